Context: an optimization exercise on an open-source flow, tuned for small area, a short achievable clock period and few clock cycles. The choices shown serve that exercise and are no tape-out recipe.
Only simulation tests tie the RTL to the original design; equivalence was not proved.
Runs are listed by start time; runs that overlapped did not see each other's results, and the first one shown may already differ from the original design.
Not every run is shown, and edits may drop behaviour that the tests do not exercise.
No activity file was given, so power comes from the tool's default toggle rates.

===== flow/design.v =====
module axfc_rx (
    input  wire       clk,
    input  wire       rst,
    input  wire       op_valid,
    output wire       op_ready,
    input  wire [3:0] op_code,
    input  wire [8:0] op_arg,
    output reg        rsp_valid,
    output reg  [3:0] rsp_status,
    output reg  [8:0] rsp_len,
    output reg  [7:0] rsp_addr,
    output reg  [7:0] rsp_plen,
    output reg  [7:0] rsp_cmd,
    output reg  [7:0] rsp_ck,
    output reg  [7:0] rsp_expected,
    output reg        rsp_ck_ok,
    output reg  [7:0] rsp_data,
    input  wire       t_open,
    input  wire       rx_valid,
    input  wire [7:0] rx_data,
    output wire       rx_ready
);
    localparam [8:0] CAP  = 9'd260;
    localparam [7:0] SYNC = 8'h55;
    localparam [3:0] OP_STAT   = 4'h0,
                     OP_FILL   = 4'h2,
                     OP_DECODE = 4'h3,
                     OP_DROP   = 4'h4,
                     OP_FLUSH  = 4'h5,
                     OP_CFGWR  = 4'h6,
                     OP_PEEK   = 4'h7;
    localparam [3:0] ST_OK         = 4'd0,
                     ST_INCOMPLETE = 4'd1,
                     ST_FRAME      = 4'd2,
                     ST_DESYNC     = 4'd3,
                     ST_CKSUM      = 4'd4,
                     ST_TRANSPORT  = 4'd6,
                     ST_BADDROP    = 4'd10,
                     ST_BADOP      = 4'd11;
    localparam [2:0] S_IDLE = 3'd0,
                     S_FILL = 3'd1,
                     S_SYNC = 3'd2,
                     S_LEN  = 3'd3,
                     S_SCAN = 3'd4,
                     S_SUM  = 3'd5;
    reg [7:0] mem [0:CAP-1];
    reg [8:0] head;
    reg [8:0] count;
    reg       strict;
    reg [2:0] state;
    reg [8:0] idx;        
    reg [8:0] fill_rem;   
    reg [8:0] fill_n;     
    reg [8:0] need;       
    reg [7:0] sum;        
    wire [8:0] rd_off  = (state == S_IDLE) ? op_arg : idx;
    wire [9:0] rd_sum  = {1'b0, head} + {1'b0, rd_off};
    wire [8:0] rd_addr = (rd_sum >= {1'b0, CAP}) ? rd_sum[8:0] - CAP : rd_sum[8:0];
    wire [7:0] rd_byte = mem[rd_addr];
    wire [9:0] wr_sum  = {1'b0, head} + {1'b0, count};
    wire [8:0] wr_addr = (wr_sum >= {1'b0, CAP}) ? wr_sum[8:0] - CAP : wr_sum[8:0];
    wire [9:0] drop_sum  = {1'b0, head} + {1'b0, op_arg};
    wire [8:0] drop_head = (drop_sum >= {1'b0, CAP}) ? drop_sum[8:0] - CAP : drop_sum[8:0];
    wire [8:0] room = CAP - count;
    assign op_ready = (state == S_IDLE);
    assign rx_ready = (state == S_FILL) && (fill_rem != 9'd0);
    wire accept = op_valid && op_ready;
    wire pull   = rx_valid && rx_ready;
    always @(posedge clk) begin
        if (pull)
            mem[wr_addr] <= rx_data;
    end
    always @(posedge clk) begin
        if (rst) begin
            state        <= S_IDLE;
            head         <= 9'd0;
            count        <= 9'd0;
            strict       <= 1'b1;
            idx          <= 9'd0;
            fill_rem     <= 9'd0;
            fill_n       <= 9'd0;
            need         <= 9'd0;
            sum          <= 8'd0;
            rsp_valid    <= 1'b0;
            rsp_status   <= 4'd0;
            rsp_len      <= 9'd0;
            rsp_addr     <= 8'd0;
            rsp_plen     <= 8'd0;
            rsp_cmd      <= 8'd0;
            rsp_ck       <= 8'd0;
            rsp_expected <= 8'd0;
            rsp_ck_ok    <= 1'b0;
            rsp_data     <= 8'd0;
        end else begin
            rsp_valid <= 1'b0;
            case (state)
            S_IDLE: begin
                if (accept) begin
                    case (op_code)
                    OP_STAT: begin
                        rsp_valid  <= 1'b1;
                        rsp_status <= ST_OK;
                        rsp_len    <= count;
                        rsp_data   <= {7'd0, strict};
                    end
                    OP_FILL: begin
                        if (!t_open) begin
                            rsp_valid  <= 1'b1;
                            rsp_status <= ST_TRANSPORT;
                        end else begin
                            fill_rem <= (op_arg < room) ? op_arg : room;
                            fill_n   <= 9'd0;
                            state    <= S_FILL;
                        end
                    end
                    OP_DECODE: begin
                        if (count < 9'd5) begin
                            rsp_valid  <= 1'b1;
                            rsp_status <= ST_INCOMPLETE;
                        end else begin
                            idx   <= 9'd0;
                            state <= S_SYNC;
                        end
                    end
                    OP_DROP: begin
                        rsp_valid <= 1'b1;
                        if (op_arg > count) begin
                            rsp_status <= ST_BADDROP;
                        end else begin
                            rsp_status <= ST_OK;
                            head       <= drop_head;
                            count      <= count - op_arg;
                        end
                    end
                    OP_FLUSH: begin
                        rsp_valid  <= 1'b1;
                        rsp_status <= ST_OK;
                        count      <= 9'd0;
                    end
                    OP_CFGWR: begin
                        rsp_valid  <= 1'b1;
                        rsp_status <= ST_OK;
                        strict     <= op_arg[0];
                    end
                    OP_PEEK: begin
                        rsp_valid <= 1'b1;
                        if (op_arg >= count) begin
                            rsp_status <= ST_BADDROP;
                        end else begin
                            rsp_status <= ST_OK;
                            rsp_data   <= rd_byte;
                        end
                    end
                    default: begin
                        rsp_valid  <= 1'b1;
                        rsp_status <= ST_BADOP;
                    end
                    endcase
                end
            end
            S_FILL: begin
                if (pull) begin
                    count    <= count + 9'd1;
                    fill_rem <= fill_rem - 9'd1;
                    fill_n   <= fill_n + 9'd1;
                end else begin
                    rsp_valid  <= 1'b1;
                    rsp_status <= ST_OK;
                    rsp_len    <= fill_n;
                    state      <= S_IDLE;
                end
            end
            S_SYNC: begin
                if (rd_byte == SYNC) begin
                    idx   <= 9'd2;
                    state <= S_LEN;
                end else begin
                    idx   <= 9'd1;
                    state <= S_SCAN;
                end
            end
            S_SCAN: begin
                if (idx == count || rd_byte == SYNC) begin
                    rsp_valid  <= 1'b1;
                    rsp_status <= ST_DESYNC;
                    rsp_len    <= idx;
                    state      <= S_IDLE;
                end else begin
                    idx <= idx + 9'd1;
                end
            end
            S_LEN: begin
                if (count < 9'd5 + {1'b0, rd_byte}) begin
                    rsp_valid  <= 1'b1;
                    rsp_status <= ST_INCOMPLETE;
                    state      <= S_IDLE;
                end else begin
                    need  <= 9'd5 + {1'b0, rd_byte};
                    sum   <= 8'd0;
                    idx   <= 9'd1;
                    state <= S_SUM;
                end
            end
            S_SUM: begin
                if (idx == need - 9'd1) begin
                    rsp_valid    <= 1'b1;
                    rsp_len      <= need;
                    rsp_ck       <= rd_byte;
                    rsp_expected <= sum;
                    rsp_ck_ok    <= (sum == rd_byte);
                    rsp_plen     <= need[7:0] - 8'd5;
                    if (sum != rd_byte && strict)
                        rsp_status <= ST_CKSUM;
                    else
                        rsp_status <= ST_FRAME;
                    state <= S_IDLE;
                end else begin
                    sum <= sum + rd_byte;
                    if (idx == 9'd1) rsp_addr <= rd_byte;
                    if (idx == 9'd3) rsp_cmd  <= rd_byte;
                    idx <= idx + 9'd1;
                end
            end
            default: state <= S_IDLE;
            endcase
        end
    end
endmodule

===== flow/run.sh =====
#!/bin/bash
# synth_recipe.tcl (not shown) runs the flow's synth.tcl, then flattens the netlist and writes it again
# the make line also repeats each setting of config.mk as NAME=value (left out here)
make -C /OpenROAD-flow-scripts/flow DESIGN_CONFIG=/design/flow/config.mk WORK_HOME=/design/flow/orfs CLKGATE_MAP_FILE= SYNTH_SCRIPT=/design/flow/synth_recipe.tcl finish

===== flow/config.mk =====
export PLATFORM = sky130hd
export DESIGN_NAME = axfc_rx
export DESIGN_NICKNAME = axfc_rx
export VERILOG_FILES = /design/flow/design.v
export SDC_FILE = /design/flow/constraint.sdc
export NUM_CORES = 4
export LEC_CHECK = 0
export CAP_MARGIN = 20
export CORE_MARGIN = 2
export CORE_UTILIZATION = 40
export SLEW_MARGIN = 20
export SYNTH_MEMORY_MAX_BITS = 8192

===== flow/constraint.sdc =====
create_clock -name core_clock -period 12.0 [get_ports {clk}]
set_input_delay 2.4000 -clock core_clock [delete_from_list [all_inputs] [get_ports {clk}]]
set_output_delay 2.4000 -clock core_clock [all_outputs]
set_load 0.01 [all_outputs]

==> results of run 1 <==
metrics by stage:
step           instance area, um^2  setup WS, ns  hold slack [ns]
2_1_floorplan                93800          1.42            0.444
3_3_place_gp                 98400         0.404            0.442
3_5_place_dp                 98400         0.384            0.452
4_1_cts                     106000          1.01            0.460
5_1_grt                     106000         0.365            0.474
6_report                    106000         0.775            0.460
cells in the mapped netlist (12+ instances only):
library cell,instances
inv_1,74
a31oi_1,40
o221ai_1,17
o2111ai_1,16
nor2b_1,14
o2111a_1,21
buf_2,75
nand4_1,31
buf_4,51
mux4_2,523
o31ai_1,15
a211oi_1,93
o21ai_0,126
edfxtp_1,2080
and2_1,12
and3_1,42
buf_1,13
nand3_1,78
a22oi_1,35
o22ai_1,39
a221oi_1,12
mux2_2,40
dfxtp_1,129
clkbuf_1,192
a2111oi_0,13
ha_1,75
a311oi_1,19
o211ai_1,20
a211o_1,16
a21oi_1,171
nor4_1,27
buf_6,26
a21o_1,12
xor2_1,41
nor3_1,63
xnor2_1,45
mux2i_1,131
nand2b_1,14
or3_1,28
nand2_1,421
nor2_1,491
o21bai_1,12
power groups by stage:
stage	clock (mW)	combinational (mW)	sequential, mW
after floorplan	0	1.00	8.59
after global placement	0	1.76	8.59
after detailed placement	0	1.76	8.59
after CTS	6.98	1.77	8.43
after global routing	7.27	1.87	8.43
final	6.88	1.80	8.43
tightest hold or removal path: stages (launching register included):
cell and delay [ns]:
dfxtp_1 0.31, nand2_1 0.05, a21oi_1 0.05
metal layers:
metal	up-vias	GRT usage
met5	-	0
met4	2	0.0900
met3	519	0.0461
met2	2907	0.355
met1	28600	0.344
li1	22600	-
how the worst max path moves through the flow:
stage	from	endpoint	slack (ns)	cells after the start
global route	state[1]	rsp_status[3]	0.36	40
floorplan	op_arg[0]	rsp_status[3]	1.42	45
CTS	state[1]	sum[2]	1.01	39
global placement	op_arg[1]	rsp_status[3]	0.40	39
detailed placement	op_arg[1]	sum[2]	0.38	38
finish	state[1]	sum[2]	0.78	39
cell families after synthesis:
group,synth area share
DFF,0.693
AOI/OAI and AO/OA,0.0607
buffers and inverters,0.0233
xor gates and xnor gates,0.00832
muxes,0.145
and+or+nand+nor,0.0587
adders and majority gates,0.0111
final cells by class:
cell class	count	share of cell area
Multi-Input combinational cell	2933	0.253
Inverter	76	0.00272
Clock inverter	122	0.0131
Sequential cell	2209	0.616
Tap cell	3132	0.0371
Clock buffer	279	0.0552
Antenna cell	2	0.0000474
Timing Repair Buffer	252	0.0227
flip-flops by register name (all words and copies together) (netlist names):
signal / cells
mem: 2080
count: 9
fill_n: 9
fill_rem: 9
head: 9
idx: 9
need: 9
rsp_len: 9
rsp_addr: 8
rsp_ck: 8
rsp_cmd: 8
rsp_data: 8
rsp_expected: 8
rsp_plen: 8
sum: 8
rsp_status: 4
state: 3
rsp_ck_ok: 1
rsp_valid: 1
strict: 1
==> results.cfg, run 1 <==
[drt]
routedWlPerCell_um = 31.7
finalWirelength_um = 286000
met3_length_um = 26300
ant_nets = 0
viasPerCell = 6.07
met2_length_um = 128000
dr.max_layer_used = met5
drt_pass1_iterations = 8
wl_met1_um = 119000
drtIter0Drc = 7487
vias = 54600
drc = 0

[worst_setup_path]
critical_path.max_fanout = 31
cp.required_ns = 12.81
r2r-end = sum[2]
crit_family = compound AO/OA/AOI/OAI gates
critPathArrivalTime_ns = 12.04
cp_slowest_cell = dfxtp_1
end_kind = flip-flop
crit_type = reg2reg
setup.worst_path.start_class = flip-flop
r2r_start = state[1]
critical_path.n_buffers_inverters = 6
cp_slowest_stage_delay_ns = 0.78
r2r_slack_ns = 0.78
crit_path_frequent_cell = ha_1
r2r_cells = 39

[power]
p_clk_frac = 0.402
pwr-share-seq = 0.493
power_mw = 17.1
power.switching_mw = 4.21
p_per_area_nw_per_um2 = 162
p_int_mw = 12.9
ir_worst_vdd_mv = 0.149
leakagePower_nw = 33.1
power.share.switching = 0.246
comb_power_share = 0.105

[logic_synthesis]
yosysSeqAreaShare = 0.693
synth_area_leaders = edfxtp_1, mux4_2, dfxtp_1
synth_top_area_frac = 0.666
syn_inst = 5581
synth_edf_count = 2080
synth_area_um2 = 93800
yosys.area.top_type = edfxtp_1
synth_area_per_cell_um2 = 16.8
synth_seq_cells = 2209
syn_nets = 5687
synth_warnings = 1
async_reset_ff_frac = 0
synth.distinct_cells = 107
ys.flop_type = edfxtp_1

[final_layout]
multi_input_area_um2 = 26800
fin_nets = 5799
synthToLayoutAreaGrowth_pct = 12.6
final_common_cell = edfxtp_1
drive_gt1_frac = 0.190
regArea_um2 = 65000
final_core_util = 0.453
num-fill-cells = 20100
layout_common_cells = edfxtp_1, mux4_2, nor2_1
final_cells = 9005

[die]
die_h_um = 488
core_area_um2 = 233000
io_pins = 91
die_w_um = 488
initial_core_util = 0.403
row_count = 177
die_area_um2 = 238000

[cts]
ctsLongestPathBuffers = 3
htreeDepth = 4
cts_sinks = 2209
post-cts-setup-buffers = 0
cts_tree = built
postCtsHoldBufs = 0
postCtsResizedCells = 0
clk-insertion-delay-late_ns = 0.93
cts_buffers = 221
cts-root-buf = clkbuf_16
clkTransAtPathRegs_ns = 0.06

[timing]
tns_ns = 0
finalCritPeriodShare = 0.935
min_period_ns = 11.22
finalSetupViolCount = 0
hold_violations = 0
max_freq_mhz = 89.1
slew_headroom = 0.226
worst_pin_slew_ns = 1.16
rsz0062_at_grt = no
slew_viol_final = 0
finClkSkew_ns = 0.0954

[placement]
dp_hpwl_um = 189000
dpl.cell_count = 8602
place_congestion = 1.03
port_buffers = 90

[grt]
grt_usage = 0.237
overflow = 0
grt_antenna_before_repair = 12
grt_pass1_wl_um = 403000
grt_max_degree = 157
grt_pass1_vias = 52200

[run_status]
status = timing/DRC/antenna clean

[worst_hold_path]
hold_path_depth = 2
hold_end = rsp_data[7]
hold_path_class = reg2reg
min-delay-start = rsp_data[7]

[run]
max_cap_viol_count = 0
Testbench counts, summed over its fixed seeds: cycles 322,926.
==> run 2, diff against run 1 <==
==> flow/design.v (replaced) <==
module axfc_rx (
    input  wire       clk,
    input  wire       rst,
    input  wire       op_valid,
    output wire       op_ready,
    input  wire [3:0] op_code,
    input  wire [8:0] op_arg,
    output reg        rsp_valid,
    output reg  [3:0] rsp_status,
    output reg  [8:0] rsp_len,
    output reg  [7:0] rsp_addr,
    output reg  [7:0] rsp_plen,
    output reg  [7:0] rsp_cmd,
    output reg  [7:0] rsp_ck,
    output reg  [7:0] rsp_expected,
    output reg        rsp_ck_ok,
    output reg  [7:0] rsp_data,
    input  wire       t_open,
    input  wire       rx_valid,
    input  wire [7:0] rx_data,
    output wire       rx_ready
);
    localparam [8:0] CAP  = 9'd260;
    localparam [7:0] SYNC = 8'h55;
    localparam [3:0] OP_STAT   = 4'h0,
                     OP_FILL   = 4'h2,
                     OP_DECODE = 4'h3,
                     OP_DROP   = 4'h4,
                     OP_FLUSH  = 4'h5,
                     OP_CFGWR  = 4'h6,
                     OP_PEEK   = 4'h7;
    localparam [3:0] ST_OK         = 4'd0,
                     ST_INCOMPLETE = 4'd1,
                     ST_FRAME      = 4'd2,
                     ST_DESYNC     = 4'd3,
                     ST_CKSUM      = 4'd4,
                     ST_TRANSPORT  = 4'd6,
                     ST_BADDROP    = 4'd10,
                     ST_BADOP      = 4'd11;
    reg [7:0] mem [0:CAP-1];
    reg [8:0] head;
    reg [8:0] count;
    reg [8:0] wp;         
    reg       strict;
    reg       idle;       
    reg       fill_st;    
    reg       pk_st;      
    reg       dw_st;      
    reg       ex_drop;    
    reg       ex_flush;   
    reg [8:0] arg_q;
    reg [8:0] rem;        
    reg       rxr;
    reg [8:0] ra;         
    reg [8:0] ia;         
    reg [8:0] ic;         
    reg [7:0] rb;
    reg       rb_v;
    reg       e_st;       
    reg       e_sync;     
    reg       e_fin;      
    reg [8:0] e_p;        
    reg [7:0] e_addr, e_plen, e_cmd, e_sum, e_ck;
    reg       e_ok;
    reg       v_full;
    reg       v_desync;
    reg [8:0] v_len;
    assign op_ready = idle;
    assign rx_ready = rxr;
    wire       accept = op_valid && idle;
    wire       pull   = rx_valid && rxr;
    wire [7:0] rd     = mem[ra];
    function [8:0] inc260(input [8:0] a);
        inc260 = (a == CAP - 9'd1) ? 9'd0 : a + 9'd1;
    endfunction
    function [8:0] add260(input [8:0] a, input [8:0] b);
        reg [9:0] s;
        begin
            s = {1'b0, a} + {1'b0, b};
            add260 = (s >= {1'b0, CAP}) ? s[8:0] - CAP : s[8:0];
        end
    endfunction
    wire [8:0] e_need = {1'b0, e_plen} + 9'd5;
    wire       cnt_lt5 = (count < 9'd5);
    wire       dec_ready = cnt_lt5 || v_full ||
                           (e_st && !e_sync && e_p == count) ||
                           (e_st && e_sync && e_p >= 9'd3 && count < e_need);
    wire [3:0] dec_status = cnt_lt5 ? ST_INCOMPLETE :
                            v_full  ? (v_desync ? ST_DESYNC :
                                       (!rsp_ck_ok && strict) ? ST_CKSUM : ST_FRAME) :
                            e_sync  ? ST_INCOMPLETE : ST_DESYNC;
    wire [8:0] dec_len = v_full ? v_len : count;
    wire       ex      = ex_drop || ex_flush;
    wire       e_go    = rb_v && !e_fin && !ex;
    wire       b55     = (rb == SYNC);
    wire [8:0] e_plen4 = {1'b0, e_plen} + 9'd4;
    wire       at_ck   = (e_p == e_plen4);
    wire       fin_frm = e_go && e_st && e_sync && at_ck;
    wire       fin_des = e_go && e_st && !e_sync && b55;
    wire       fin     = fin_frm || fin_des;
    wire [7:0] sum_nx  = e_sum + rb;
    wire       can_issue = !pk_st && !ex && (!rb_v || e_go);
    wire       iss_mem   = can_issue && (ic < count);
    wire       iss_fwd   = can_issue && (ic == count) && pull;
    wire       iss       = iss_mem || iss_fwd;
    wire [8:0] drop_head = add260(head, arg_q);
    wire       promote   = ex_drop && v_full && (arg_q == v_len);
    wire       restart   = (ex_drop && arg_q != 9'd0 && !promote) || ex_flush;
    wire [8:0] rs_addr   = ex_flush ? wp : drop_head;
    wire [8:0] ia_nx = restart ? rs_addr : iss ? inc260(ia) : ia;
    wire       peek_acc = accept && (op_code == OP_PEEK);
    always @(posedge clk) begin
        if (rxr)
            mem[wp] <= rx_data;
    end
    always @(posedge clk) begin
        if (rst) begin
            idle      <= 1'b1;
            fill_st   <= 1'b0;
            pk_st     <= 1'b0;
            dw_st     <= 1'b0;
            ex_drop   <= 1'b0;
            ex_flush  <= 1'b0;
            rxr       <= 1'b0;
            rsp_valid <= 1'b0;
            head      <= 9'd0;
            count     <= 9'd0;
            wp        <= 9'd0;
            strict    <= 1'b1;
            ra        <= 9'd0;
            ia        <= 9'd0;
            ic        <= 9'd0;
            rb_v      <= 1'b0;
            e_st      <= 1'b0;
            e_fin     <= 1'b0;
            v_full    <= 1'b0;
        end else begin
            rsp_valid <= 1'b0;
            ex_drop   <= 1'b0;
            ex_flush  <= 1'b0;
            ia <= ia_nx;
            ra <= peek_acc ? add260(head, op_arg) : ia_nx;
            if (restart) begin
                ic   <= 9'd0;
                rb_v <= 1'b0;
            end else begin
                if (iss)
                    ic <= (promote ? ic - arg_q : ic) + 9'd1;
                else if (promote)
                    ic <= ic - arg_q;
                if (iss_mem) begin
                    rb   <= rd;
                    rb_v <= 1'b1;
                end else if (iss_fwd) begin
                    rb   <= rx_data;
                    rb_v <= 1'b1;
                end else if (e_go) begin
                    rb_v <= 1'b0;
                end
            end
            if (restart) begin
                e_st   <= 1'b0;
                e_fin  <= 1'b0;
                v_full <= 1'b0;
            end else if (promote) begin
                if (e_fin) begin
                    v_desync     <= !e_sync;
                    v_len        <= e_p;
                    rsp_addr     <= e_addr;
                    rsp_plen     <= e_plen;
                    rsp_cmd      <= e_cmd;
                    rsp_expected <= e_sum;
                    rsp_ck       <= e_ck;
                    rsp_ck_ok    <= e_ok;
                    e_fin        <= 1'b0;
                    e_st         <= !e_sync;
                    e_sync       <= 1'b1;
                    e_p          <= 9'd1;
                end else begin
                    v_full <= 1'b0;
                end
            end else if (e_go) begin
                if (!e_st) begin
                    e_st   <= 1'b1;
                    e_sync <= b55;
                    e_p    <= 9'd1;
                end else if (fin) begin
                    if (!v_full) begin
                        v_full       <= 1'b1;
                        v_desync     <= fin_des;
                        v_len        <= fin_frm ? e_p + 9'd1 : e_p;
                        rsp_addr     <= e_addr;
                        rsp_plen     <= e_plen;
                        rsp_cmd      <= e_cmd;
                        rsp_expected <= e_sum;
                        rsp_ck       <= rb;
                        rsp_ck_ok    <= (e_sum == rb);
                        e_st         <= fin_des;
                        e_sync       <= 1'b1;
                        e_p          <= 9'd1;
                    end else begin
                        e_fin <= 1'b1;
                        e_ck  <= rb;
                        e_ok  <= (e_sum == rb);
                        if (fin_frm) e_p <= e_p + 9'd1;
                    end
                end else begin
                    e_p <= e_p + 9'd1;
                    if (e_sync) begin
                        e_sum <= (e_p == 9'd1) ? rb : sum_nx;
                        if (e_p == 9'd1) e_addr <= rb;
                        if (e_p == 9'd2) e_plen <= rb;
                        if (e_p == 9'd3) e_cmd  <= rb;
                    end
                end
            end
            if (ex_drop) begin
                head  <= drop_head;
                count <= count - arg_q;
            end
            if (ex_flush) begin
                head  <= wp;
                count <= 9'd0;
            end
            if (pull) begin
                count <= count + 9'd1;
                wp    <= inc260(wp);
            end
            if (ex) idle <= 1'b1;
            if (accept) begin
                case (op_code)
                OP_STAT: begin
                    rsp_valid  <= 1'b1;
                    rsp_status <= ST_OK;
                    rsp_len    <= count;
                    rsp_data   <= {7'd0, strict};
                end
                OP_FILL: begin
                    if (!t_open) begin
                        rsp_valid  <= 1'b1;
                        rsp_status <= ST_TRANSPORT;
                    end else begin
                        rsp_status <= ST_OK;
                        rsp_len    <= 9'd0;
                        rem        <= op_arg;
                        rxr        <= (op_arg != 9'd0) && (count != CAP);
                        fill_st    <= 1'b1;
                        idle       <= 1'b0;
                    end
                end
                OP_DECODE: begin
                    if (dec_ready) begin
                        rsp_valid  <= 1'b1;
                        rsp_status <= dec_status;
                        rsp_len    <= dec_len;
                    end else begin
                        dw_st <= 1'b1;
                        idle  <= 1'b0;
                    end
                end
                OP_DROP: begin
                    rsp_valid <= 1'b1;
                    if (op_arg > count) begin
                        rsp_status <= ST_BADDROP;
                    end else begin
                        rsp_status <= ST_OK;
                        arg_q      <= op_arg;
                        ex_drop    <= 1'b1;
                        idle       <= 1'b0;
                    end
                end
                OP_FLUSH: begin
                    rsp_valid  <= 1'b1;
                    rsp_status <= ST_OK;
                    ex_flush   <= 1'b1;
                    idle       <= 1'b0;
                end
                OP_CFGWR: begin
                    rsp_valid  <= 1'b1;
                    rsp_status <= ST_OK;
                    strict     <= op_arg[0];
                end
                OP_PEEK: begin
                    rsp_status <= (op_arg >= count) ? ST_BADDROP : ST_OK;
                    pk_st      <= 1'b1;
                    idle       <= 1'b0;
                end
                default: begin
                    rsp_valid  <= 1'b1;
                    rsp_status <= ST_BADOP;
                end
                endcase
            end
            if (fill_st) begin
                if (pull) begin
                    rem     <= rem - 9'd1;
                    rsp_len <= rsp_len + 9'd1;
                end
                if (!pull || rem == 9'd1 || count == CAP - 9'd1) begin
                    rsp_valid <= 1'b1;
                    fill_st   <= 1'b0;
                    rxr       <= 1'b0;
                    idle      <= 1'b1;
                end
            end
            if (pk_st) begin
                rsp_valid <= 1'b1;
                rsp_data  <= rd;
                pk_st     <= 1'b0;
                idle      <= 1'b1;
            end
            if (dw_st && dec_ready) begin
                rsp_valid  <= 1'b1;
                rsp_status <= dec_status;
                rsp_len    <= dec_len;
                dw_st      <= 1'b0;
                idle       <= 1'b1;
            end
        end
    end
endmodule
==> run 2 against run 1 <==
Count of clock-buffer cells in the layout fell by 12. Sequential share of layout area rose by 3.2 points. Routed wire length fell by 18%. Sequential power rose by 5.5%. Worst setup slack better by 5.8 ns. Critical path type unchanged. Maximum frequency is 110% higher. First-iteration DRC count decreased by 31%. Synthesized cell count shrank 9.2%. Combinational power rose by about 20%. Final cell count shrank 6.3%. Largest power group unchanged. Still clean on timing, DRC and antenna.
==> results.cfg, run 2 <==
[placement]
dp_hpwl_um = 144000
port_buffers = 90
dpl_cell_area_um2 = 97800
place_congestion = 0.881

[cts]
cts_buffers = 224
postCtsHoldBufs = 0
clkTransAtPathRegs_ns = 0.07
cts_tree = built
ctsLongestPathBuffers = 3
htreeDepth = 4
cts_sinks = 2296
postCtsResizedCells = 0
post-cts-setup-buffers = 0
cts-root-buf = clkbuf_16
clk-insertion-delay-late_ns = 0.87

[power]
ir_worst_vdd_mv = 0.164
p_per_area_nw_per_um2 = 173
leakagePower_nw = 32.1

[grt]
grt_usage = 0.196
grt_pass1_wl_um = 342000
grt_antenna_before_repair = 5
grt_pass1_vias = 48600
grt_max_degree = 152
overflow = 0

[timing]
worst_pin_slew_ns = 1.12
finalCritPeriodShare = 0.449
min_period_ns = 5.39
max_freq_mhz = 186
hold_violations = 0
finalSetupViolCount = 0
slew_headroom = 0.248
finClkSkew_ns = 0.0539
slew_viol_final = 0
rsz0062_at_grt = no
tns_ns = 0

[drt]
vias = 49200
viasPerCell = 5.82
drc = 0
drt_pass1_iterations = 6
finalWirelength_um = 235000
ant_nets = 0
routedWlPerCell_um = 27.9
drtIter0Drc = 5140

[final_layout]
drive_gt1_frac = 0.183
regMostFlops = mem
final_area_um2 = 105000
fin_nets = 5315
layout_common_cells = edfxtp_1, mux4_2, nor2_1
largest_reg_flops = 2080
final_common_cell = edfxtp_1
synthToLayoutAreaGrowth_pct = 12.8

[logic_synthesis]
async_reset_ff_frac = 0
yosysSeqAreaShare = 0.731
synth_area_um2 = 93400
synth_warnings = 1
syn_nets = 5188
synth.distinct_cells = 86
synth_top_area_frac = 0.716
yosys.area.top_type = edfxtp_1
synth_most_common_cell = edfxtp_1
ys.flop_type = edfxtp_1
synth_edf_count = 2229
yosys-top-cells-count = edfxtp_1, mux4_2, nor2_1, nand2_1, clkbuf_1
synth_area_leaders = edfxtp_1, mux4_2, nor2_1
syn_inst = 5069
synth_area_per_cell_um2 = 18.4
synth_seq_cells = 2296

[worst_setup_path]
critical_path.max_fanout = 43
r2r_cells = 10
setup.worst_path.start_class = flip-flop
end_kind = flip-flop
r2r_slack_ns = 6.61
critPathArrivalTime_ns = 5.96
crit_type = reg2reg
r2r-end = rb[4]
cp.required_ns = 12.57

[worst_hold_path]
hold_end = rsp_addr[3]
hold_path_depth = 0
hold_path_class = reg2reg
min-delay-start = e_addr[3]

[run]
max_cap_viol_count = 0

[die]
die_area_um2 = 237000
initial_core_util = 0.402
die_w_um = 487
io_pins = 91
die_h_um = 487
row_count = 177
core_area_um2 = 232000

[run_status]
status = timing/DRC/antenna clean
[run 2: cell types whose count changed after synthesis, moves of 24 or more]
cell,delta
a211oi_1,-67
a21oi_1,-31
a22oi_1,+105
buf_1,+24
buf_4,-38
clkbuf_1,-35
dfxtp_1,-62
edfxtp_1,+149
mux2_2,-28
nand2_1,-247
nor2_1,-78
o21ai_0,-48
[run 2: final cells by class]
class | instances | area (um^2)
clock inverter | 158 | 1680
timing repair buffer | 179 | 1700
clock buffer | 267 | 5870
antenna | 2 | 5.00
multi-input combinational | 2428 | 23800
inverter | 67 | 251
sequential | 2296 | 68300
tap | 3043 | 3810
fill | 19600 | 127000
[run 2: cell families after synthesis]
| logic type | Yosys count | synth area share |
|---|---|---|
| AO/OA/AOI/OAI | 657 | 0.0485 |
| XOR/XNOR | 101 | 0.00947 |
| adder cells (fa/ha/maj) | 93 | 0.0129 |
| buffers and inverters | 345 | 0.0158 |
| flip-flops | 2296 | 0.731 |
| multiplexers | 649 | 0.137 |
| AND/OR/NAND/NOR | 928 | 0.0457 |
[run 2: how the worst max path moves through the flow]
stage	endpoint	slack, ns	depth (start not counted)
finish	rb[4]	6.61	10
global route	rb[2]	6.27	9
CTS	rb[5]	6.43	9
detailed placement	flip-flop	6.20	12
global placement	flip-flop	6.24	12
floorplan	rsp_addr[0]	7.09	4
[run 2: worst max-delay path: stages, from the launching register on]
cell	delay, ns
dfxtp_4	0.61
buf_4	0.77
buf_4	0.69
and2_1	0.80
a22oi_1	0.15
a31oi_1	0.32
a31oi_1	0.26
a41oi_1	0.42
nand3_1	0.37
a31o_1	0.34
mux2_2	0.27
[run 2: routing by layer]
layer,track usage,part of all wire,vias up,wire length (um)
li1,-,-,20900,-
met1,0.285,0.43,26000,102000
met2,0.310,0.47,1905,112000
met3,0.0307,0.070,312,16400
met4,0.0489,0.022,0,5160
met5,0,0,-,0
[run 2: where the power goes]
part	switching (mW)	internal (mW)	total, mW	leakage, nW
combinational	1.13	1.03	2.16	7.80
clock	3.08	4.12	7.20	3.67
sequential	0.0690	8.82	8.89	20.6
total	4.27	14.0	18.3	32.1
[run 2: metrics by stage]
step | utilization | instances | total power, mW | hold WS (ns) | worst slack (ns)
3_3_place_gp | 0.421 | 8012 | 11.2 | 0.404 | 6.24
6_report | 0.454 | 8440 | 18.3 | 0.401 | 6.61
4_1_cts | 0.454 | 8437 | 18.4 | 0.403 | 6.43
3_5_place_dp | 0.421 | 8012 | 11.3 | 0.405 | 6.20
5_1_grt | 0.454 | 8439 | 18.8 | 0.403 | 6.27
2_1_floorplan | - | 5069 | 10.6 | 0.400 | 7.09
Testbench counts for the RTL of run 2, summed over its fixed seeds: cycles 188,386.
==> run 3, diff against run 2 <==
--- a/flow/design.v
+++ b/flow/design.v
@@ -23,4 +23,5 @@
     localparam [8:0] CAP  = 9'd260;
     localparam [7:0] SYNC = 8'h55;
+    localparam       NBC  = 33;          
     localparam [3:0] OP_STAT   = 4'h0,
                      OP_FILL   = 4'h2,
@@ -38,5 +39,5 @@
                      ST_BADDROP    = 4'd10,
                      ST_BADOP      = 4'd11;
-    reg [7:0] mem [0:CAP-1];
+    reg [8*CAP-1:0] mem;
     reg [8:0] head;
     reg [8:0] count;
@@ -45,15 +46,22 @@
     reg       idle;       
     reg       fill_st;    
-    reg       pk_st;      
+    reg       pk1_st;     
+    reg       pk2_st;     
+    reg       st_st;      
     reg       dw_st;      
     reg       ex_drop;    
     reg       ex_flush;   
     reg [8:0] arg_q;
+    reg       prom_q;     
     reg [8:0] rem;        
     reg       rxr;
-    reg [8:0] ra;         
+    reg [7:0]     ra_a;
+    reg [NBC-1:0] ra_bc;
+    reg           ra_cfg;   
     reg [8:0] ia;         
-    reg [8:0] ic;         
-    reg [7:0] rb;
+    reg [8:0] diff;       
+    reg [7:0] rb;         
+    reg [7:0] rxq;        
+    reg       rb_src;     
     reg       rb_v;
     reg       e_st;       
@@ -61,4 +69,9 @@
     reg       e_fin;      
     reg [8:0] e_p;        
+    reg       e_hdr;      
+    reg [2:0] e_pos;      
+    reg [8:0] e_left;     
+    reg       e_atck;     
+    reg [8:0] e_need;     
     reg [7:0] e_addr, e_plen, e_cmd, e_sum, e_ck;
     reg       e_ok;
@@ -70,20 +83,51 @@
     wire       accept = op_valid && idle;
     wire       pull   = rx_valid && rxr;
-    wire [7:0] rd     = mem[ra];
-    function [8:0] inc260(input [8:0] a);
-        inc260 = (a == CAP - 9'd1) ? 9'd0 : a + 9'd1;
+    function [8:0] inc9(input [8:0] x);
+        integer i;
+        reg c;
+        begin
+            c = 1'b1;
+            for (i = 0; i < 9; i = i + 1) begin
+                inc9[i] = x[i] ^ c;
+                c = c & x[i];
+            end
+        end
     endfunction
-    function [8:0] add260(input [8:0] a, input [8:0] b);
-        reg [9:0] s;
+    function [8:0] dec9(input [8:0] x);
+        integer i;
+        reg b;
         begin
-            s = {1'b0, a} + {1'b0, b};
-            add260 = (s >= {1'b0, CAP}) ? s[8:0] - CAP : s[8:0];
+            b = 1'b1;
+            for (i = 0; i < 9; i = i + 1) begin
+                dec9[i] = x[i] ^ b;
+                b = b & ~x[i];
+            end
         end
     endfunction
-    wire [8:0] e_need = {1'b0, e_plen} + 9'd5;
+    function [8:0] inc260(input [8:0] a);
+        inc260 = (a == CAP - 9'd1) ? 9'd0 : inc9(a);
+    endfunction
+    function [7:0] oh8(input [2:0] x);
+        integer i;
+        for (i = 0; i < 8; i = i + 1)
+            oh8[i] = (x == i);
+    endfunction
+    function [NBC-1:0] oh33(input [5:0] x);
+        integer i;
+        for (i = 0; i < NBC; i = i + 1)
+            oh33[i] = (x == i);
+    endfunction
+    reg [7:0] rd;
+    integer k;
+    always @* begin
+        rd = {7'd0, strict & ra_cfg};
+        for (k = 0; k < CAP; k = k + 1)
+            rd = rd | (mem[8*k +: 8] & {8{ra_a[k % 8] & ra_bc[k / 8]}});
+    end
     wire       cnt_lt5 = (count < 9'd5);
+    wire       caught  = (diff == 9'd0) && !rb_v;
     wire       dec_ready = cnt_lt5 || v_full ||
-                           (e_st && !e_sync && e_p == count) ||
-                           (e_st && e_sync && e_p >= 9'd3 && count < e_need);
+                           (e_st && !e_sync && caught) ||
+                           (e_hdr && count < e_need);
     wire [3:0] dec_status = cnt_lt5 ? ST_INCOMPLETE :
                             v_full  ? (v_desync ? ST_DESYNC :
@@ -93,30 +137,44 @@
     wire       ex      = ex_drop || ex_flush;
     wire       e_go    = rb_v && !e_fin && !ex;
-    wire       b55     = (rb == SYNC);
-    wire [8:0] e_plen4 = {1'b0, e_plen} + 9'd4;
-    wire       at_ck   = (e_p == e_plen4);
-    wire       fin_frm = e_go && e_st && e_sync && at_ck;
+    wire [7:0] pb      = rb_src ? rxq : rb;
+    wire       b55     = (pb == SYNC);
+    wire       fin_frm = e_go && e_hdr && e_atck;
     wire       fin_des = e_go && e_st && !e_sync && b55;
     wire       fin     = fin_frm || fin_des;
-    wire [7:0] sum_nx  = e_sum + rb;
-    wire       can_issue = !pk_st && !ex && (!rb_v || e_go);
-    wire       iss_mem   = can_issue && (ic < count);
-    wire       iss_fwd   = can_issue && (ic == count) && pull;
+    wire [7:0] sum_nx  = e_sum + pb;
+    wire       can_issue = !pk2_st && !st_st && !ex && (!rb_v || e_go);
+    wire       iss_mem   = can_issue && (diff != 9'd0);
+    wire       iss_fwd   = can_issue && (diff == 9'd0) && pull;
     wire       iss       = iss_mem || iss_fwd;
-    wire [8:0] drop_head = add260(head, arg_q);
-    wire       promote   = ex_drop && v_full && (arg_q == v_len);
+    reg  [9:0] hneg;
+    wire [9:0] sm1      = {1'b0, head} + {1'b0, arg_q};
+    wire [9:0] sm2      = hneg + {1'b0, arg_q};
+    wire       wrap     = !sm2[9];
+    wire [8:0] sum_head = wrap ? sm2[8:0] : sm1[8:0];
+    wire [7:0]     sum_a  = wrap ? oh8(sm2[2:0]) : oh8(sm1[2:0]);
+    wire [NBC-1:0] sum_bc = wrap ? oh33(sm2[8:3]) : oh33(sm1[8:3]);
+    wire       promote   = ex_drop && prom_q;
     wire       restart   = (ex_drop && arg_q != 9'd0 && !promote) || ex_flush;
-    wire [8:0] rs_addr   = ex_flush ? wp : drop_head;
-    wire [8:0] ia_nx = restart ? rs_addr : iss ? inc260(ia) : ia;
-    wire       peek_acc = accept && (op_code == OP_PEEK);
-    always @(posedge clk) begin
-        if (rxr)
-            mem[wp] <= rx_data;
-    end
+    wire [8:0] rs_addr   = ex_flush ? wp : sum_head;
+    wire [8:0] ia_inc = inc260(ia);
+    wire [8:0] ia_nx = restart ? rs_addr : iss ? ia_inc : ia;
+    wire       use_sum = pk1_st || (ex_drop && restart);
+    wire       stat_acc = accept && (op_code == OP_STAT);
+    wire [8:0] ra_oth  = ex_flush ? wp : iss_mem ? ia_inc : ia;
+    genvar gi;
+    generate
+        for (gi = 0; gi < CAP; gi = gi + 1) begin : g_mem
+            always @(posedge clk) begin
+                if (rxr && wp == gi)
+                    mem[8*gi +: 8] <= rx_data;
+            end
+        end
+    endgenerate
     always @(posedge clk) begin
         if (rst) begin
             idle      <= 1'b1;
             fill_st   <= 1'b0;
-            pk_st     <= 1'b0;
+            pk1_st    <= 1'b0;
+            pk2_st    <= 1'b0;
             dw_st     <= 1'b0;
             ex_drop   <= 1'b0;
@@ -128,9 +186,13 @@
             wp        <= 9'd0;
             strict    <= 1'b1;
-            ra        <= 9'd0;
+            ra_a      <= 8'd1;
+            ra_bc     <= {{(NBC-1){1'b0}}, 1'b1};
+            ra_cfg    <= 1'b0;
+            st_st     <= 1'b0;
             ia        <= 9'd0;
-            ic        <= 9'd0;
+            diff      <= 9'd0;
             rb_v      <= 1'b0;
             e_st      <= 1'b0;
+            e_hdr     <= 1'b0;
             e_fin     <= 1'b0;
             v_full    <= 1'b0;
@@ -139,20 +201,23 @@
             ex_drop   <= 1'b0;
             ex_flush  <= 1'b0;
-            ia <= ia_nx;
-            ra <= peek_acc ? add260(head, op_arg) : ia_nx;
+            ia    <= ia_nx;
+            ra_a  <= use_sum ? sum_a  : oh8(ra_oth[2:0]);
+            ra_bc <= stat_acc ? {NBC{1'b0}} : use_sum ? sum_bc : oh33(ra_oth[8:3]);
+            ra_cfg <= stat_acc;
+            hneg  <= {1'b0, head} - {1'b0, CAP};
             if (restart) begin
-                ic   <= 9'd0;
+                diff <= ex_flush ? 9'd0 : count - arg_q;
                 rb_v <= 1'b0;
             end else begin
-                if (iss)
-                    ic <= (promote ? ic - arg_q : ic) + 9'd1;
-                else if (promote)
-                    ic <= ic - arg_q;
+                if (pull != iss)
+                    diff <= pull ? inc9(diff) : dec9(diff);
                 if (iss_mem) begin
-                    rb   <= rd;
-                    rb_v <= 1'b1;
+                    rb     <= rd;
+                    rb_src <= 1'b0;
+                    rb_v   <= 1'b1;
                 end else if (iss_fwd) begin
-                    rb   <= rx_data;
-                    rb_v <= 1'b1;
+                    rxq    <= rx_data;
+                    rb_src <= 1'b1;
+                    rb_v   <= 1'b1;
                 end else if (e_go) begin
                     rb_v <= 1'b0;
@@ -161,4 +226,5 @@
             if (restart) begin
                 e_st   <= 1'b0;
+                e_hdr  <= 1'b0;
                 e_fin  <= 1'b0;
                 v_full <= 1'b0;
@@ -174,7 +240,9 @@
                     rsp_ck_ok    <= e_ok;
                     e_fin        <= 1'b0;
+                    e_hdr        <= 1'b0;
                     e_st         <= !e_sync;
                     e_sync       <= 1'b1;
                     e_p          <= 9'd1;
+                    e_pos        <= 3'b001;
                 end else begin
                     v_full <= 1'b0;
@@ -185,36 +253,49 @@
                     e_sync <= b55;
                     e_p    <= 9'd1;
+                    e_pos  <= 3'b001;
                 end else if (fin) begin
                     if (!v_full) begin
                         v_full       <= 1'b1;
                         v_desync     <= fin_des;
-                        v_len        <= fin_frm ? e_p + 9'd1 : e_p;
+                        v_len        <= fin_frm ? inc9(e_p) : e_p;
                         rsp_addr     <= e_addr;
                         rsp_plen     <= e_plen;
                         rsp_cmd      <= e_cmd;
                         rsp_expected <= e_sum;
-                        rsp_ck       <= rb;
-                        rsp_ck_ok    <= (e_sum == rb);
+                        rsp_ck       <= pb;
+                        rsp_ck_ok    <= (e_sum == pb);
+                        e_hdr        <= 1'b0;
                         e_st         <= fin_des;
                         e_sync       <= 1'b1;
                         e_p          <= 9'd1;
+                        e_pos        <= 3'b001;
                     end else begin
                         e_fin <= 1'b1;
-                        e_ck  <= rb;
-                        e_ok  <= (e_sum == rb);
-                        if (fin_frm) e_p <= e_p + 9'd1;
+                        e_ck  <= pb;
+                        e_ok  <= (e_sum == pb);
+                        if (fin_frm) e_p <= inc9(e_p);
                     end
                 end else begin
-                    e_p <= e_p + 9'd1;
+                    e_p <= inc9(e_p);
+                    e_pos <= {e_pos[1:0], 1'b0};
                     if (e_sync) begin
-                        e_sum <= (e_p == 9'd1) ? rb : sum_nx;
-                        if (e_p == 9'd1) e_addr <= rb;
-                        if (e_p == 9'd2) e_plen <= rb;
-                        if (e_p == 9'd3) e_cmd  <= rb;
+                        e_sum <= e_pos[0] ? pb : sum_nx;
+                        if (e_pos[0]) e_addr <= pb;
+                        if (e_pos[1]) begin
+                            e_plen <= pb;
+                            e_need <= {1'b0, pb} + 9'd5;
+                            e_left <= {1'b0, pb} + 9'd1;
+                            e_atck <= 1'b0;
+                            e_hdr  <= 1'b1;
+                        end else begin
+                            e_left <= dec9(e_left);
+                            e_atck <= (e_left == 9'd1);
+                        end
+                        if (e_pos[2]) e_cmd  <= pb;
                     end
                 end
             end
             if (ex_drop) begin
-                head  <= drop_head;
+                head  <= sum_head;
                 count <= count - arg_q;
             end
@@ -224,5 +305,5 @@
             end
             if (pull) begin
-                count <= count + 9'd1;
+                count <= inc9(count);
                 wp    <= inc260(wp);
             end
@@ -231,8 +312,8 @@
                 case (op_code)
                 OP_STAT: begin
-                    rsp_valid  <= 1'b1;
                     rsp_status <= ST_OK;
                     rsp_len    <= count;
-                    rsp_data   <= {7'd0, strict};
+                    st_st      <= 1'b1;
+                    idle       <= 1'b0;
                 end
                 OP_FILL: begin
@@ -266,4 +347,5 @@
                         rsp_status <= ST_OK;
                         arg_q      <= op_arg;
+                        prom_q     <= v_full && (op_arg == v_len);
                         ex_drop    <= 1'b1;
                         idle       <= 1'b0;
@@ -283,5 +365,6 @@
                 OP_PEEK: begin
                     rsp_status <= (op_arg >= count) ? ST_BADDROP : ST_OK;
-                    pk_st      <= 1'b1;
+                    arg_q      <= op_arg;
+                    pk1_st     <= 1'b1;
                     idle       <= 1'b0;
                 end
@@ -294,6 +377,6 @@
             if (fill_st) begin
                 if (pull) begin
-                    rem     <= rem - 9'd1;
-                    rsp_len <= rsp_len + 9'd1;
+                    rem     <= dec9(rem);
+                    rsp_len <= inc9(rsp_len);
                 end
                 if (!pull || rem == 9'd1 || count == CAP - 9'd1) begin
@@ -304,8 +387,13 @@
                 end
             end
-            if (pk_st) begin
+            if (pk1_st) begin
+                pk1_st <= 1'b0;
+                pk2_st <= 1'b1;
+            end
+            if (pk2_st || st_st) begin
                 rsp_valid <= 1'b1;
                 rsp_data  <= rd;
-                pk_st     <= 1'b0;
+                pk2_st    <= 1'b0;
+                st_st     <= 1'b0;
                 idle      <= 1'b1;
             end
==> flow/flow/run.sh (new file) <==
#!/bin/bash
# The standard layout (standard.sh: ORFS synthesis through finish,
# unchanged), with one difference: the buffers that ORFS puts on every input
# and output port are sky130_fd_sc_hd__buf_4 instead of the delay cell
# buffer_ports picks by default. Each ORFS step keeps its own log under
# orfs/logs/; the make output as a whole goes to standard.log.
set -euo pipefail
export BUFFER_PORTS_ARGS="-buffer_cell sky130_fd_sc_hd__buf_4"
bash standard.sh > standard.log 2>&1
==> flow/standard.sh (new file) <==
#!/bin/bash
# synth_recipe.tcl (not shown) runs the flow's synth.tcl, then flattens the netlist and writes it again
# the make line also repeats each setting of config.mk as NAME=value (left out here)
make -C /OpenROAD-flow-scripts/flow DESIGN_CONFIG=/design/flow/config.mk WORK_HOME=/design/flow/orfs CLKGATE_MAP_FILE= SYNTH_SCRIPT=/design/flow/synth_recipe.tcl "${@:-finish}"
--- a/flow/config.mk
+++ b/flow/config.mk
@@ -6,7 +6,10 @@
 export NUM_CORES = 4
 export LEC_CHECK = 0
-export CAP_MARGIN = 20
+export CAP_MARGIN = 60
 export CORE_MARGIN = 2
-export CORE_UTILIZATION = 40
-export SLEW_MARGIN = 20
+export CORE_UTILIZATION = 45
+export CTS_BUF_LIST = sky130_fd_sc_hd__clkbuf_16
+export CTS_CLUSTER_DIAMETER = 60
+export CTS_CLUSTER_SIZE = 30
+export SLEW_MARGIN = 60
 export SYNTH_MEMORY_MAX_BITS = 8192
removed: flow/run.sh
==> run 3 against run 2 <==
Utilization increased by 8.6 points. Die area decreased by 11%. Routed wire length increased by 120%. First-iteration DRC count increased to 3.0 times the previous value. Count of clock-buffer cells in the layout decreased by 98. Worst setup slack improved by 0.45 ns. Register-to-register slack improved by 0.45 ns. Still clean on timing, DRC and antenna. Synthesized area decreased by 0.34%. Power increased by 4.9%. Via count increased by 46%. Maximum frequency increased by 9.2%. Hold slack improved by 0.022 ns.
==> results.cfg, run 3 <==
[logic_synthesis]
yosys-top-cells-count = edfxtp_1, nand3_1, nor2_1, a22oi_1, clkbuf_1
synth_top_area_frac = 0.732
ys.flop_type = edfxtp_1
syn_inst = 6139
synth_seq_cells = 2374
synth_area_um2 = 93100
synth.distinct_cells = 84
yosysSeqAreaShare = 0.755
synth_most_common_cell = edfxtp_1
synth_warnings = 1
async_reset_ff_frac = 0
synth_area_leaders = edfxtp_1, a22oi_1, nand3_1
yosys.area.top_type = edfxtp_1
synth_edf_count = 2271
syn_nets = 6276
synth_area_per_cell_um2 = 15.2

[placement]
dp_hpwl_um = 364000
place_congestion = 1.11
dp_slack_ns = 7.11
port_buffers = 90

[grt]
grt_usage = 0.490
grt_antenna_before_repair = 74
grt_pass1_vias = 63500
grt_max_degree = 88
grt_pass1_wl_um = 663000
overflow = 0

[die]
row_count = 166
initial_core_util = 0.454
die_h_um = 459
die_area_um2 = 211000
core_area_um2 = 205000
io_pins = 91
die_w_um = 459

[power]
leakagePower_nw = 35.1
p_per_area_nw_per_um2 = 173
ir_worst_vdd_mv = 0.181

[worst_hold_path]
hold_path_depth = 0
min-delay-start = e_addr[5]
hold_path_class = reg2reg
hold_end = rsp_addr[5]

[worst_setup_path]
critical_path.max_fanout = 73
critPathArrivalTime_ns = 5.41
crit_type = reg2reg
critical_path.n_buffers_inverters = 5
end_kind = flip-flop
cp_slowest_stage_delay_ns = 0.55
r2r-end = rb[7]
cp_cell_sequence = buf_12, buf_12, inv_1, buf_4, o21ai_0, buf_4, or4_1, or4_1, nor4_2, nand4_1
r2r_slack_ns = 7.07
setup.worst_path.start_class = flip-flop
r2r_start = ra_a[6]
r2r_cells = 10
cp.required_ns = 12.48
cp_slowest_cell = or4_1
crit_family = simple AND/OR/NAND/NOR gates

[timing]
finalCritPeriodShare = 0.411
whs_ns = 0.423
slew_headroom = 0.490
tns_ns = 0
finalWorstSetupSlack_ns = 7.07
slew_viol_final = 0
rsz0062_at_grt = no
finalSetupViolCount = 0
finClkSkew_ns = 0.0802
hold_violations = 0
min_period_ns = 4.93
worst_pin_slew_ns = 0.764
max_freq_mhz = 203

[final_layout]
regArea_um2 = 70400
largestRegisters = mem (2080), ra_bc (33), hneg (10)
layout_common_cells = edfxtp_1, nand3_1, buf_4
final_common_cell = edfxtp_1
synthToLayoutAreaGrowth_pct = 18.8
multi_input_area_um2 = 23500
largest_reg_flops = 2080
num-fill-cells = 16500
fin_nets = 6705
regMostFlops = mem
final_core_util = 0.539
drive_gt1_frac = 0.219

[cts]
htreeDepth = 4
post-cts-setup-buffers = 0
cts_tree = built
clkTransAtPathRegs_ns = 0.09
ctsLongestPathBuffers = 3
cts-root-buf = clkbuf_16
cts_sinks = 2374
postCtsResizedCells = 0
clk-insertion-delay-late_ns = 0.93
postCtsHoldBufs = 0
cts_buffers = 168

[run_status]
status = timing/DRC/antenna clean

[drt]
viasPerCell = 7.60
finalWirelength_um = 522000
vias = 71800
drt_pass1_iterations = 10
routedWlPerCell_um = 55.2
drtIter0Drc = 15500
ant_nets = 0
drc = 0

[run]
max_cap_viol_count = 0
run 3: worst max path at each step:
stage	cells past startpoint	start	end	slack [ns]
after floorplan	3	rst	rsp_addr[0]	6.33
after detailed placement	10	op_arg[1]	arg_q[5]	7.11
final	10	ra_a[6]	rb[7]	7.07
after global routing	10	ra_a[6]	rb[7]	7.38
after global placement	3	rx_data[0]	mem[280]	6.93
after CTS	9	ra_a[6]	rb[7]	7.41
run 3: power by group:
group          switching [mW]  internal, mW
clock network            3.53          2.98
logic                    2.45         0.796
registers               0.189          9.21
total                    6.17          13.0
run 3: cell type report:
cell class,instances,area share
Tap cell,2688,0.0304
Multi-Input combinational cell,3246,0.213
Sequential cell,2374,0.636
Clock buffer,169,0.0382
Antenna cell,52,0.00118
Timing Repair Buffer,694,0.0619
Inverter,84,0.00286
Clock inverter,147,0.0167
run 3: cell families after synthesis:
kind of cell | after synthesis | synth area share
buffers and inverters | 519 | 0.0216
and+or+nand+nor | 1643 | 0.0860
xor gates and xnor gates | 64 | 0.00602
muxes | 47 | 0.00529
DFF | 2374 | 0.755
adders and majority gates | 111 | 0.0152
AOI/OAI and AO/OA | 1381 | 0.111
run 3: per-stage QoR:
step / power (mW) / cells / area, um^2
after floorplan: 10.7 / 6139 / 93100
after global placement: 12.3 / 8804 / 99000
after detailed placement: 12.5 / 9040 / 104000
after CTS: 18.8 / 9356 / 110000
after global routing: 19.3 / 9411 / 111000
final: 19.2 / 9454 / 111000
run 3: layer usage:
metal  wire length, um  global-route usage
met1            172000               0.586
met2            206000               0.658
met3             88000               0.247
met4             54300               0.399
met5               334              0.0108
Testbench counts for the RTL of run 3, summed over its fixed seeds: cycles 191,558.
==> run 4, diff against run 3 <==
--- a/flow/design.v
+++ b/flow/design.v
@@ -48,5 +48,5 @@
     reg       pk1_st;     
     reg       pk2_st;     
-    reg       st_st;      
+    reg       pk3_st;     
     reg       dw_st;      
     reg       ex_drop;    
@@ -56,12 +56,12 @@
     reg [8:0] rem;        
     reg       rxr;
-    reg [7:0]     ra_a;
+    reg [31:0]    ra_aq;
     reg [NBC-1:0] ra_bc;
-    reg           ra_cfg;   
     reg [8:0] ia;         
     reg [8:0] diff;       
-    reg [7:0] rb;         
-    reg [7:0] rxq;        
-    reg       rb_src;     
+    reg [31:0] rq;        
+    reg [7:0]  rxq;       
+    reg        rb_src;    
+    reg [31:0] pkq;       
     reg       rb_v;
     reg       e_st;       
@@ -108,8 +108,9 @@
         inc260 = (a == CAP - 9'd1) ? 9'd0 : inc9(a);
     endfunction
-    function [7:0] oh8(input [2:0] x);
-        integer i;
-        for (i = 0; i < 8; i = i + 1)
-            oh8[i] = (x == i);
+    function [31:0] ohqa(input [8:0] x);
+        integer i, j;
+        for (j = 0; j < 4; j = j + 1)
+            for (i = 0; i < 8; i = i + 1)
+                ohqa[8*j + i] = (j == 3 ? x[8:6] >= 3'd3 : x[8:6] == j) && (x[2:0] == i);
     endfunction
     function [NBC-1:0] oh33(input [5:0] x);
@@ -118,10 +119,11 @@
             oh33[i] = (x == i);
     endfunction
-    reg [7:0] rd;
+    reg [31:0] rdq;
     integer k;
     always @* begin
-        rd = {7'd0, strict & ra_cfg};
+        rdq = 32'd0;
         for (k = 0; k < CAP; k = k + 1)
-            rd = rd | (mem[8*k +: 8] & {8{ra_a[k % 8] & ra_bc[k / 8]}});
+            rdq[8 * (k / 64 > 3 ? 3 : k / 64) +: 8] = rdq[8 * (k / 64 > 3 ? 3 : k / 64) +: 8] |
+                (mem[8*k +: 8] & {8{ra_aq[8 * (k / 64 > 3 ? 3 : k / 64) + k % 8] & ra_bc[k / 8]}});
     end
     wire       cnt_lt5 = (count < 9'd5);
@@ -137,5 +139,5 @@
     wire       ex      = ex_drop || ex_flush;
     wire       e_go    = rb_v && !e_fin && !ex;
-    wire [7:0] pb      = rb_src ? rxq : rb;
+    wire [7:0] pb      = rb_src ? rxq : (rq[7:0] | rq[15:8] | rq[23:16] | rq[31:24]);
     wire       b55     = (pb == SYNC);
     wire       fin_frm = e_go && e_hdr && e_atck;
@@ -143,5 +145,5 @@
     wire       fin     = fin_frm || fin_des;
     wire [7:0] sum_nx  = e_sum + pb;
-    wire       can_issue = !pk2_st && !st_st && !ex && (!rb_v || e_go);
+    wire       can_issue = !pk2_st && !ex && (!rb_v || e_go);
     wire       iss_mem   = can_issue && (diff != 9'd0);
     wire       iss_fwd   = can_issue && (diff == 9'd0) && pull;
@@ -152,5 +154,5 @@
     wire       wrap     = !sm2[9];
     wire [8:0] sum_head = wrap ? sm2[8:0] : sm1[8:0];
-    wire [7:0]     sum_a  = wrap ? oh8(sm2[2:0]) : oh8(sm1[2:0]);
+    wire [31:0]    sum_a  = wrap ? ohqa(sm2[8:0]) : ohqa(sm1[8:0]);
     wire [NBC-1:0] sum_bc = wrap ? oh33(sm2[8:3]) : oh33(sm1[8:3]);
     wire       promote   = ex_drop && prom_q;
@@ -160,5 +162,4 @@
     wire [8:0] ia_nx = restart ? rs_addr : iss ? ia_inc : ia;
     wire       use_sum = pk1_st || (ex_drop && restart);
-    wire       stat_acc = accept && (op_code == OP_STAT);
     wire [8:0] ra_oth  = ex_flush ? wp : iss_mem ? ia_inc : ia;
     genvar gi;
@@ -177,4 +178,5 @@
             pk1_st    <= 1'b0;
             pk2_st    <= 1'b0;
+            pk3_st    <= 1'b0;
             dw_st     <= 1'b0;
             ex_drop   <= 1'b0;
@@ -186,8 +188,6 @@
             wp        <= 9'd0;
             strict    <= 1'b1;
-            ra_a      <= 8'd1;
+            ra_aq     <= 32'd1;
             ra_bc     <= {{(NBC-1){1'b0}}, 1'b1};
-            ra_cfg    <= 1'b0;
-            st_st     <= 1'b0;
             ia        <= 9'd0;
             diff      <= 9'd0;
@@ -202,7 +202,7 @@
             ex_flush  <= 1'b0;
             ia    <= ia_nx;
-            ra_a  <= use_sum ? sum_a  : oh8(ra_oth[2:0]);
-            ra_bc <= stat_acc ? {NBC{1'b0}} : use_sum ? sum_bc : oh33(ra_oth[8:3]);
-            ra_cfg <= stat_acc;
+            ra_aq <= use_sum ? sum_a  : ohqa(ra_oth);
+            ra_bc <= use_sum ? sum_bc : oh33(ra_oth[8:3]);
+            pkq   <= rdq;
             hneg  <= {1'b0, head} - {1'b0, CAP};
             if (restart) begin
@@ -213,5 +213,5 @@
                     diff <= pull ? inc9(diff) : dec9(diff);
                 if (iss_mem) begin
-                    rb     <= rd;
+                    rq     <= rdq;
                     rb_src <= 1'b0;
                     rb_v   <= 1'b1;
@@ -312,8 +312,8 @@
                 case (op_code)
                 OP_STAT: begin
+                    rsp_valid  <= 1'b1;
                     rsp_status <= ST_OK;
                     rsp_len    <= count;
-                    st_st      <= 1'b1;
-                    idle       <= 1'b0;
+                    rsp_data   <= {7'd0, strict};
                 end
                 OP_FILL: begin
@@ -391,9 +391,12 @@
                 pk2_st <= 1'b1;
             end
-            if (pk2_st || st_st) begin
+            if (pk2_st) begin
+                pk2_st <= 1'b0;
+                pk3_st <= 1'b1;
+            end
+            if (pk3_st) begin
                 rsp_valid <= 1'b1;
-                rsp_data  <= rd;
-                pk2_st    <= 1'b0;
-                st_st     <= 1'b0;
+                rsp_data  <= pkq[7:0] | pkq[15:8] | pkq[23:16] | pkq[31:24];
+                pk3_st    <= 1'b0;
                 idle      <= 1'b1;
             end
--- a/flow/config.mk
+++ b/flow/config.mk
@@ -6,5 +6,5 @@
 export NUM_CORES = 4
 export LEC_CHECK = 0
-export CAP_MARGIN = 60
+export CAP_MARGIN = 20
 export CORE_MARGIN = 2
 export CORE_UTILIZATION = 45
@@ -12,4 +12,4 @@
 export CTS_CLUSTER_DIAMETER = 60
 export CTS_CLUSTER_SIZE = 30
-export SLEW_MARGIN = 60
+export SLEW_MARGIN = 20
 export SYNTH_MEMORY_MAX_BITS = 8192
==> run 4 against run 3 <==
First-iteration DRC count decreased by 26%. Synthesized cell count rose by 3.5%. Clock power shrank 4.5%. Synthesized area is 3.4% higher. Largest cell class unchanged. Combinational power is 36% lower. Final cell count down 0.65%. Non-clock buffer count fell by 355. Hold slack worse by 0.0023 ns. Design area down 3.4%. Count of clock-buffer cells in the layout down 11. Routed wire length decreased by 35%. Via count down 12%. Highest routed layer unchanged.
==> results.cfg, run 4 <==
[final_layout]
drive_gt1_frac = 0.118
final_common_cell = edfxtp_1
largest_reg_flops = 2080
synthToLayoutAreaGrowth_pct = 11.1
regMostFlops = mem
layout_common_cells = edfxtp_1, a22oi_1, nor2_1
fin_nets = 6569
largestRegisters = mem (2080), ra_bc (33)

[grt]
grt_pass1_vias = 59000
grt_pass1_wl_um = 469000
grt_usage = 0.304
overflow = 0
grt_max_degree = 135
grt_antenna_before_repair = 13

[drt]
drt_pass1_iterations = 12
drc = 0
finalWirelength_um = 338000
vias = 63100
drtIter0Drc = 11400
ant_nets = 0
viasPerCell = 6.71
routedWlPerCell_um = 36.0

[power]
power_mw = 18.0
p_per_area_nw_per_um2 = 168
leakagePower_nw = 33.5
ir_worst_vdd_mv = 0.162

[cts]
cts_tree = built
htreeDepth = 4
ctsLongestPathBuffers = 3
cts-root-buf = clkbuf_16
clkTransAtPathRegs_ns = 0.07
cts_sinks = 2453
clk-insertion-delay-late_ns = 0.88
post-cts-setup-buffers = 0
postCtsHoldBufs = 0
cts_buffers = 156
postCtsResizedCells = 0

[logic_synthesis]
synth_area_per_cell_um2 = 15.1
yosys.area.top_type = edfxtp_1
yosys-top-cells-count = edfxtp_1, nor2_1, a22oi_1, nand3_1, clkbuf_1
synth_edf_count = 2327
synth_area_um2 = 96300
synth.distinct_cells = 82
synth_area_leaders = edfxtp_1, a22oi_1, dfxtp_1
syn_inst = 6355
synth_top_area_frac = 0.726
async_reset_ff_frac = 0
synth_warnings = 1
synth_seq_cells = 2453
ys.flop_type = edfxtp_1
yosysSeqAreaShare = 0.752
syn_nets = 6492
synth_most_common_cell = edfxtp_1

[worst_setup_path]
cp.required_ns = 12.73
critical_path.max_fanout = 73
critPathArrivalTime_ns = 5.38
end_kind = flip-flop
crit_type = in2reg
cp_slowest_cell = buf_4
r2r_cells = 10
crit_family = buffers and inverters
setup.worst_path.start_class = primary input
critical_path.n_buffers_inverters = 4
cp.depth = 8
cp_cell_sequence = buf_4, buf_4, inv_4, buf_4, nand2_1, a31oi_1, nand2_1, o221ai_1
crit_path_frequent_cell = buf_4
cp_slowest_stage_delay_ns = 0.77

[run_status]
status = timing/DRC/antenna clean

[placement]
port_buffers = 90
place_congestion = 0.923
dp_hpwl_um = 210000

[die]
die_w_um = 466
io_pins = 91
core_area_um2 = 212000
initial_core_util = 0.453
die_area_um2 = 218000
die_h_um = 466
row_count = 169

[timing]
min_period_ns = 4.65
slew_headroom = 0.171
rsz0062_at_grt = no
slew_viol_final = 0
tns_ns = 0
hold_violations = 0
worst_pin_slew_ns = 1.24
finClkSkew_ns = 0.0737
max_freq_mhz = 215
finalCritPeriodShare = 0.388
finalSetupViolCount = 0

[run]
max_cap_viol_count = 0

[worst_hold_path]
hold_path_class = reg2reg
hold_path_depth = 0
[run 4: power by group]
group          switching (mW)  leakage [nW]  internal (mW)
Combinational            1.52          8.70          0.562
Sequential              0.144          22.0           9.55
Clock                    3.38          2.80           2.84
[run 4: cell type report]
cell class | instances | area (um^2)
fill | 17800 | 105000
timing repair buffer | 339 | 2640
multi-input combinational | 3353 | 22000
clock inverter | 131 | 1840
antenna | 9 | 22.5
sequential | 2453 | 72500
clock buffer | 158 | 3950
inverter | 129 | 487
tap | 2821 | 3530
[run 4: kinds of logic after synthesis]
| logic type | share of synthesized area |
|---|---|
| buf+inv | 0.0217 |
| xor+xnor | 0.00655 |
| fa+ha+maj | 0.0147 |
| simple gates | 0.0763 |
| flops | 0.752 |
| compound gates | 0.125 |
| mux | 0.00400 |
[run 4: routing by layer]
metal,share of wire,wire length (um),global-route usage
met2,0.45,151000,0.460
met5,0.00065,219,0.00373
met4,0.053,18000,0.137
met1,0.38,127000,0.419
met3,0.12,41300,0.0691
[run 4: worst paths after layout]
| kind | start | to | slack [ns] |
|---|---|---|---|
| max | rst | ra_aq[31] | 7.35 |
| min | e_plen[7] | rsp_plen[7] | 0.42 |
| max reg2reg | ex_flush | ra_bc[18] | 7.48 |
| min reg2reg | e_plen[7] | rsp_plen[7] | 0.42 |
[run 4: stage by stage]
step                cell area [um^2]  cells  hold slack, ns  utilization  setup slack [ns]
global placement              101000   9090           0.408        0.475              6.56
global route                  107000   9389           0.427        0.503              7.17
CTS                           107000   9380           0.421        0.503              7.43
floorplan                      96300   6355           0.400            -              6.94
detailed placement            101000   9091           0.405        0.476              6.54
finish                        107000   9393           0.421        0.503              7.35
Testbench counts for the RTL of run 4, summed over its fixed seeds: cycles 193,586.
==> run 5, diff against run 4 <==
--- a/flow/config.mk
+++ b/flow/config.mk
@@ -6,5 +6,5 @@
 export NUM_CORES = 4
 export LEC_CHECK = 0
-export CAP_MARGIN = 20
+export CAP_MARGIN = 60
 export CORE_MARGIN = 2
 export CORE_UTILIZATION = 45
@@ -12,4 +12,4 @@
 export CTS_CLUSTER_DIAMETER = 60
 export CTS_CLUSTER_SIZE = 30
-export SLEW_MARGIN = 20
+export SLEW_MARGIN = 60
 export SYNTH_MEMORY_MAX_BITS = 8192
==> run 5 against run 4 <==
Clock power shrank 2%. Via count increased by 1.1%. Sequential share of layout area down 1.8 points. Power is essentially flat. Critical path depth fell by 7. Routed wire length about the same. Combinational power increased by 5%. Final cell count up 1.1%. Synthesized area unchanged. Count of clock-buffer cells in the layout is 1 lower. Worst setup slack better by 0.49 ns. Critical endpoint is now rsp_data[4].
==> results.cfg, run 5 <==
[worst_setup_path]
r2r_start = arg_q[1]
critical_path.n_buffers_inverters = 1
cp_cell_sequence = buf_4
setup.worst_path.start_class = flip-flop
cp_slowest_stage_delay_ns = 0.67
critical_path.max_fanout = 1
r2r_cells = 10
crit_type = reg2out
critPathArrivalTime_ns = 1.76
r2r_slack_ns = 7.91
cp.required_ns = 9.60
crit_family = flip-flops
end_kind = primary output
cp_slowest_cell = edfxtp_1
r2r-end = ra_bc[5]

[power]
ir_worst_vdd_mv = 0.160
p_per_area_nw_per_um2 = 164
power_mw = 18.0
leakagePower_nw = 34.4

[grt]
overflow = 0
grt_pass1_vias = 59600
grt_pass1_wl_um = 470000
grt_usage = 0.304
grt_antenna_before_repair = 13
grt_max_degree = 95

[logic_synthesis]
yosys.area.top_type = edfxtp_1
synth_area_um2 = 96300
synth.distinct_cells = 82
synth_top_area_frac = 0.726
async_reset_ff_frac = 0
synth_area_leaders = edfxtp_1, a22oi_1, dfxtp_1
yosys.area_share.simple = 0.0763
synth_most_common_cell = edfxtp_1
synth_warnings = 1
syn_inst = 6355
synthAdderAreaFrac = 0.0147
synth_xor_area_frac = 0.00655
yosys-top-cells-count = edfxtp_1, nor2_1, a22oi_1, nand3_1, clkbuf_1
syn_nets = 6492
synth_seq_cells = 2453
yosysSeqAreaShare = 0.752
synth_area_per_cell_um2 = 15.1
synth_compound_area_frac = 0.125
synthMuxAreaShare = 0.00400
synth_edf_count = 2327
ys.flop_type = edfxtp_1
synth_comb_area_leader = compound AO/OA/AOI/OAI gates

[timing]
finalSetupViolCount = 0
min_period_ns = 4.16
finalWorstSetupSlack_ns = 7.84
max_freq_mhz = 240
worst_pin_slew_ns = 0.694
tns_ns = 0
hold_violations = 0
rsz0062_at_grt = no
slew_viol_final = 0
finClkSkew_ns = 0.0657
finalCritPeriodShare = 0.347
slew_headroom = 0.535

[drt]
dr.max_layer_used = met5
routedWlPerCell_um = 35.6
met2_length_um = 151000
vias = 63800
ant_nets = 0
wl_met1_um = 127000
drtIter0Drc = 11300
met3_length_um = 40500
viasPerCell = 6.72
drt_pass1_iterations = 9
drc = 0
finalWirelength_um = 338000

[cts]
postCtsResizedCells = 0
postCtsHoldBufs = 0
clk-insertion-delay-late_ns = 0.87
cts_tree = built
post-cts-setup-buffers = 0
cts_buffers = 154
cts_sinks = 2453
ctsLongestPathBuffers = 3
cts-root-buf = clkbuf_16
clkTransAtPathRegs_ns = 0.10
htreeDepth = 4

[placement]
port_buffers = 90
place_congestion = 0.923
dp_slack_ns = 7.27
dpl.cell_count = 9178
dp_hpwl_um = 216000

[die]
initial_core_util = 0.453
die_w_um = 466
row_count = 169
io_pins = 91
die_h_um = 466
core_area_um2 = 212000
die_area_um2 = 218000

[run_status]
status = timing/DRC/antenna clean

[final_layout]
fin_nets = 6671
layout_common_cells = edfxtp_1, a22oi_1, nand3_1
final_common_cell = edfxtp_1
final_cells = 9492
synthToLayoutAreaGrowth_pct = 14.2
drive_gt1_frac = 0.162
num-fill-cells = 17400
largestRegisters = mem (2080), ra_bc (33)
regMostFlops = mem
largest_reg_flops = 2080

[worst_hold_path]
min-delay-start = e_addr[0]
hold_path_class = reg2reg
hold_path_depth = 0
hold_end = rsp_addr[0]

[run]
max_cap_viol_count = 0
## run 5: worst reg2reg max path, cell delays in order (launching register included)
cell and delay, ns:
edfxtp_1 0.54, ha_1 0.38, a211oi_1 0.37, o211ai_1 0.21, and4_1 0.24, or3_1 0.31
buf_4 0.23, mux2_2 0.35, a221oi_2 0.48, nand3_1 0.38, nor2_1 0.49
## run 5: how the worst max path moves through the flow
stage | slack (ns) | end | depth (start not counted) | start
after floorplan | 6.94 | count[5] | 5 | rst
after global routing | 7.66 | ra_bc[5] | 10 | arg_q[1]
final | 7.84 | rsp_data[4] | 1 | rsp_data[4]
after global placement | 6.56 | ra_aq[24] | 8 | rst
after detailed placement | 7.27 | arg_q[3] | 9 | op_arg[1]
after CTS | 7.78 | rsp_data[6] | 1 | rsp_data[6]
## run 5: metrics by stage
stage	hold slack, ns	cell area [um^2]	util
global route	0.432	110000	0.518
floorplan	0.400	96300	-
detailed placement	0.405	104000	0.489
global placement	0.408	101000	0.475
CTS	0.426	109000	0.516
finish	0.426	110000	0.518
## run 5: cell families (layout without fill, tap and decap cells)
kind of cell               after synthesis  in the layout
adders and majority gates              111            111
AOI/OAI and AO/OA                     1579           1579
other                                    0              4
muxes                                   37             37
buffers and inverters                  549            861
xor gates and xnor gates                72             72
and+or+nand+nor                       1554           1554
DFF                                   2453           2453
## run 5: routing by layer
layer / up-vias / global-route usage
li1: 26000 / -
met1: 32300 / 0.421
met2: 4696 / 0.463
met3: 820 / 0.0641
met4: 8 / 0.139
met5: - / 0
## run 5: area by class of cell
| class | count | area, um^2 | share of cell area |
|---|---|---|---|
| flip-flops and latches | 2453 | 72500 | 0.659 |
| diodes | 4 | 10.0 | 0.0000911 |
| inverters | 129 | 489 | 0.00445 |
| repair buffers | 443 | 4140 | 0.0376 |
| clock inverters | 132 | 1750 | 0.0159 |
| multi-input cells | 3353 | 23600 | 0.215 |
| clock buffers | 157 | 3930 | 0.0357 |
| well taps | 2821 | 3530 | 0.0321 |
## run 5: power breakdown
part / total [mW] / leakage, nW / switching (mW) / internal, mW
clock network: 6.12 / 2.75 / 3.36 / 2.76
logic: 2.19 / 9.62 / 1.56 / 0.638
registers: 9.69 / 22.0 / 0.146 / 9.54
==> run 6, diff against run 5 <==
--- a/flow/design.v
+++ b/flow/design.v
@@ -47,4 +47,6 @@
     reg       fill_st;    
     reg       pk1_st;     
+    reg [8:0] psum;       
+    reg       rs2;        
     reg       pk2_st;     
     reg       pk3_st;     
@@ -145,5 +147,5 @@
     wire       fin     = fin_frm || fin_des;
     wire [7:0] sum_nx  = e_sum + pb;
-    wire       can_issue = !pk2_st && !ex && (!rb_v || e_go);
+    wire       can_issue = !pk2_st && !ex && !rs2 && (!rb_v || e_go);
     wire       iss_mem   = can_issue && (diff != 9'd0);
     wire       iss_fwd   = can_issue && (diff == 9'd0) && pull;
@@ -154,6 +156,7 @@
     wire       wrap     = !sm2[9];
     wire [8:0] sum_head = wrap ? sm2[8:0] : sm1[8:0];
-    wire [31:0]    sum_a  = wrap ? ohqa(sm2[8:0]) : ohqa(sm1[8:0]);
-    wire [NBC-1:0] sum_bc = wrap ? oh33(sm2[8:3]) : oh33(sm1[8:3]);
+    wire [9:0] pk1      = {1'b0, head} + {1'b0, op_arg};
+    wire [9:0] pk2      = hneg + {1'b0, op_arg};
+    wire [8:0] peek_sum = pk2[9] ? pk1[8:0] : pk2[8:0];
     wire       promote   = ex_drop && prom_q;
     wire       restart   = (ex_drop && arg_q != 9'd0 && !promote) || ex_flush;
@@ -161,6 +164,5 @@
     wire [8:0] ia_inc = inc260(ia);
     wire [8:0] ia_nx = restart ? rs_addr : iss ? ia_inc : ia;
-    wire       use_sum = pk1_st || (ex_drop && restart);
-    wire [8:0] ra_oth  = ex_flush ? wp : iss_mem ? ia_inc : ia;
+    wire [8:0] ra_nx   = pk1_st ? psum : iss_mem ? ia_inc : ia;
     genvar gi;
     generate
@@ -177,4 +179,5 @@
             fill_st   <= 1'b0;
             pk1_st    <= 1'b0;
+            rs2       <= 1'b0;
             pk2_st    <= 1'b0;
             pk3_st    <= 1'b0;
@@ -185,4 +188,5 @@
             rsp_valid <= 1'b0;
             head      <= 9'd0;
+            hneg      <= 10'd0 - {1'b0, CAP};
             count     <= 9'd0;
             wp        <= 9'd0;
@@ -202,8 +206,8 @@
             ex_flush  <= 1'b0;
             ia    <= ia_nx;
-            ra_aq <= use_sum ? sum_a  : ohqa(ra_oth);
-            ra_bc <= use_sum ? sum_bc : oh33(ra_oth[8:3]);
+            ra_aq <= ohqa(ra_nx);
+            ra_bc <= oh33(ra_nx[8:3]);
+            rs2   <= restart;
             pkq   <= rdq;
-            hneg  <= {1'b0, head} - {1'b0, CAP};
             if (restart) begin
                 diff <= ex_flush ? 9'd0 : count - arg_q;
@@ -298,8 +302,10 @@
             if (ex_drop) begin
                 head  <= sum_head;
+                hneg  <= wrap ? sm2 - {1'b0, CAP} : sm2;
                 count <= count - arg_q;
             end
             if (ex_flush) begin
                 head  <= wp;
+                hneg  <= {1'b0, wp} - {1'b0, CAP};
                 count <= 9'd0;
             end
@@ -365,5 +371,5 @@
                 OP_PEEK: begin
                     rsp_status <= (op_arg >= count) ? ST_BADDROP : ST_OK;
-                    arg_q      <= op_arg;
+                    psum       <= peek_sum;
                     pk1_st     <= 1'b1;
                     idle       <= 1'b0;
--- a/flow/config.mk
+++ b/flow/config.mk
@@ -6,5 +6,5 @@
 export NUM_CORES = 4
 export LEC_CHECK = 0
-export CAP_MARGIN = 60
+export CAP_MARGIN = 20
 export CORE_MARGIN = 2
 export CORE_UTILIZATION = 45
@@ -12,4 +12,4 @@
 export CTS_CLUSTER_DIAMETER = 60
 export CTS_CLUSTER_SIZE = 30
-export SLEW_MARGIN = 60
+export SLEW_MARGIN = 20
 export SYNTH_MEMORY_MAX_BITS = 8192
==> run 6 against run 5 <==
Worst setup slack lost 0.087 ns. Sequential power is 0.4% lower. Largest power group unchanged. Largest cell class unchanged. Routed wire length decreased by 1.8%. Still clean. Synthesized area increased by 0.25%. Maximum frequency decreased by 2.1%. Die area up 0.25%.
==> results.cfg, run 6 <==
[worst_setup_path]
setup.worst_path.start_class = primary input
crit_path_end = psum[7]
r2r_slack_ns = 7.90
r2r_start = ra_bc[31]
crit_type = in2reg
end_kind = flip-flop
critPathArrivalTime_ns = 4.85
r2r-end = pkq[29]
cp.required_ns = 12.60
critical_path.max_fanout = 9
startpoint = op_arg[1]
r2r_cells = 8

[cts]
cts_sinks = 2463
clk-insertion-delay-late_ns = 0.88
postCtsHoldBufs = 0
cts_tree = built
htreeDepth = 4
postCtsResizedCells = 0
cts-root-buf = clkbuf_16
ctsLongestPathBuffers = 3
post-cts-setup-buffers = 0
cts_buffers = 155
clkTransAtPathRegs_ns = 0.10

[logic_synthesis]
synth_area_per_cell_um2 = 15.3
async_reset_ff_frac = 0
ys.flop_type = edfxtp_1
synth_warnings = 1
synth_edf_count = 2326
yosysSeqAreaShare = 0.752
synth.distinct_cells = 104
synth_seq_cells = 2463
syn_nets = 6473
synth_top_area_frac = 0.724
syn_inst = 6313
yosys-top-cells-count = edfxtp_1, nor2_1, nand3_1, a22oi_1, clkbuf_1
synth_area_um2 = 96500
yosys.area.top_type = edfxtp_1
synth_most_common_cell = edfxtp_1
synth_area_leaders = edfxtp_1, a22oi_1, dfxtp_1

[final_layout]
regMostFlops = mem
largest_reg_flops = 2080
largestRegisters = mem (2080), ra_bc (33)
fin_nets = 6588
final_cells = 9387
drive_gt1_frac = 0.125
final_common_cell = edfxtp_1
layout_common_cells = edfxtp_1, nor2_1, nand3_1
synthToLayoutAreaGrowth_pct = 11.1
final_area_um2 = 107000
num-fill-cells = 17800

[power]
leakagePower_nw = 33.6
p_per_area_nw_per_um2 = 159
ir_worst_vdd_mv = 0.188

[placement]
dpl_cell_area_um2 = 101000
dpl.cell_count = 9090
dp_hpwl_um = 204000
place_congestion = 0.939
port_buffers = 90

[drt]
ant_nets = 0
drt_pass1_iterations = 7
wl_met1_um = 127000
drtIter0Drc = 10900
met2_length_um = 148000
dr.max_layer_used = met5
viasPerCell = 6.71
drc = 0
met3_length_um = 41900
finalWirelength_um = 331000
vias = 63000
routedWlPerCell_um = 35.3

[die]
die_h_um = 467
core_area_um2 = 213000
row_count = 169
die_w_um = 467
io_pins = 91
initial_core_util = 0.454
die_area_um2 = 218000

[timing]
hold_violations = 0
slew_headroom = 0.0969
finalCritPeriodShare = 0.354
slew_viol_final = 0
min_period_ns = 4.25
rsz0062_at_grt = no
tns_ns = 0
worst_pin_slew_ns = 1.34
finClkSkew_ns = 0.0408
finalSetupViolCount = 0
max_freq_mhz = 235

[grt]
grt_max_degree = 160
grt_antenna_before_repair = 14
grt_pass1_vias = 58300
grt_usage = 0.298
grt_pass1_wl_um = 462000
overflow = 0

[run]
max_cap_viol_count = 0

[worst_hold_path]
min-delay-start = e_cmd[6]
hold_path_class = reg2reg

[run_status]
status = timing/DRC/antenna clean
[run 6: changes by cell type in the layout (fill, tap and decap cells not counted), moves of 55 or more]
cell,previous run,this run
buf_6,56,1
nor2_1,270,453
nand3_1,344,411
buf_4,288,353
a22o_1,223,164
nor2_4,155,3
[run 6: final cells by class]
type                       count  area, um^2  share of cell area
antenna                        5        12.5            0.000117
clock buffer                 157        3930              0.0367
clock inverter               133        1790              0.0167
inverter                     144         543             0.00507
multi-input combinational   3299       21900               0.204
sequential                  2463       72600               0.678
tap                         2821        3530              0.0329
timing repair buffer         365        2830              0.0264
[run 6: logic make-up after synthesis]
logic type                 count (synthesis)  synth area share
and+or+nand+nor                         1568            0.0778
DFF                                     2463             0.752
xor gates and xnor gates                  83           0.00788
muxes                                     58           0.00655
buffers and inverters                    551            0.0225
adders and majority gates                134            0.0178
AOI/OAI and AO/OA                       1456             0.115
[run 6: where the power goes]
part | internal (mW) | total (mW) | switching [mW]
registers | 9.55 | 9.65 | 0.100
clock network | 2.74 | 6.15 | 3.41
logic | 0.359 | 1.27 | 0.908
[run 6: stage by stage]
step | util | worst slack [ns] | hold slack [ns] | power, mW
floorplan | - | 5.59 | 0.400 | 10.5
global placement | 0.476 | 6.85 | 0.411 | 11.1
detailed placement | 0.477 | 6.88 | 0.408 | 11.1
CTS | 0.504 | 7.78 | 0.433 | 17.1
global route | 0.504 | 7.60 | 0.440 | 17.5
finish | 0.504 | 7.75 | 0.428 | 17.1
[run 6: worst min-delay path by stage]
stage,cells past startpoint,slack (ns),to
after floorplan,0,0.40,rsp_addr[0]
after global routing,0,0.44,rsp_cmd[6]
after CTS,0,0.43,rsp_cmd[0]
after global placement,0,0.41,rsp_plen[4]
after detailed placement,0,0.41,rsp_plen[6]
final,0,0.43,rsp_cmd[6]
[run 6: worst max-delay path, cell delays in order]
cell and delay [ns]:
buf_4 0.15, ha_1 0.29, a21o_1 0.20, a21oi_2 0.18
o21ai_1 0.11, a2111oi_2 0.43, o31ai_1 0.16, a21oi_2 0.20
xnor2_2 0.30, mux2_2 0.41
[run 6: per-layer routing]
| metal | GRT usage | vias up |
|---|---|---|
| met4 | 0.107 | 16 |
| met1 | 0.425 | 31800 |
| li1 | - | 25500 |
| met2 | 0.452 | 4853 |
| met5 | 0 | - |
| met3 | 0.0644 | 743 |
Testbench counts for the RTL of run 6, summed over its fixed seeds: cycles 193,586.
==> run 7, diff against run 6 <==
--- a/flow/config.mk
+++ b/flow/config.mk
@@ -6,5 +6,5 @@
 export NUM_CORES = 4
 export LEC_CHECK = 0
-export CAP_MARGIN = 20
+export CAP_MARGIN = 60
 export CORE_MARGIN = 2
 export CORE_UTILIZATION = 45
@@ -12,4 +12,4 @@
 export CTS_CLUSTER_DIAMETER = 60
 export CTS_CLUSTER_SIZE = 30
-export SLEW_MARGIN = 20
+export SLEW_MARGIN = 60
 export SYNTH_MEMORY_MAX_BITS = 8192
==> run 7 against run 6 <==
Still clean. First-iteration DRC count is 5.0% higher. Final cell count is 0.83% higher. Count of clock-buffer cells in the layout is 3 higher. Hold slack worse by 0.0047 ns. Global-route usage is 0.17 points higher. Via count is 0.40% higher. Clock skew is 0.0040 ns lower. Clock power is 2% higher. Combinational power is 5% higher. Sequential power hardly changed. Critical path type unchanged. Critical endpoint unchanged. Largest power group unchanged.
==> results.cfg, run 7 <==
[timing]
rsz0062_at_grt = no
finalSetupViolCount = 0
min_period_ns = 4.20
finalCritPeriodShare = 0.350
slew_viol_final = 0
tns_ns = 0
slew_headroom = 0.567
max_freq_mhz = 238
finClkSkew_ns = 0.0368
whs_ns = 0.423
worst_pin_slew_ns = 0.649
hold_violations = 0

[drt]
drtIter0Drc = 11500
ant_nets = 0
vias = 63200
viasPerCell = 6.68
finalWirelength_um = 333000
routedWlPerCell_um = 35.2
drc = 0
drt_pass1_iterations = 8

[cts]
ctsLongestPathBuffers = 3
cts_sinks = 2463
cts_tree = built
clkTransAtPathRegs_ns = 0.09
post-cts-setup-buffers = 0
cts_buffers = 156
htreeDepth = 4
postCtsResizedCells = 0
clk-insertion-delay-late_ns = 0.87
postCtsHoldBufs = 0
cts-root-buf = clkbuf_16

[logic_synthesis]
syn_inst = 6313
syn_nets = 6473
ys.flop_type = edfxtp_1
yosys-top-cells-count = edfxtp_1, nor2_1, nand3_1, a22oi_1, clkbuf_1
yosysSeqAreaShare = 0.752
synth_area_um2 = 96500
synth_edf_count = 2326
yosys.area.top_type = edfxtp_1
synth_seq_cells = 2463
synth_area_per_cell_um2 = 15.3
synth_warnings = 1
synth_most_common_cell = edfxtp_1
synth_top_area_frac = 0.724
synth.distinct_cells = 104
synth_area_leaders = edfxtp_1, a22oi_1, dfxtp_1
async_reset_ff_frac = 0

[final_layout]
largestRegisters = mem (2080), ra_bc (33)
final_cells = 9465
layout_common_cells = edfxtp_1, nand3_1, a22oi_1
drive_gt1_frac = 0.161
synthToLayoutAreaGrowth_pct = 13.9
num-fill-cells = 17400
final_core_util = 0.517
regMostFlops = mem
fin_nets = 6661
final_common_cell = edfxtp_1
largest_reg_flops = 2080

[grt]
gr-usage-met1 = 0.429
grt_max_degree = 102
grt_usage = 0.300
busiest_layer = met2
grt_antenna_before_repair = 11
grt_use_met3 = 0.0620
overflow = 0
grt_pass1_vias = 59000
grt_pass1_wl_um = 465000
use_met2 = 0.452

[worst_setup_path]
critPathArrivalTime_ns = 4.79
critical_path.max_fanout = 9
crit_type = in2reg
cp.required_ns = 12.60
setup.worst_path.start_class = primary input
end_kind = flip-flop

[die]
core_area_um2 = 213000
row_count = 169
die_area_um2 = 218000
initial_core_util = 0.454
io_pins = 91
die_h_um = 467
die_w_um = 467

[power]
p_per_area_nw_per_um2 = 157
comb_power_share = 0.077
power.share.switching = 0.257
ir_worst_vdd_mv = 0.158
power.switching_mw = 4.43
p_clk_frac = 0.364
pwr-share-seq = 0.559
p_int_mw = 12.8
leakagePower_nw = 34.4

[placement]
dpl.cell_count = 9149
place_congestion = 0.939
port_buffers = 90
dp_hpwl_um = 210000

[run]
max_cap_viol_count = 0

[worst_hold_path]
hold_path_class = reg2reg

[run_status]
status = timing/DRC/antenna clean
## run 7: worst max-delay path, cell delays in order
cell and delay [ns]:
buf_4 0.15, ha_1 0.29, a21o_1 0.20, a21oi_2 0.18
o21ai_1 0.11, a2111oi_2 0.43, o31ai_1 0.16, a21oi_2 0.25
xnor2_4 0.24, mux2_2 0.38
## run 7: power by group through the flow
stage	registers (mW)	logic, mW	clock network (mW)
6_report	9.64	1.33	6.27
5_1_grt	9.65	1.40	6.59
4_1_cts	9.63	1.30	6.28
3_5_place_dp	9.83	1.29	0
3_3_place_gp	9.84	1.23	0
2_1_floorplan	9.78	0.725	0
## run 7: path summary, 6_finish.rpt
kind / startpoint / endpoint / slack [ns] / cells past startpoint
setup / recovery: op_arg[1] / psum[7] / 7.80 / 10
hold / removal: e_cmd[6] / rsp_cmd[6] / 0.42 / 0
setup reg to reg: rb_src / e_cmd[6] / 8.09 / 10
hold reg to reg: e_cmd[6] / rsp_cmd[6] / 0.42 / 0
## run 7: cell families (layout without fill, tap and decap cells)
logic type,count (synthesis),in the layout,synth area share
mux,58,58,0.00655
xor+xnor,83,83,0.00788
compound gates,1456,1456,0.115
simple gates,1568,1568,0.0778
fa+ha+maj,134,134,0.0178
flops,2463,2463,0.752
buf+inv,551,874,0.0225
other cells,0,8,0
## run 7: layout make-up
type | count | area [um^2] | share of cell area
clock inverter | 133 | 1880 | 0.0171
inverter | 144 | 546 | 0.00496
multi-input combinational | 3299 | 23300 | 0.212
clock buffer | 160 | 4000 | 0.0364
timing repair buffer | 437 | 3980 | 0.0362
antenna | 8 | 20.0 | 0.000182
sequential | 2463 | 72700 | 0.661
tap | 2821 | 3530 | 0.0321
## run 7: through the flow
stage                     setup slack (ns)  cell area [um^2]  power [mW]
after detailed placement              6.93            104000        11.1
after CTS                             7.80            110000        17.2
after floorplan                       5.59             96500        10.5
final                                 7.80            110000        17.2
after global routing                  7.66            110000        17.6
after global placement                6.85            101000        11.1
## run 7: layer usage
layer / wire length (um) / vias to the layer above
met5: 58 / -
met4: 14500 / 8
met3: 41300 / 718
met2: 148000 / 4746
met1: 129000 / 32000
li1: - / 25700

static timing again, ports no longer ideal:
How much do the figures lean on ideal ports? The routed layouts below were timed once more, with nothing changed but the port constraints. Step 1, drivers: a clkbuf_16 drives clk and a buf_2 each remaining input, both assumed. Step 2, shift: input delay + t, output delay - t, t = (earliest + latest rising clock arrival at the registers) / 2. This alone moves slack from input paths to output paths. Slacks: no drivers / after step 1 / after step 2; pairs: no drivers / after step 1.
run	t, ns	slack for setup (ns)	hold WS [ns]	worst setup path after step 2	cell pins on the clock port's net
run 1	0.975	0.775 / 0.775 / 0.121	0.460 / 0.460 / 0.460	input to register	1
run 2	0.934	6.613 / 6.613 / 6.107	0.401 / 0.401 / 0.401	input to register	1
run 3	0.996	7.066 / 7.066 / 7.026	0.423 / 0.423 / 0.423	input to register	1
run 4	0.933	7.349 / 7.423 / 6.489	0.421 / 0.421 / 0.421	input to register	1
run 5	0.925	7.839 / 7.751 / 7.296	0.426 / 0.426 / 0.426	input to register	1
run 6	0.950	7.752 / 7.769 / 6.874	0.428 / 0.428 / 0.428	input to register	1
run 7	0.940	7.805 / 7.752 / 6.930	0.423 / 0.423 / 0.423	input to register	1
After both steps setup and hold are still met in every run listed. The setup slack of run 6, which loses most, moves by +0.017 ns with the drivers and by -0.878 ns with both steps.
